From an optimization exercise on the open Yosys and OpenROAD flow, aimed at small area, a short achievable clock period and few clock cycles per item; shortcuts taken in it are not production practice.
Function was checked by simulation only, so behaviour that the tests miss may differ from the original.
Runs are listed by start time; runs that overlapped did not see each other's results, and the first one shown may already differ from the original design.
The series may have gaps, and a smaller design here may also do less where the tests do not look.
Power and IR drop assume default switching activity.

`design.v`:
```
module ck_fp_round #(
    parameter W = 48
) (
    input  wire               sign,
    input  wire signed [11:0] e_pre,
    input  wire [W-1:0]       vec,
    output reg  [31:0]        result
);
    reg [6:0]         lz;
    reg [W-1:0]       norm;
    reg signed [11:0] e;
    reg [5:0]         rs;
    reg signed [11:0] under;
    reg [W+63:0]      ext;
    reg [23:0]        mant;
    reg               rnd, sticky, inc;
    reg [7:0]         efield;
    reg [30:0]        bits;
    integer           k;
    always @* begin
        lz = W[6:0];
        for (k = 0; k < W; k = k + 1)
            if (vec[k]) lz = W[6:0] - 7'd1 - k[6:0];
        norm = vec << lz;
        e    = e_pre - {5'd0, lz};
        under = 12'sd1 - e;
        if (e < 12'sd1) begin
            rs     = (under > 12'sd63) ? 6'd63 : under[5:0];
            efield = 8'd0;
        end else begin
            rs     = 6'd0;
            efield = e[7:0];
        end
        ext    = {norm, 64'd0} >> rs;
        mant   = ext[W+63:W+40];
        rnd    = ext[W+39];
        sticky = |ext[W+38:0];
        inc    = rnd & (sticky | mant[0]);
        bits = {efield, mant[22:0]} + {30'd0, inc};
        if (e > 12'sd254)
            result = {sign, 8'hff, 23'd0};
        else
            result = {sign, bits};
    end
endmodule
module ck_fmul (
    input  wire [31:0] a,
    input  wire [31:0] b,
    output reg  [31:0] y
);
    wire       sa = a[31], sb = b[31];
    wire [7:0] ea = a[30:23], eb = b[30:23];
    wire [22:0] fa = a[22:0], fb = b[22:0];
    wire a_nan  = (ea == 8'hff) && (fa != 0);
    wire b_nan  = (eb == 8'hff) && (fb != 0);
    wire a_inf  = (ea == 8'hff) && (fa == 0);
    wire b_inf  = (eb == 8'hff) && (fb == 0);
    wire a_zero = (ea == 8'h00) && (fa == 0);
    wire b_zero = (eb == 8'h00) && (fb == 0);
    wire sy     = sa ^ sb;
    wire [23:0] ma = {ea != 8'h00, fa};
    wire [23:0] mb = {eb != 8'h00, fb};
    wire [7:0]  xa = (ea == 8'h00) ? 8'd1 : ea;
    wire [7:0]  xb = (eb == 8'h00) ? 8'd1 : eb;
    wire [47:0]        prod  = ma * mb;
    wire signed [11:0] e_pre = $signed({4'd0, xa}) + $signed({4'd0, xb}) - 12'sd126;
    wire [31:0] rounded;
    ck_fp_round #(.W(48)) u_round (
        .sign(sy), .e_pre(e_pre), .vec(prod), .result(rounded)
    );
    always @* begin
        if (a_nan || b_nan || (a_inf && b_zero) || (a_zero && b_inf))
            y = 32'h7fc00000;
        else if (a_inf || b_inf)
            y = {sy, 8'hff, 23'd0};
        else if (a_zero || b_zero)
            y = {sy, 31'd0};
        else
            y = rounded;
    end
endmodule
module ck_fadd (
    input  wire [31:0] a,
    input  wire [31:0] b,
    output reg  [31:0] y
);
    wire [7:0]  ea = a[30:23], eb = b[30:23];
    wire [22:0] fa = a[22:0],  fb = b[22:0];
    wire a_nan  = (ea == 8'hff) && (fa != 0);
    wire b_nan  = (eb == 8'hff) && (fb != 0);
    wire a_inf  = (ea == 8'hff) && (fa == 0);
    wire b_inf  = (eb == 8'hff) && (fb == 0);
    wire a_zero = (ea == 8'h00) && (fa == 0);
    wire b_zero = (eb == 8'h00) && (fb == 0);
    wire        swap = b[30:0] > a[30:0];
    wire [31:0] p = swap ? b : a;
    wire [31:0] q = swap ? a : b;
    wire [23:0] mp = {p[30:23] != 8'h00, p[22:0]};
    wire [23:0] mq = {q[30:23] != 8'h00, q[22:0]};
    wire [7:0]  xp = (p[30:23] == 8'h00) ? 8'd1 : p[30:23];
    wire [7:0]  xq = (q[30:23] == 8'h00) ? 8'd1 : q[30:23];
    wire [7:0]  d  = xp - xq;
    wire [5:0]  dcap = (d > 8'd63) ? 6'd63 : d[5:0];
    wire [86:0] qwide = {mq, 63'd0} >> dcap;
    wire [63:0] pa = {mp, 40'd0};
    wire [63:0] qa = {qwide[86:24], |qwide[23:0]};
    wire        sub = p[31] ^ q[31];
    wire [64:0] sum = sub ? ({1'b0, pa} - {1'b0, qa}) : ({1'b0, pa} + {1'b0, qa});
    wire signed [11:0] e_pre = $signed({4'd0, xp}) + 12'sd1;
    wire [31:0] rounded;
    ck_fp_round #(.W(65)) u_round (
        .sign(p[31]), .e_pre(e_pre), .vec(sum), .result(rounded)
    );
    always @* begin
        if (a_nan || b_nan || (a_inf && b_inf && (a[31] != b[31])))
            y = 32'h7fc00000;
        else if (a_inf)
            y = a;
        else if (b_inf)
            y = b;
        else if (a_zero && b_zero)
            y = {a[31] & b[31], 31'd0};
        else if (a_zero)
            y = b;
        else if (b_zero)
            y = a;
        else if (sum == 65'd0)
            y = 32'd0;
        else
            y = rounded;
    end
endmodule
module ck_cubic (
    input  wire        clk,
    input  wire        rst,         
    input  wire        in_valid,
    output wire        in_ready,
    input  wire [31:0] in_f,
    input  wire [31:0] in_ym1,
    input  wire [31:0] in_y0,
    input  wire [31:0] in_y1,
    input  wire [31:0] in_y2,
    output wire        out_valid,
    input  wire        out_ready,
    output wire [31:0] out_data
);
    localparam [1:0] S_IDLE = 2'd0, S_RUN = 2'd1, S_DONE = 2'd2;
    localparam [1:0] OP_MUL = 2'd0, OP_ADD = 2'd1, OP_SUB = 2'd2;
    localparam [4:0] R_T0 = 5'd0, R_T1 = 5'd1, R_T2 = 5'd2, R_T3 = 5'd3,
                     R_T4 = 5'd4, R_T5 = 5'd5, R_T6 = 5'd6,
                     R_F  = 5'd8, R_YM1 = 5'd9, R_Y0 = 5'd10, R_Y1 = 5'd11, R_Y2 = 5'd12,
                     R_HALF = 5'd16, R_ONE = 5'd17, R_ONEHALF = 5'd18,
                     R_TWO = 5'd19, R_TWOHALF = 5'd20;
    localparam [4:0] LAST_STEP = 5'd23;
    reg [1:0]  state;
    reg [4:0]  step;
    reg [31:0] f, ym1, y0, y1, y2;
    reg [31:0] t [0:6];
    reg [31:0] result;
    assign in_ready  = (state == S_IDLE);
    assign out_valid = (state == S_DONE);
    assign out_data  = result;
    reg [1:0] op;
    reg [4:0] src_a, src_b;
    reg [2:0] dst;
    always @* begin
        case (step)
            5'd0:  begin op = OP_MUL; src_a = R_HALF;    src_b = R_F;       dst = 3'd0; end  
            5'd1:  begin op = OP_SUB; src_a = R_ONE;     src_b = R_T0;      dst = 3'd0; end  
            5'd2:  begin op = OP_MUL; src_a = R_F;       src_b = R_T0;      dst = 3'd0; end  
            5'd3:  begin op = OP_SUB; src_a = R_T0;      src_b = R_HALF;    dst = 3'd0; end  
            5'd4:  begin op = OP_MUL; src_a = R_F;       src_b = R_T0;      dst = 3'd1; end  
            5'd5:  begin op = OP_MUL; src_a = R_F;       src_b = R_F;       dst = 3'd2; end  
            5'd6:  begin op = OP_MUL; src_a = R_ONEHALF; src_b = R_F;       dst = 3'd3; end  
            5'd7:  begin op = OP_SUB; src_a = R_T3;      src_b = R_TWOHALF; dst = 3'd0; end  
            5'd8:  begin op = OP_MUL; src_a = R_T2;      src_b = R_T0;      dst = 3'd0; end  
            5'd9:  begin op = OP_ADD; src_a = R_ONE;     src_b = R_T0;      dst = 3'd4; end  
            5'd10: begin op = OP_SUB; src_a = R_TWO;     src_b = R_T3;      dst = 3'd0; end  
            5'd11: begin op = OP_MUL; src_a = R_F;       src_b = R_T0;      dst = 3'd0; end  
            5'd12: begin op = OP_ADD; src_a = R_HALF;    src_b = R_T0;      dst = 3'd0; end  
            5'd13: begin op = OP_MUL; src_a = R_F;       src_b = R_T0;      dst = 3'd5; end  
            5'd14: begin op = OP_MUL; src_a = R_HALF;    src_b = R_T2;      dst = 3'd0; end  
            5'd15: begin op = OP_SUB; src_a = R_F;       src_b = R_ONE;     dst = 3'd3; end  
            5'd16: begin op = OP_MUL; src_a = R_T0;      src_b = R_T3;      dst = 3'd6; end  
            5'd17: begin op = OP_MUL; src_a = R_T1;      src_b = R_YM1;     dst = 3'd0; end
            5'd18: begin op = OP_MUL; src_a = R_T4;      src_b = R_Y0;      dst = 3'd1; end
            5'd19: begin op = OP_ADD; src_a = R_T0;      src_b = R_T1;      dst = 3'd0; end
            5'd20: begin op = OP_MUL; src_a = R_T5;      src_b = R_Y1;      dst = 3'd1; end
            5'd21: begin op = OP_ADD; src_a = R_T0;      src_b = R_T1;      dst = 3'd0; end
            5'd22: begin op = OP_MUL; src_a = R_T6;      src_b = R_Y2;      dst = 3'd1; end
            5'd23: begin op = OP_ADD; src_a = R_T0;      src_b = R_T1;      dst = 3'd0; end
            default: begin op = OP_MUL; src_a = R_T0;    src_b = R_T0;      dst = 3'd0; end
        endcase
    end
    reg [31:0] opa, opb;
    always @* begin
        case (src_a)
            R_T0:      opa = t[0];
            R_T1:      opa = t[1];
            R_T2:      opa = t[2];
            R_T3:      opa = t[3];
            R_T4:      opa = t[4];
            R_T5:      opa = t[5];
            R_T6:      opa = t[6];
            R_F:       opa = f;
            R_YM1:     opa = ym1;
            R_Y0:      opa = y0;
            R_Y1:      opa = y1;
            R_Y2:      opa = y2;
            R_HALF:    opa = 32'h3f000000;  
            R_ONE:     opa = 32'h3f800000;  
            R_ONEHALF: opa = 32'h3fc00000;  
            R_TWO:     opa = 32'h40000000;  
            R_TWOHALF: opa = 32'h40200000;  
            default:   opa = 32'd0;
        endcase
        case (src_b)
            R_T0:      opb = t[0];
            R_T1:      opb = t[1];
            R_T2:      opb = t[2];
            R_T3:      opb = t[3];
            R_T4:      opb = t[4];
            R_T5:      opb = t[5];
            R_T6:      opb = t[6];
            R_F:       opb = f;
            R_YM1:     opb = ym1;
            R_Y0:      opb = y0;
            R_Y1:      opb = y1;
            R_Y2:      opb = y2;
            R_HALF:    opb = 32'h3f000000;
            R_ONE:     opb = 32'h3f800000;
            R_ONEHALF: opb = 32'h3fc00000;
            R_TWO:     opb = 32'h40000000;
            R_TWOHALF: opb = 32'h40200000;
            default:   opb = 32'd0;
        endcase
    end
    wire [31:0] mul_y, add_y;
    ck_fmul u_mul (.a(opa), .b(opb), .y(mul_y));
    ck_fadd u_add (.a(opa), .b((op == OP_SUB) ? {~opb[31], opb[30:0]} : opb), .y(add_y));
    wire [31:0] op_y = (op == OP_MUL) ? mul_y : add_y;
    always @(posedge clk) begin
        if (rst) begin
            state <= S_IDLE;
            step  <= 5'd0;
        end else begin
            case (state)
                S_IDLE: if (in_valid) begin
                    f     <= in_f;
                    ym1   <= in_ym1;
                    y0    <= in_y0;
                    y1    <= in_y1;
                    y2    <= in_y2;
                    step  <= 5'd0;
                    state <= S_RUN;
                end
                S_RUN: begin
                    t[dst] <= op_y;
                    if (step == LAST_STEP) begin
                        result <= op_y;
                        state  <= S_DONE;
                    end else begin
                        step <= step + 5'd1;
                    end
                end
                S_DONE: if (out_ready) state <= S_IDLE;
                default: state <= S_IDLE;
            endcase
        end
    end
endmodule
```
`run.sh`:
```
#!/bin/bash
# synth_recipe.tcl (not shown) runs the flow's synth.tcl, then flattens the netlist and writes it again
# the make line also repeats each setting of config.mk as NAME=value (left out here)
make -C /OpenROAD-flow-scripts/flow DESIGN_CONFIG=/design/flow/config.mk WORK_HOME=/design/flow/orfs CLKGATE_MAP_FILE= SYNTH_SCRIPT=/design/flow/synth_recipe.tcl finish
```
`config.mk`:
```
export PLATFORM = sky130hd
export DESIGN_NAME = ck_cubic
export DESIGN_NICKNAME = ck_cubic
export VERILOG_FILES = /design/flow/design.v
export SDC_FILE = /design/flow/constraint.sdc
export NUM_CORES = 4
export LEC_CHECK = 0
export CAP_MARGIN = 20
export CORE_MARGIN = 2
export CORE_UTILIZATION = 40
export SLEW_MARGIN = 20
```
`constraint.sdc`:
```
create_clock -name core_clock -period 25.0 [get_ports {clk}]
set_input_delay 5.0000 -clock core_clock [delete_from_list [all_inputs] [get_ports {clk}]]
set_output_delay 5.0000 -clock core_clock [all_outputs]
set_load 0.01 [all_outputs]
```
==> results of run 1 <==
[worst max-delay path by stage]
stage                       to  slack (ns)     start  depth (start not counted)
floorplan           result[26]        3.76  src_b[1]                         98
global placement      t[2][29]        1.80  src_a[0]                         90
detailed placement    t[3][29]        1.60  src_a[0]                         85
CTS                   t[4][30]        1.49  src_a[0]                         87
global route        result[27]        0.10  src_b[1]                         93
finish                t[1][24]        0.86  src_a[2]                         62
[worst max-delay path, delay by kind of cell (launching register included)]
kind	cells	cell delay [ns]
buf+inv	7	1.91
flops	1	0.79
simple gates	19	7.01
xor+xnor	3	1.37
compound gates	22	7.69
mux	1	0.21
fa+ha+maj	10	4.75
[power by group through the flow]
stage | clock network (mW) | registers, mW | logic [mW]
4_1_cts | 0.662 | 1.06 | 6.92
6_report | 0.651 | 1.06 | 7.29
3_3_place_gp | 0 | 1.07 | 6.93
3_5_place_dp | 0 | 1.07 | 6.88
2_1_floorplan | 0 | 1.05 | 4.26
5_1_grt | 0.683 | 1.06 | 7.57
[through the flow]
| step | worst slack, ns | total power [mW] |
|---|---|---|
| 2_1_floorplan | 3.76 | 5.31 |
| 3_3_place_gp | 1.80 | 8.00 |
| 3_5_place_dp | 1.60 | 7.95 |
| 4_1_cts | 1.49 | 8.64 |
| 5_1_grt | 0.104 | 9.31 |
| 6_report | 0.856 | 9.00 |
[flip-flops by register name, summed over array words and instances (netlist names), 3 cells and up]
register / flops
src_b: 5
t: 224
step: 5
src_a: 5
y1: 32
result: 32
y2: 32
dst: 3
y0: 32
ym1: 32
f: 32
[logic make-up after synthesis]
family | synth area share (%)
AND/OR/NAND/NOR | 21.8
adder cells (fa/ha/maj) | 19.8
buffers and inverters | 6.56
multiplexers | 4.75
XOR/XNOR | 2.23
AO/OA/AOI/OAI | 26.3
flip-flops | 18.6
[area by class of cell]
type | count | area share (%)
clock inverters | 23 | 0.472
flip-flops and latches | 438 | 17.0
inverters | 533 | 2.63
repair buffers | 538 | 6.02
diodes | 5 | 0.0164
clock buffers | 42 | 1.27
well taps | 2310 | 3.80
multi-input cells | 7036 | 68.8
[synthesized netlist by cell type (31+ instances only)]
| cell type | n |
|---|---|
| sky130_fd_sc_hd__and2_1 | 79 |
| sky130_fd_sc_hd__a21o_1 | 73 |
| sky130_fd_sc_hd__buf_2 | 82 |
| sky130_fd_sc_hd__o2111ai_1 | 45 |
| sky130_fd_sc_hd__o211ai_1 | 152 |
| sky130_fd_sc_hd__a22oi_1 | 284 |
| sky130_fd_sc_hd__o221ai_1 | 47 |
| sky130_fd_sc_hd__xnor2_1 | 110 |
| sky130_fd_sc_hd__a31oi_1 | 90 |
| sky130_fd_sc_hd__fa_1 | 487 |
| sky130_fd_sc_hd__mux2i_1 | 216 |
| sky130_fd_sc_hd__a22o_1 | 53 |
| sky130_fd_sc_hd__ha_1 | 321 |
| sky130_fd_sc_hd__o21ai_1 | 36 |
| sky130_fd_sc_hd__a311oi_1 | 31 |
| sky130_fd_sc_hd__a211oi_1 | 118 |
| sky130_fd_sc_hd__nor4_1 | 92 |
| sky130_fd_sc_hd__a211o_1 | 38 |
| sky130_fd_sc_hd__a2111oi_0 | 34 |
| sky130_fd_sc_hd__or3_1 | 46 |
| sky130_fd_sc_hd__o22ai_1 | 140 |
| sky130_fd_sc_hd__mux2_2 | 79 |
| sky130_fd_sc_hd__o31ai_1 | 46 |
| sky130_fd_sc_hd__nand2_1 | 1106 |
| sky130_fd_sc_hd__inv_1 | 512 |
| sky130_fd_sc_hd__o21ai_0 | 347 |
| sky130_fd_sc_hd__a222oi_1 | 44 |
| sky130_fd_sc_hd__a32oi_1 | 41 |
| sky130_fd_sc_hd__nand2b_1 | 65 |
| sky130_fd_sc_hd__nor2_1 | 772 |
| sky130_fd_sc_hd__nand4_1 | 102 |
| sky130_fd_sc_hd__and3_1 | 74 |
| sky130_fd_sc_hd__nor3_1 | 225 |
| sky130_fd_sc_hd__buf_1 | 86 |
| sky130_fd_sc_hd__edfxtp_1 | 416 |
| sky130_fd_sc_hd__o21bai_1 | 35 |
| sky130_fd_sc_hd__o21a_1 | 33 |
| sky130_fd_sc_hd__a21oi_1 | 471 |
| sky130_fd_sc_hd__nand3_1 | 308 |
| sky130_fd_sc_hd__xor2_1 | 62 |
| sky130_fd_sc_hd__clkbuf_1 | 416 |
| sky130_fd_sc_hd__a221oi_1 | 90 |
| sky130_fd_sc_hd__nor2b_1 | 60 |
| sky130_fd_sc_hd__or2_2 | 35 |
[cell usage in the layout, fill, tap and decap left out, types with 74 or more instances in the layout]
master                            instances
sky130_fd_sc_hd__a211oi_1               117
sky130_fd_sc_hd__a21oi_1                468
sky130_fd_sc_hd__a221oi_1                90
sky130_fd_sc_hd__a22oi_1                284
sky130_fd_sc_hd__a31oi_1                 88
sky130_fd_sc_hd__and2_1                  78
sky130_fd_sc_hd__and3_1                  74
sky130_fd_sc_hd__buf_4                  336
sky130_fd_sc_hd__clkdlybuf4s50_1        197
sky130_fd_sc_hd__edfxtp_1               416
sky130_fd_sc_hd__fa_1                   487
sky130_fd_sc_hd__ha_1                   320
sky130_fd_sc_hd__inv_1                  511
sky130_fd_sc_hd__mux2_2                  79
sky130_fd_sc_hd__mux2i_1                216
sky130_fd_sc_hd__nand2_1               1106
sky130_fd_sc_hd__nand3_1                303
sky130_fd_sc_hd__nand4_1                102
sky130_fd_sc_hd__nor2_1                 755
sky130_fd_sc_hd__nor3_1                 214
sky130_fd_sc_hd__nor4_1                  91
sky130_fd_sc_hd__o211ai_1               152
sky130_fd_sc_hd__o21ai_0                338
sky130_fd_sc_hd__o22ai_1                139
sky130_fd_sc_hd__xnor2_1                110
[what timing repair did]
item                       in CTS  in global routing
setup endpoints to repair       0                168
setup buffers                   0                  0
resized for setup               0                 14
[metal layers]
layer | routed length (um) | up-vias | GRT usage, %
li1 | - | 31900 | -
met1 | 142000 | 37200 | 52.5
met2 | 150000 | 5666 | 58.4
met3 | 46200 | 1218 | 11.4
met4 | 22800 | 20 | 19.8
met5 | 115 | - | 0
==> parameters.txt, run 1 <==
Parameter                              Value

GRT
  Initial antenna violation count ... 17
  Vias in the first global route ... 72700
  Total global-route track usage ... 39.5%
  Maximum number of pins on one net before global-route repair ... 76
  Overall overflow remaining after global route ... 0
  Wire length of the first global-routing pass ... 517 mm

Power and ir drop
  Share of total power in combinational logic ... 81.0%
  Internal power component ... 3.50 mW
  Leakage ... 27.5 nW
  Relative contribution of sequential cells to total power ... 11.8%
  Switching power share of the total ... 61.1%
  Share of power burned in the clock network ... 7.2%
  Largest voltage drop on the vdd net ... 0.000100 V
  Sw Pwr ... 5.50 mW
  Ratio of total power to cell area ... 118 nW/um^2

Worst setup path
  Data arrival time of the critical path ... 24.44 ns
  Reg2Reg Capture Point ... t[1][24]
  Logic depth of the worst register-to-register path ... 62
  Worst EP required ... 25.30 ns
  Kind of end point of the critical path ... flop
  Critical register-to-register path startpoint ... src_a[2]
  Peak per-stage delay on the critical path ... 1.05 ns
  Setup slack of the worst register-to-register path ... 0.86 ns
  Largest driver fanout on the critical path ... 43
  Slowest CP cell ... sky130_fd_sc_hd__nor2_1
  Crit Path Category ... flop to flop
  Cell mode on critical path ... sky130_fd_sc_hd__fa_1
  Startpoint kind of the worst setup timing path ... flop

Synthesis
  Distinct cell type count after synthesis ... 142
  Area share of the leading cell type in the synthesized netlist ... 18.0%
  Number of warnings issued by yosys ... 5
  Share of async-settable or async-resettable flops after synthesis ... 0%
  Average size of a mapped cell ... 8.07 sq um
  Number of flip-flops and latches in the synthesized netlist ... 438
  Top flip-flop cell by instance count after synthesis ... sky130_fd_sc_hd__edfxtp_1
  Cell types occupying the most area after synthesis ... sky130_fd_sc_hd__edfxtp_1 18%, sky130_fd_sc_hd__fa_1 14%, sky130_fd_sc_hd__nand2_1 6.0%, sky130_fd_sc_hd__ha_1 5.8%, sky130_fd_sc_hd__nor2_1 4.2%
  Number of instances in the synthesized netlist ... 8619
  Cell accounting for the most synthesized area ... sky130_fd_sc_hd__edfxtp_1
  Netlist area before placement ... 69500 sq um
  Sequential element share of the synthesized area ... 18.6%
  Number of enable-type register cells in the synthesized netlist ... 416

CTS
  Worst-Skew Late Latency ... 0.58 ns
  Clock transition at the registers of the reported paths ... 0.07 ns
  CTS hold repair buffers ... 0
  Number of levels in the clock H-tree ... 2
  Worst-case clock buffer depth ... 3
  Num CTS Buffers ... 36
  Root cell of the clock tree ... sky130_fd_sc_hd__clkbuf_16
  Clock tree from TritonCTS ... done
  TritonCTS Sinks ... 438

Layout
  Register Area ... 12900 sq um
  Share of final-layout standard cells stronger than drive strength 1 ... 8.46%
  Multi-input logic area ... 52400 sq um
  Post-route core utilization ... 44.2%
  Fill cell instance count of the final layout ... 17200
  Final instance count without filler cells ... 10900
  Post-route standard cell area excluding fillers ... 76100 sq um
  Total number of nets in the final design ... 9555
  Layout-stage area growth over the synthesis result ... 9.52%

Place
  Total instance count after detailed placement ... 10900
  Post-DP HPWL ... 281 mm
  Routability congestion estimate ... 1.10
  Placed cell area ... 74700 sq um
  I/O Buffers ... 197

Min path
  Worst Hold End ... step[1]
  Path class of the lowest-slack min-delay path ... flop to flop
  Hold path start ... step[1]
  Cell depth of the worst hold path ... 2

STA
  Worst max-slew margin expressed relative to the limit ... 6.78%
  Clock period minus worst slack ... 24.14 ns
  Final Setup Violations ... 0
  Top achievable clock speed ... 41.4 MHz
  Final cycle utilization of the critical path ... 96.6%
  Unrepaired setup endpoints after global routing ... no
  Post-route clock skew ... 0.0356 ns
  Summed negative setup slack over all endpoints ... 0 ns
  Transition time of the tightest slew-check pin ... 1.39 ns
  Max-slew violation count ... 0
  Final Hold Vio Count ... 0
  Minimum hold slack ... 0.525 ns

Routing
  Number of nets with antenna violations after routing ... 0
  Via count ... 76000
  Detail-routed via count per cell ... 6.96
  Wirelength, routed ... 361 mm
  Iter 0 DRT Violations ... 12800
  DR pass1 iterations ... 12
  Post-route DRC ... 0
  Wire per inst ... 33.1 um

Die
  Placement row count ... 152
  Die Height ... 421 um
  Overall die width ... 421 um
  Number of placed I/O pins ... 198
  Initial core utilization ... 40.4%
  CORE AREA ... 172000 sq um
  Area of the die ... 177000 sq um

Job
  Count of maximum capacitance violations ... 0

Run status
  Status ... finished clean
Testbench counts, summed over its fixed seeds: cycles 83,200, items 3,200.
==> run 2, diff against run 1 <==
==> design.v (replaced) <==
module ck_nf_round (
    input  wire               s,
    input  wire signed [10:0] e,
    input  wire [24:0]        M,
    input  wire [24:0]        F,
    input  wire               st,
    output wire [34:0]        y,
    output wire               ovf
);
    wire [24:0] oh_r = {M[23:0], 1'b1} & ~M;           
    wire [23:0] oh_l = oh_r[23:0];                     
    wire [23:0] K    = F[24:1] & ~M[23:0];
    wire rnd    = |(F & oh_r);
    wire lsb    = |(K & oh_l);
    wire sticky = st | |(F & M);
    wire inc    = rnd & (sticky | lsb);
    wire [24:0] KI   = {1'b0, K | M[23:0]} + 25'd1;
    wire [24:0] Ksum = inc ? KI : {1'b0, K};
    wire signed [10:0] eo = Ksum[24] ? e + 11'sd1 : e;
    wire [22:0]        mo = Ksum[24] ? 23'd0 : Ksum[22:0];
    wire               zo = (Ksum[24:23] == 2'b00);
    assign ovf = !zo && (eo > 11'sd127);
    assign y   = {s, zo, eo[9:0], mo};
endmodule
module ck_nf_round24 (
    input  wire               s,
    input  wire signed [10:0] e,
    input  wire [24:0]        F,
    input  wire               st,
    output wire [34:0]        y
);
    wire inc = F[0] & (st | F[1]);
    wire [24:0] Ksum = {1'b0, F[24:1]} + {24'd0, inc};
    wire signed [10:0] eo = Ksum[24] ? e + 11'sd1 : e;
    wire [22:0]        mo = Ksum[24] ? 23'd0 : Ksum[22:0];
    assign y = {s, 1'b0, eo[9:0], mo};
endmodule
module ck_nf_kpos (
    input  wire signed [10:0] e,
    output wire [4:0]         k
);
    wire signed [11:0] kr = -12'sd126 - e;
    assign k = (e >= -11'sd126) ? 5'd0 : ((kr > 12'sd25) ? 5'd25 : kr[4:0]);
endmodule
module ck_nf_therm (
    input  wire [4:0]  k,
    output reg  [24:0] M
);
    integer i;
    always @* begin
        for (i = 0; i < 25; i = i + 1)
            M[i] = (i < k);
    end
endmodule
module ck_nf_unpack (
    input  wire [31:0] x,
    output wire [34:0] y,
    output wire        inf,
    output wire        nan
);
    wire [7:0]  ex = x[30:23];
    wire [22:0] fx = x[22:0];
    reg  [4:0]  lz;
    integer i;
    always @* begin
        lz = 5'd0;
        for (i = 0; i < 23; i = i + 1)
            if (fx[i]) lz = 5'd22 - i[4:0];
    end
    wire [22:0] fn = (fx << lz) << 1;
    wire sub = (ex == 8'd0);
    wire signed [9:0] en = sub ? (-10'sd127 - {5'd0, lz}) : ({2'b0, ex} - 10'sd127);
    assign y   = {x[31], sub && (fx == 23'd0), en, sub ? fn : fx};
    assign inf = (ex == 8'hff) && (fx == 23'd0);
    assign nan = (ex == 8'hff) && (fx != 23'd0);
endmodule
module ck_nf_pack (
    input  wire [34:0] x,
    output wire [31:0] y
);
    wire               s = x[34], z = x[33];
    wire signed [9:0]  e = x[32:23];
    wire [22:0]        m = x[22:0];
    wire signed [10:0] kr = -11'sd126 - e;
    wire [4:0]  k  = kr[4:0];
    wire [23:0] dm = {1'b1, m} >> k;
    wire [7:0]  eb = e[7:0] + 8'd127;
    assign y = z ? {s, 31'd0} :
               (e < -10'sd126) ? {s, 8'd0, dm[22:0]} : {s, eb, m};
endmodule
module ck_nf_mul #(
    parameter EXACT = 1
) (
    input  wire        clk,
    input  wire [34:0] a,
    input  wire [34:0] b,
    output reg  [34:0] y,
    output reg         ovf
);
    wire [23:0] ma = {1'b1, a[22:0]};
    wire [23:0] mb = {1'b1, b[22:0]};
    wire signed [10:0] e_c  = {a[32], a[32:23]} + {b[32], b[32:23]};
    wire [4:0] k0_c, k1_c;
    ck_nf_kpos u_k0 (.e(e_c),          .k(k0_c));
    ck_nf_kpos u_k1 (.e(e_c + 11'sd1), .k(k1_c));
    reg  [35:0] pl, ph;
    reg  signed [10:0] ee;
    reg  [4:0] k0, k1;
    reg  s, z;
    always @(posedge clk) begin
        pl <= ma * mb[11:0];
        ph <= ma * mb[23:12];
        ee <= e_c;
        k0 <= EXACT ? k0_c : 5'd0;
        k1 <= EXACT ? k1_c : 5'd0;
        s  <= a[34] ^ b[34];
        z  <= a[33] | b[33];
    end
    wire [24:0] M0, M1;
    ck_nf_therm u_m0 (.k(k0), .M(M0));
    ck_nf_therm u_m1 (.k(k1), .M(M1));
    wire [47:0] P  = {12'd0, pl} + {ph, 12'd0};
    wire [24:0] F  = P[47] ? P[47:23] : P[46:22];
    wire        st = P[47] ? |P[22:0] : |P[21:0];
    wire signed [10:0] e = P[47] ? ee + 11'sd1 : ee;
    wire [34:0] r;
    wire        rovf;
    generate if (EXACT) begin : g_x
        wire [24:0] M = P[47] ? M1 : M0;
        ck_nf_round u_rnd (.s(s), .e(e), .M(M), .F(F), .st(st), .y(r), .ovf(rovf));
    end else begin : g_f
        ck_nf_round24 u_rnd (.s(s), .e(e), .F(F), .st(st), .y(r));
        assign rovf = 1'b0;
    end endgenerate
    always @(posedge clk) begin
        y   <= z ? {s, 1'b1, 33'd0} : r;
        ovf <= !z & rovf;
    end
endmodule
module ck_nf_half (
    input  wire        clk,
    input  wire [34:0] a,
    output reg  [34:0] y
);
    wire signed [10:0] e = {a[32], a[32:23]} - 11'sd1;
    wire [4:0]  k;
    wire [24:0] M;
    ck_nf_kpos  u_k (.e(e), .k(k));
    ck_nf_therm u_m (.k(k), .M(M));
    wire [34:0] r;
    wire        rovf;
    ck_nf_round u_rnd (.s(a[34]), .e(e), .M(M), .F({1'b1, a[22:0], 1'b0}), .st(1'b0), .y(r), .ovf(rovf));
    always @(posedge clk)
        y <= a[33] ? a : r;
endmodule
module ck_nf_x15 (
    input  wire        clk,
    input  wire [34:0] a,
    output reg  [34:0] y
);
    wire [23:0] ma = {1'b1, a[22:0]};
    wire [25:0] P  = {2'b0, ma} + {1'b0, ma, 1'b0};    
    wire [24:0] Fx = P[25] ? P[25:1] : P[24:0];
    wire        st = P[25] & P[0];
    wire signed [10:0] e = {a[32], a[32:23]} + (P[25] ? 11'sd1 : 11'sd0);
    wire [34:0] r;
    ck_nf_round24 u_rnd (.s(a[34]), .e(e), .F(Fx), .st(st), .y(r));
    always @(posedge clk)
        y <= a[33] ? a : r;
endmodule
module ck_nf_add (
    input  wire        clk,
    input  wire [34:0] a,
    input  wire [34:0] b,
    output reg  [34:0] y,
    output reg         ovf
);
    wire [33:0] ka = {~a[33], ~a[32], a[31:0]};
    wire [33:0] kb = {~b[33], ~b[32], b[31:0]};
    wire        swap = kb > ka;
    wire [34:0] p = swap ? b : a;
    wire [34:0] q = swap ? a : b;
    wire signed [10:0] dab = {a[32], a[32:23]} - {b[32], b[32:23]};
    wire signed [10:0] dba = {b[32], b[32:23]} - {a[32], a[32:23]};
    wire signed [10:0] d   = swap ? dba : dab;
    wire [4:0]  dc = (d > 11'sd26) ? 5'd26 : d[4:0];
    wire [49:0] wide = {1'b1, q[22:0], 26'd0} >> dc;
    reg  [26:0] xp, xq;
    reg         sub1, sp1, pass1;
    reg  signed [9:0] ep1;
    reg  [34:0] pv1;
    always @(posedge clk) begin
        xq    <= {wide[49:24], |wide[23:0]};
        xp    <= {1'b1, p[22:0], 3'd0};
        sub1  <= p[34] ^ q[34];
        sp1   <= p[34];
        ep1   <= p[32:23];
        pass1 <= q[33];
        pv1   <= p[33] ? {p[34] & q[34], 1'b1, 33'd0} : p;
    end
    wire [27:0] sum_c = sub1 ? ({1'b0, xp} - {1'b0, xq}) : ({1'b0, xp} + {1'b0, xq});
    reg [4:0] lz_c;
    integer i;
    always @* begin
        lz_c = 5'd27;
        for (i = 0; i < 27; i = i + 1)
            if (sum_c[i]) lz_c = 5'd26 - i[4:0];
    end
    reg  [27:0] sum;
    reg  [4:0]  lz;
    reg  signed [9:0] ep;
    reg  sp, pass;
    reg  [34:0] pv;
    always @(posedge clk) begin
        sum <= sum_c; lz <= lz_c; ep <= ep1; sp <= sp1; pass <= pass1; pv <= pv1;
    end
    wire [26:0] nsum = sum[26:0] << lz;
    wire [24:0] F  = sum[27] ? sum[27:3] : nsum[26:2];
    wire        st = sum[27] ? |sum[2:0] : |nsum[1:0];
    wire signed [10:0] e = sum[27] ? {ep[9], ep} + 11'sd1 : {ep[9], ep} - {6'd0, lz};
    wire [34:0] r;
    ck_nf_round24 u_rnd (.s(sp), .e(e), .F(F), .st(st), .y(r));
    wire zero = (sum == 28'd0);
    always @(posedge clk) begin
        y   <= pass ? pv : (zero ? {1'b0, 1'b1, 33'd0} : r);
        ovf <= !pass & !zero & (r[32:23] > 10'sd127) & ~r[32];
    end
endmodule
module ck_nf_cadd #(
    parameter [34:0] C   = 35'd0,
    parameter        SUB = 1
) (
    input  wire        clk,
    input  wire [34:0] x,
    output wire [34:0] y
);
    ck_nf_add u_a (.clk(clk), .a(C), .b({x[34] ^ SUB[0], x[33:0]}), .y(y), .ovf());
endmodule
module ck_cubic (
    input  wire        clk,
    input  wire        rst,         
    input  wire        in_valid,
    output wire        in_ready,
    input  wire [31:0] in_f,
    input  wire [31:0] in_ym1,
    input  wire [31:0] in_y0,
    input  wire [31:0] in_y1,
    input  wire [31:0] in_y2,
    output wire        out_valid,
    input  wire        out_ready,
    output wire [31:0] out_data
);
    localparam LM = 2;       
    localparam LA = 3;       
    localparam LC = 3;       
    function integer max2(input integer x, input integer y);
        max2 = (x > y) ? x : y;
    endfunction
    function integer clog2(input integer x);
        integer v;
        begin
            clog2 = 0;
            for (v = x - 1; v > 0; v = v >> 1) clog2 = clog2 + 1;
        end
    endfunction
    localparam T_F   = 1;
    localparam T_G   = T_F + 1;                   
    localparam T_B   = T_F + LC;                  
    localparam T_N   = T_F + LC;                  
    localparam T_S   = T_F + LM;                  
    localparam T_H   = T_G + LC;                  
    localparam T_J   = T_G + LC;                  
    localparam T_M   = T_S + 1;                   
    localparam T_C   = T_B + LM;                  
    localparam T_I   = max2(T_S, T_H) + LM;       
    localparam T_K   = T_J + LM;                  
    localparam T_W2  = max2(T_M, T_N) + LM;       
    localparam T_D   = T_C + LC;                  
    localparam T_W0  = T_I + LC;                  
    localparam T_L   = T_K + LC;                  
    localparam T_WM1 = T_D + LM;                  
    localparam T_W1  = T_L + LM;                  
    localparam T_PM1 = T_WM1 + LM;
    localparam T_P0  = T_W0 + LM;
    localparam T_P1  = T_W1 + LM;
    localparam T_P2  = T_W2 + LM;
    localparam T_S1  = max2(T_PM1, T_P0) + LA;
    localparam T_S2  = max2(T_S1, T_P1) + LA;
    localparam T_S3  = max2(T_S2, T_P2) + LA;
    localparam T_OUT = T_S3 + 1;
    localparam [34:0] C_HALF    = {1'b0, 1'b0, -10'sd1, 23'h000000};
    localparam [34:0] C_ONE     = {1'b0, 1'b0,  10'sd0, 23'h000000};
    localparam [34:0] C_NONE    = {1'b1, 1'b0,  10'sd0, 23'h000000};
    localparam [34:0] C_TWO     = {1'b0, 1'b0,  10'sd1, 23'h000000};
    localparam [34:0] C_NTWOH   = {1'b1, 1'b0,  10'sd1, 23'h200000};
    localparam [34:0] C_NHALF   = {1'b1, 1'b0, -10'sd1, 23'h000000};
    localparam CAP = T_OUT + 3;                    
    localparam CW  = clog2(CAP + 1);
    reg          rdy;
    reg [CW-1:0] cnt;                              
    reg          hv;                               
    reg [31:0]   head;
    wire acc  = in_valid & rdy & ~rst;
    wire take = hv & out_ready & ~rst;
    wire [CW-1:0] cnt_n = cnt + {{(CW-1){1'b0}}, acc} - {{(CW-1){1'b0}}, take};
    always @(posedge clk) begin
        if (rst) begin
            cnt <= {CW{1'b0}};
            rdy <= 1'b1;
        end else begin
            cnt <= cnt_n;
            rdy <= (cnt_n < CAP);
        end
    end
    assign in_ready  = rdy;
    assign out_valid = hv;
    assign out_data  = head;
    reg [T_OUT:0] vp;                              
    always @(posedge clk) begin
        if (rst) vp <= {(T_OUT+1){1'b0}};
        else     vp <= {vp[T_OUT-1:0], acc};
    end
    reg [31:0] r_f, r_ym1, r_y0, r_y1, r_y2;
    always @(posedge clk) begin
        r_f <= in_f; r_ym1 <= in_ym1; r_y0 <= in_y0; r_y1 <= in_y1; r_y2 <= in_y2;
    end
    wire [34:0] f_c;
    wire        f_inf, f_nan;
    ck_nf_unpack u_uf (.x(r_f), .y(f_c), .inf(f_inf), .nan(f_nan));
    reg  [34:0] f1;
    always @(posedge clk) f1 <= f_c;
    wire [34:0] g, s, n, b, h, j, m, w2, c, i_, k, d, w0, l, wm1, w1;
    wire [34:0] f_half = {f1[34:33], f1[32:23] - 10'd1, f1[22:0]};
    ck_nf_x15                                     u_g (.clk(clk), .a(f1), .y(g));
    ck_nf_cadd #(.C(C_ONE),   .SUB(1))            u_b (.clk(clk), .x(f_half), .y(b));
    ck_nf_cadd #(.C(C_NONE),  .SUB(0))            u_n (.clk(clk), .x(f1), .y(n));
    ck_nf_mul                                     u_s (.clk(clk), .a(f1), .b(f1), .y(s), .ovf());
    ck_nf_cadd #(.C(C_NTWOH), .SUB(0))            u_h (.clk(clk), .x(g), .y(h));
    ck_nf_cadd #(.C(C_TWO),   .SUB(1))            u_j (.clk(clk), .x(g), .y(j));
    ck_nf_half                                    u_m (.clk(clk), .a(s), .y(m));
    wire [34:0] m_d, n_d, f_cc, s_i, h_i, f_k;
    ck_dly #(35, T_W2 - LM - T_M) d_m (.clk(clk), .x(m), .y(m_d));
    ck_dly #(35, T_W2 - LM - T_N) d_n (.clk(clk), .x(n), .y(n_d));
    ck_nf_mul                                     u_w2 (.clk(clk), .a(m_d), .b(n_d), .y(w2), .ovf());
    ck_dly #(35, T_C - LM - T_F) d_fc (.clk(clk), .x(f1), .y(f_cc));
    ck_nf_mul #(.EXACT(0))                        u_c (.clk(clk), .a(f_cc), .b(b), .y(c), .ovf());
    ck_dly #(35, T_I - LM - T_S) d_s (.clk(clk), .x(s), .y(s_i));
    ck_dly #(35, T_I - LM - T_H) d_h (.clk(clk), .x(h), .y(h_i));
    ck_nf_mul #(.EXACT(0))                        u_i (.clk(clk), .a(s_i), .b(h_i), .y(i_), .ovf());
    ck_dly #(35, T_K - LM - T_F) d_fk (.clk(clk), .x(f1), .y(f_k));
    ck_nf_mul #(.EXACT(0))                        u_k (.clk(clk), .a(f_k), .b(j), .y(k), .ovf());
    ck_nf_cadd #(.C(C_NHALF), .SUB(0))            u_d  (.clk(clk), .x(c), .y(d));
    ck_nf_cadd #(.C(C_ONE),   .SUB(0))            u_w0 (.clk(clk), .x(i_), .y(w0));
    ck_nf_cadd #(.C(C_HALF),  .SUB(0))            u_l  (.clk(clk), .x(k), .y(l));
    wire [34:0] f_m1, f_1;
    ck_dly #(35, T_WM1 - LM - T_F) d_fm1 (.clk(clk), .x(f1), .y(f_m1));
    ck_nf_mul                                     u_wm1 (.clk(clk), .a(f_m1), .b(d), .y(wm1), .ovf());
    ck_dly #(35, T_W1 - LM - T_F) d_f1 (.clk(clk), .x(f1), .y(f_1));
    ck_nf_mul                                     u_w1  (.clk(clk), .a(f_1), .b(l), .y(w1), .ovf());
    wire [36:0] pm1, p0, p1, p2;       
    ck_prod #(T_WM1 - 1) u_pm1 (.clk(clk), .w(wm1), .yraw(r_ym1), .p(pm1));
    ck_prod #(T_W0 - 1)  u_p0  (.clk(clk), .w(w0),  .yraw(r_y0),  .p(p0));
    ck_prod #(T_W1 - 1)  u_p1  (.clk(clk), .w(w1),  .yraw(r_y1),  .p(p1));
    ck_prod #(T_W2 - 1)  u_p2  (.clk(clk), .w(w2),  .yraw(r_y2),  .p(p2));
    wire [36:0] pm1_d, p0_d, p1_d, p2_d, s1, s2, s3;
    ck_dly #(37, T_S1 - LA - T_PM1) d_pm1 (.clk(clk), .x(pm1), .y(pm1_d));
    ck_dly #(37, T_S1 - LA - T_P0)  d_p0  (.clk(clk), .x(p0),  .y(p0_d));
    ck_sum u_s1 (.clk(clk), .a(pm1_d), .b(p0_d), .y(s1));
    ck_dly #(37, T_S2 - LA - T_P1)  d_p1  (.clk(clk), .x(p1),  .y(p1_d));
    ck_sum u_s2 (.clk(clk), .a(s1), .b(p1_d), .y(s2));
    ck_dly #(37, T_S3 - LA - T_P2)  d_p2  (.clk(clk), .x(p2),  .y(p2_d));
    ck_sum u_s3 (.clk(clk), .a(s2), .b(p2_d), .y(s3));
    wire [31:0] pk_res;
    ck_nf_pack u_pk (.x(s3[34:0]), .y(pk_res));
    reg  [31:0] res;
    always @(posedge clk)
        res <= s3[36] ? 32'h7fc00000 : (s3[35] ? {s3[34], 8'hff, 23'd0} : pk_res);
    wire po = vp[T_OUT];
    localparam DS = CAP - 1;
    localparam PW = clog2(DS);
    reg [31:0]   mem [0:DS-1];
    reg [PW-1:0] rd, wr;
    reg [CW-1:0] fill;
    wire         load = ~hv | take;                
    wire         from_mem = load & (fill != 0);
    wire         direct   = load & (fill == 0) & po;
    wire         wr_en    = po & ~direct;
    always @(posedge clk) begin
        if (rst) begin
            hv   <= 1'b0;
            rd   <= {PW{1'b0}};
            wr   <= {PW{1'b0}};
            fill <= {CW{1'b0}};
        end else begin
            if (load) hv <= from_mem | direct;
            if (from_mem) rd <= (rd == DS - 1) ? {PW{1'b0}} : rd + 1'b1;
            if (wr_en)    wr <= (wr == DS - 1) ? {PW{1'b0}} : wr + 1'b1;
            fill <= fill + {{(CW-1){1'b0}}, wr_en} - {{(CW-1){1'b0}}, from_mem};
        end
        if (from_mem)    head <= mem[rd];
        else if (direct) head <= res;
        if (wr_en) mem[wr] <= res;
    end
endmodule
module ck_dly #(
    parameter W = 32,
    parameter N = 1
) (
    input  wire         clk,
    input  wire [W-1:0] x,
    output wire [W-1:0] y
);
    generate if (N == 0) begin : g_w
        assign y = x;
    end else begin : g_r
        reg [W-1:0] r [0:N-1];
        integer q;
        always @(posedge clk) begin
            r[0] <= x;
            for (q = 1; q < N; q = q + 1) r[q] <= r[q-1];
        end
        assign y = r[N-1];
    end endgenerate
endmodule
module ck_prod #(
    parameter D = 1
) (
    input  wire        clk,
    input  wire [34:0] w,          
    input  wire [31:0] yraw,       
    output wire [36:0] p           
);
    wire [31:0] yd;
    ck_dly #(32, D) d_y (.clk(clk), .x(yraw), .y(yd));
    wire [34:0] yn_c;
    wire        yi_c, yx_c;
    ck_nf_unpack u_u (.x(yd), .y(yn_c), .inf(yi_c), .nan(yx_c));
    reg [34:0] yn;
    reg        yi, yx;
    always @(posedge clk) begin
        yn <= yn_c; yi <= yi_c; yx <= yx_c;
    end
    wire [34:0] q;
    wire        ovf;
    ck_nf_mul u_m (.clk(clk), .a(w), .b(yn), .y(q), .ovf(ovf));
    reg [1:0] fl1, fl2;
    always @(posedge clk) begin
        fl1 <= {yx | (yi & w[33]), yi & ~w[33]};
        fl2 <= fl1;
    end
    assign p = {fl2[1], fl2[0] | ovf, q};
endmodule
module ck_sum (
    input  wire        clk,
    input  wire [36:0] a,
    input  wire [36:0] b,
    output wire [36:0] y
);
    wire [34:0] q;
    wire        ovf;
    ck_nf_add u_a (.clk(clk), .a(a[34:0]), .b(b[34:0]), .y(q), .ovf(ovf));
    wire nan_c = a[36] | b[36] | (a[35] & b[35] & (a[34] ^ b[34]));
    wire inf_c = ~nan_c & (a[35] | b[35]);
    wire sgn_c = a[35] ? a[34] : b[34];
    wire [2:0] fl;
    ck_dly #(3, 3) d_fl (.clk(clk), .x({nan_c, inf_c, sgn_c}), .y(fl));
    assign y = fl[2] ? {1'b1, 1'b0, 35'd0} :
               fl[1] ? {1'b0, 1'b1, fl[0], 34'd0} :
               ovf   ? {1'b0, 1'b1, q[34], 34'd0} : {2'b00, q};
endmodule
--- a/config.mk
+++ b/config.mk
@@ -9,3 +9,3 @@
 export CORE_MARGIN = 2
-export CORE_UTILIZATION = 40
+export CORE_UTILIZATION = 35
 export SLEW_MARGIN = 20
==> run 2 against run 1 <==
  * Via count grew to 4.9 times the previous value
  * Hold slack lost 0.30 ns
  * Largest cell class unchanged
  * Still clean
  * Die area grew to 8.0 times the previous value
  * Global-route usage shrank 20 points
  * Synthesized cell count grew to 6.2 times the previous value
  * Fmax grew to 2.7 times the previous value
  * Flip-flop and latch count grew 6448
  * Final area grew to 7.2 times the previous value
  * Routed wire length grew to 3.9 times the previous value
  * Register-to-register slack gained 15 ns
  * Sequential share of layout area grew 9.8 points
  * Highest routed layer unchanged
==> parameters.txt, run 2 <==
Parameter                              Value

Layout
  Top library cells by usage in the layout, fill and taps aside ... 6496 x sky130_fd_sc_hd__inv_1, 6140 x sky130_fd_sc_hd__nand2_1, 6029 x sky130_fd_sc_hd__dfxtp_1
  Max reg flops ... 800
  Layout-stage area growth over the synthesis result ... 10.3%
  Fill cell instance count of the final layout ... 141000
  Register bank with the most flops ... mem
  Leading cell type in the layout, fill and taps excluded ... sky130_fd_sc_hd__inv_1
  Post-route core utilization ... 38.7%
  Regs by FF count ... mem (800), d_p2.g_r.r (407), u_p1.d_y.g_r.r (352)
  Share of final-layout standard cells stronger than drive strength 1 ... 6.28%
  Total number of nets in the final design ... 60900

Synthesis
  Number of warnings issued by yosys ... 38
  Number of flip-flops and latches in the synthesized netlist ... 6886
  Area share of the leading cell type in the synthesized netlist ... 24.5%
  Most numerous cell types in the synthesized netlist ... 6496 x sky130_fd_sc_hd__inv_1, 6142 x sky130_fd_sc_hd__nand2_1, 6054 x sky130_fd_sc_hd__dfxtp_1
  Distinct cell type count after synthesis ... 133
  Number of enable-type register cells in the synthesized netlist ... 832
  Most frequent cell after synthesis ... sky130_fd_sc_hd__inv_1
  Number of instances in the synthesized netlist ... 53600
  Cell accounting for the most synthesized area ... sky130_fd_sc_hd__dfxtp_1
  Cell types occupying the most area after synthesis ... sky130_fd_sc_hd__dfxtp_1 24%, sky130_fd_sc_hd__fa_1 20%, sky130_fd_sc_hd__ha_1 7.4%, sky130_fd_sc_hd__edfxtp_1 5.0%, sky130_fd_sc_hd__inv_1 4.9%
  Netlist area before placement ... 495000 sq um
  Share of async-settable or async-resettable flops after synthesis ... 0%
  Average size of a mapped cell ... 9.23 sq um
  Sequential element share of the synthesized area ... 29.5%
  Top flip-flop cell by instance count after synthesis ... sky130_fd_sc_hd__dfxtp_1

Worst setup path
  Reg2Reg Capture Point ... u_s.pl[35]
  Crit Path Category ... flop to flop
  Largest driver fanout on the critical path ... 20
  Setup slack of the worst register-to-register path ... 16.12 ns
  Data arrival time of the critical path ... 10.00 ns
  Startpoint kind of the worst setup timing path ... flop
  Kind of end point of the critical path ... flop
  Critical register-to-register path startpoint ... f1[9]
  Logic depth of the worst register-to-register path ... 26
  Worst EP required ... 26.12 ns

GRT
  Total global-route track usage ... 19.4%
  Maximum number of pins on one net before global-route repair ... 122
  Initial antenna violation count ... 126
  Wire length of the first global-routing pass ... 2200 mm
  Vias in the first global route ... 374000
  Overall overflow remaining after global route ... 0

CTS
  Post-CTS setup buffer count ... 0
  CTS hold repair buffers ... 0
  Worst-case clock buffer depth ... 5
  Post-cts resize count ... 0
  TritonCTS Sinks ... 6886
  Number of levels in the clock H-tree ... 6
  Root cell of the clock tree ... sky130_fd_sc_hd__clkbuf_16
  Worst-Skew Late Latency ... 1.26 ns
  Num CTS Buffers ... 755
  Clock transition at the registers of the reported paths ... 0.06 ns
  Clock tree from TritonCTS ... done

Place
  I/O Buffers ... 197
  Routability congestion estimate ... 0.929
  Post-DP HPWL ... 1060 mm
  Worst slack, placed ... 15.60 ns

Die
  Initial core utilization ... 35.1%
  CORE AREA ... 1410000 sq um
  Area of the die ... 1420000 sq um
  Placement row count ... 436
  Number of placed I/O pins ... 198
  Die Height ... 1.19 mm
  Overall die width ... 1.19 mm

STA
  Final Hold Vio Count ... 0
  Unrepaired setup endpoints after global routing ... no
  Transition time of the tightest slew-check pin ... 1.21 ns
  Post-route clock skew ... 0.176 ns
  Worst max-slew margin expressed relative to the limit ... 18.4%
  Final Setup Violations ... 0
  Clock period minus worst slack ... 8.88 ns
  Minimum hold slack ... 0.223 ns
  Summed negative setup slack over all endpoints ... 0 ns
  Final cycle utilization of the critical path ... 35.5%
  Setup slack of the critical path after layout ... 16.12 ns
  Top achievable clock speed ... 113 MHz
  Max-slew violation count ... 0

Min path
  Cell depth of the worst hold path ... 0
  Hold path start ... u_s1.u_a.pv1[8]
  Path class of the lowest-slack min-delay path ... flop to flop
  Worst Hold End ... u_s1.u_a.pv[8]

Routing
  Wirelength, routed ... 1420 mm
  Via count ... 375000
  Wire per inst ... 19.4 um
  Iter 0 DRT Violations ... 28700
  Post-route DRC ... 0
  Detail-routed via count per cell ... 5.14
  DR pass1 iterations ... 7
  Number of nets with antenna violations after routing ... 0

Job
  Count of maximum capacitance violations ... 0

Run status
  Status ... finished clean
==> run 2: worst max-delay path, stage by stage (launching register included) <==
cell and delay (ns):
sky130_fd_sc_hd__dfxtp_1 0.30, sky130_fd_sc_hd__buf_4 0.24, sky130_fd_sc_hd__inv_1 0.49, sky130_fd_sc_hd__buf_4 0.35, sky130_fd_sc_hd__nor2_1 0.09, sky130_fd_sc_hd__fa_1 0.64, sky130_fd_sc_hd__inv_1 0.07, sky130_fd_sc_hd__fa_1 0.48
sky130_fd_sc_hd__inv_1 0.05, sky130_fd_sc_hd__fa_1 0.48, sky130_fd_sc_hd__inv_1 0.06, sky130_fd_sc_hd__fa_1 0.50, sky130_fd_sc_hd__inv_1 0.06, sky130_fd_sc_hd__fa_1 0.44, sky130_fd_sc_hd__ha_1 0.22, sky130_fd_sc_hd__o31ai_1 0.41
sky130_fd_sc_hd__a211oi_1 0.21, sky130_fd_sc_hd__o311ai_0 0.69, sky130_fd_sc_hd__o22ai_1 0.26, sky130_fd_sc_hd__o41ai_1 0.82, sky130_fd_sc_hd__o21ai_0 0.36, sky130_fd_sc_hd__or4_1 0.51, sky130_fd_sc_hd__a31oi_1 0.29, sky130_fd_sc_hd__nor2b_1 0.09
sky130_fd_sc_hd__o21a_1 0.19, sky130_fd_sc_hd__o41a_1 0.32, sky130_fd_sc_hd__xnor2_1 0.13
==> run 2: worst max-delay path by stage <==
stage / start / to / slack [ns] / cells after the start
3_3_place_gp: rst / mem[24][15] / 15.65 / 9
2_1_floorplan: rst / wr[0] / 15.93 / 10
3_5_place_dp: rst / mem[24][19] / 15.60 / 9
5_1_grt: f1[9] / u_s.pl[35] / 15.67 / 26
4_1_cts: f1[9] / u_s.pl[35] / 16.01 / 26
6_report: f1[9] / u_s.pl[35] / 16.12 / 26
==> run 2: stage by stage <==
stage,cell area (sq um),instances
2_1_floorplan,495000,53600
4_1_cts,545000,72400
5_1_grt,546000,72800
3_3_place_gp,518000,71000
6_report,546000,72800
3_5_place_dp,518000,71000
==> run 2: cell type report <==
cell class                 instances  area, sq um  share of cell area, %
timing repair buffer            1043         8480                   1.55
clock buffer                     961        20800                   3.81
sequential                      6886       146000                   26.8
antenna                          409         1020                  0.188
inverter                        6539        24500                   4.50
clock inverter                   426         5810                   1.06
tap                            18800        23600                   4.32
multi-input combinational      37700       315000                   57.8
==> run 2: cell families (layout without fill, tap and decap cells) <==
kind of cell | count (synthesis) | count (layout) | synth area share [%]
buffers and inverters | 9022 | 8969 | 6.91
adder cells (fa/ha/maj) | 7766 | 7766 | 27.0
other | 1 | 426 | 0.000758
XOR/XNOR | 2157 | 2157 | 3.82
AO/OA/AOI/OAI | 8924 | 8924 | 11.7
AND/OR/NAND/NOR | 17100 | 17100 | 16.5
flip-flops | 6886 | 6886 | 29.5
multiplexers | 1749 | 1749 | 4.60
==> run 2: per-layer routing <==
layer | track usage (%) | part of all wire [%]
met3 | 2.67 | 6.0
met1 | 25.9 | 44
met5 | 0 | 0.011
met4 | 7.96 | 4.4
met2 | 31.7 | 46
Testbench counts for the RTL of run 2, summed over its fixed seeds: cycles 3,400, items 3,200.
Power of run 2 is left out: the tool's default activity adds up to more than one toggle a clock period on the data nets, which glitch-free logic cannot reach.
==> run 3, diff against run 2 <==
--- a/design.v
+++ b/design.v
@@ -102,8 +102,4 @@
     wire signed [10:0] e_c  = {a[32], a[32:23]} + {b[32], b[32:23]};
-    wire [4:0] k0_c, k1_c;
-    ck_nf_kpos u_k0 (.e(e_c),          .k(k0_c));
-    ck_nf_kpos u_k1 (.e(e_c + 11'sd1), .k(k1_c));
     reg  [35:0] pl, ph;
     reg  signed [10:0] ee;
-    reg  [4:0] k0, k1;
     reg  s, z;
@@ -113,4 +109,2 @@
         ee <= e_c;
-        k0 <= EXACT ? k0_c : 5'd0;
-        k1 <= EXACT ? k1_c : 5'd0;
         s  <= a[34] ^ b[34];
@@ -118,2 +112,5 @@
     end
+    wire [4:0] k0, k1;
+    ck_nf_kpos u_k0 (.e(ee),          .k(k0));
+    ck_nf_kpos u_k1 (.e(ee + 11'sd1), .k(k1));
     wire [24:0] M0, M1;
@@ -155,18 +152,63 @@
 endmodule
+module ck_nf_sqr (
+    input  wire        clk,
+    input  wire [31:0] x,
+    output reg  [34:0] y
+);
+    wire [11:0] A = {1'b1, x[22:12]};
+    wire [11:0] B = x[11:0];
+    wire signed [10:0] e_c = {2'b0, x[30:23], 1'b0} - 11'sd254;
+    reg  [23:0] qa, qb, qab;
+    reg  signed [10:0] ee;
+    reg  z;
+    always @(posedge clk) begin
+        qa  <= A * A;
+        qb  <= B * B;
+        qab <= A * B;
+        ee  <= e_c;
+        z   <= (x[30:23] == 8'd0);
+    end
+    wire [4:0] k0, k1;
+    ck_nf_kpos u_k0 (.e(ee),          .k(k0));
+    ck_nf_kpos u_k1 (.e(ee + 11'sd1), .k(k1));
+    wire [24:0] M0, M1;
+    ck_nf_therm u_m0 (.k(k0), .M(M0));
+    ck_nf_therm u_m1 (.k(k1), .M(M1));
+    wire [47:0] P  = {qa, qb} + {11'd0, qab, 13'd0};
+    wire [24:0] F  = P[47] ? P[47:23] : P[46:22];
+    wire        st = P[47] ? |P[22:0] : |P[21:0];
+    wire signed [10:0] e = P[47] ? ee + 11'sd1 : ee;
+    wire [24:0] M  = P[47] ? M1 : M0;
+    wire [34:0] r;
+    wire        rovf;
+    ck_nf_round u_rnd (.s(1'b0), .e(e), .M(M), .F(F), .st(st), .y(r), .ovf(rovf));
+    always @(posedge clk)
+        y <= z ? {1'b0, 1'b1, 33'd0} : r;
+endmodule
 module ck_nf_x15 (
     input  wire        clk,
-    input  wire [34:0] a,
+    input  wire [31:0] x,
     output reg  [34:0] y
 );
-    wire [23:0] ma = {1'b1, a[22:0]};
-    wire [25:0] P  = {2'b0, ma} + {1'b0, ma, 1'b0};    
+    wire [23:0] ma = {1'b1, x[22:0]};
+    reg  [25:0] P;           
+    reg  signed [10:0] ea;
+    reg  sa, za;
+    always @(posedge clk) begin
+        P  <= {2'b0, ma} + {1'b0, ma, 1'b0};
+        ea <= {3'b0, x[30:23]} - 11'sd127;
+        sa <= x[31];
+        za <= (x[30:23] == 8'd0);
+    end
     wire [24:0] Fx = P[25] ? P[25:1] : P[24:0];
     wire        st = P[25] & P[0];
-    wire signed [10:0] e = {a[32], a[32:23]} + (P[25] ? 11'sd1 : 11'sd0);
+    wire signed [10:0] e = P[25] ? ea + 11'sd1 : ea;
     wire [34:0] r;
-    ck_nf_round24 u_rnd (.s(a[34]), .e(e), .F(Fx), .st(st), .y(r));
+    ck_nf_round24 u_rnd (.s(sa), .e(e), .F(Fx), .st(st), .y(r));
     always @(posedge clk)
-        y <= a[33] ? a : r;
+        y <= za ? {sa, 1'b1, 33'd0} : r;
 endmodule
-module ck_nf_add (
+module ck_nf_add #(
+    parameter PIPE = 3
+) (
     input  wire        clk,
@@ -186,16 +228,23 @@
     wire [4:0]  dc = (d > 11'sd26) ? 5'd26 : d[4:0];
-    wire [49:0] wide = {1'b1, q[22:0], 26'd0} >> dc;
+    wire [4:0]  tza, tzb;
+    ck_nf_tz u_tza (.m({~a[33], a[22:0]}), .tz(tza));
+    ck_nf_tz u_tzb (.m({~b[33], b[22:0]}), .tz(tzb));
+    wire [4:0]  tzq = swap ? tza : tzb;
+    wire [25:0] al  = {~q[33], q[22:0], 2'b00} >> dc;
+    wire [26:0] xq_c = {al, ~q[33] & ({1'b0, dc} > {1'b0, tzq} + 6'd2)};
+    wire [26:0] xp_c = {~p[33], p[22:0], 3'd0};
+    wire        sub_c = p[34] ^ q[34];
+    wire        zs_c = p[34] & q[34];
     reg  [26:0] xp, xq;
-    reg         sub1, sp1, pass1;
+    reg         sub1, sp1, zs1;
     reg  signed [9:0] ep1;
-    reg  [34:0] pv1;
-    always @(posedge clk) begin
-        xq    <= {wide[49:24], |wide[23:0]};
-        xp    <= {1'b1, p[22:0], 3'd0};
-        sub1  <= p[34] ^ q[34];
-        sp1   <= p[34];
-        ep1   <= p[32:23];
-        pass1 <= q[33];
-        pv1   <= p[33] ? {p[34] & q[34], 1'b1, 33'd0} : p;
-    end
+    generate if (PIPE >= 3) begin : g_p3
+        always @(posedge clk) begin
+            xp <= xp_c; xq <= xq_c; sub1 <= sub_c; sp1 <= p[34]; ep1 <= p[32:23]; zs1 <= zs_c;
+        end
+    end else begin : g_p2
+        always @* begin
+            xp = xp_c; xq = xq_c; sub1 = sub_c; sp1 = p[34]; ep1 = p[32:23]; zs1 = zs_c;
+        end
+    end endgenerate
     wire [27:0] sum_c = sub1 ? ({1'b0, xp} - {1'b0, xq}) : ({1'b0, xp} + {1'b0, xq});
@@ -211,6 +260,5 @@
     reg  signed [9:0] ep;
-    reg  sp, pass;
-    reg  [34:0] pv;
+    reg  sp, zs;
     always @(posedge clk) begin
-        sum <= sum_c; lz <= lz_c; ep <= ep1; sp <= sp1; pass <= pass1; pv <= pv1;
+        sum <= sum_c; lz <= lz_c; ep <= ep1; sp <= sp1; zs <= zs1;
     end
@@ -224,4 +272,4 @@
     always @(posedge clk) begin
-        y   <= pass ? pv : (zero ? {1'b0, 1'b1, 33'd0} : r);
-        ovf <= !pass & !zero & (r[32:23] > 10'sd127) & ~r[32];
+        y   <= zero ? {zs, 1'b1, 33'd0} : r;
+        ovf <= !zero & (r[32:23] > 10'sd127) & ~r[32];
     end
@@ -229,4 +277,5 @@
 module ck_nf_cadd #(
-    parameter [34:0] C   = 35'd0,
-    parameter        SUB = 1
+    parameter [34:0] C    = 35'd0,
+    parameter        SUB  = 1,
+    parameter        PIPE = 3
 ) (
@@ -236,3 +285,14 @@
 );
-    ck_nf_add u_a (.clk(clk), .a(C), .b({x[34] ^ SUB[0], x[33:0]}), .y(y), .ovf());
+    ck_nf_add #(.PIPE(PIPE)) u_a (.clk(clk), .a(C), .b({x[34] ^ SUB[0], x[33:0]}), .y(y), .ovf());
+endmodule
+module ck_nf_tz (
+    input  wire [23:0] m,
+    output reg  [4:0]  tz
+);
+    integer i;
+    always @* begin
+        tz = 5'd24;
+        for (i = 23; i >= 0; i = i - 1)
+            if (m[i]) tz = i[4:0];
+    end
 endmodule
@@ -266,6 +326,6 @@
     localparam T_F   = 1;
-    localparam T_G   = T_F + 1;                   
-    localparam T_B   = T_F + LC;                  
-    localparam T_N   = T_F + LC;                  
-    localparam T_S   = T_F + LM;                  
+    localparam T_G   = 2;                         
+    localparam T_B   = LC;                        
+    localparam T_N   = LC;                        
+    localparam T_S   = 2;                         
     localparam T_H   = T_G + LC;                  
@@ -289,3 +349,3 @@
     localparam T_S3  = max2(T_S2, T_P2) + LA;
-    localparam T_OUT = T_S3 + 1;
+    localparam T_OUT = T_S3;
     localparam [34:0] C_HALF    = {1'b0, 1'b0, -10'sd1, 23'h000000};
@@ -302,5 +362,9 @@
     reg [31:0]   head;
-    wire acc  = in_valid & rdy & ~rst;
-    wire take = hv & out_ready & ~rst;
-    wire [CW-1:0] cnt_n = cnt + {{(CW-1){1'b0}}, acc} - {{(CW-1){1'b0}}, take};
+    wire acc  = in_valid & rdy;
+    wire take = hv & out_ready;
+    wire [CW-1:0] cnt_up = cnt + 1'b1;
+    wire [CW-1:0] cnt_dn = cnt - 1'b1;
+    wire rdy_up = (cnt_up < CAP);
+    wire rdy_eq = (cnt < CAP);
+    wire rdy_dn = (cnt_dn < CAP);
     always @(posedge clk) begin
@@ -310,4 +374,7 @@
         end else begin
-            cnt <= cnt_n;
-            rdy <= (cnt_n < CAP);
+            case ({acc, take})
+                2'b10:   begin cnt <= cnt_up; rdy <= rdy_up; end
+                2'b01:   begin cnt <= cnt_dn; rdy <= rdy_dn; end
+                default: begin cnt <= cnt;    rdy <= rdy_eq; end
+            endcase
         end
@@ -332,7 +399,9 @@
     wire [34:0] g, s, n, b, h, j, m, w2, c, i_, k, d, w0, l, wm1, w1;
-    wire [34:0] f_half = {f1[34:33], f1[32:23] - 10'd1, f1[22:0]};
-    ck_nf_x15                                     u_g (.clk(clk), .a(f1), .y(g));
+    wire        f_nrm  = (r_f[30:23] != 8'd0);
+    wire [34:0] f_raw  = {r_f[31], ~f_nrm, {2'b0, r_f[30:23]} - 10'd127, r_f[22:0] & {23{f_nrm}}};
+    wire [34:0] f_half = {r_f[31], ~f_nrm, {2'b0, r_f[30:23]} - 10'd128, r_f[22:0] & {23{f_nrm}}};
+    ck_nf_x15                                     u_g (.clk(clk), .x(r_f), .y(g));
     ck_nf_cadd #(.C(C_ONE),   .SUB(1))            u_b (.clk(clk), .x(f_half), .y(b));
-    ck_nf_cadd #(.C(C_NONE),  .SUB(0))            u_n (.clk(clk), .x(f1), .y(n));
-    ck_nf_mul                                     u_s (.clk(clk), .a(f1), .b(f1), .y(s), .ovf());
+    ck_nf_cadd #(.C(C_NONE),  .SUB(0))            u_n (.clk(clk), .x(f_raw), .y(n));
+    ck_nf_sqr                                     u_s (.clk(clk), .x(r_f), .y(s));
     ck_nf_cadd #(.C(C_NTWOH), .SUB(0))            u_h (.clk(clk), .x(g), .y(h));
@@ -374,5 +443,3 @@
     ck_nf_pack u_pk (.x(s3[34:0]), .y(pk_res));
-    reg  [31:0] res;
-    always @(posedge clk)
-        res <= s3[36] ? 32'h7fc00000 : (s3[35] ? {s3[34], 8'hff, 23'd0} : pk_res);
+    wire [31:0] res = s3[36] ? 32'h7fc00000 : (s3[35] ? {s3[34], 8'hff, 23'd0} : pk_res);
     wire po = vp[T_OUT];
@@ -382,7 +449,14 @@
     reg [PW-1:0] rd, wr;
+    reg          ne;                               
     reg [CW-1:0] fill;
-    wire         load = ~hv | take;                
-    wire         from_mem = load & (fill != 0);
-    wire         direct   = load & (fill == 0) & po;
-    wire         wr_en    = po & ~direct;
+    wire [PW-1:0] rd_n = (rd == DS - 1) ? {PW{1'b0}} : rd + 1'b1;
+    wire [PW-1:0] wr_n = (wr == DS - 1) ? {PW{1'b0}} : wr + 1'b1;
+    wire [CW-1:0] fill_up = fill + 1'b1;
+    wire [CW-1:0] fill_dn = fill - 1'b1;
+    wire          ne_dn   = (fill_dn != {CW{1'b0}});
+    wire [31:0]   mem_rd  = mem[rd];
+    wire          load     = ~hv | out_ready;      
+    wire          from_mem = load & ne;
+    wire          direct   = load & ~ne & po;
+    wire          keep     = po & ~(load & ~ne);   
     always @(posedge clk) begin
@@ -393,11 +467,16 @@
             fill <= {CW{1'b0}};
+            ne   <= 1'b0;
         end else begin
-            if (load) hv <= from_mem | direct;
-            if (from_mem) rd <= (rd == DS - 1) ? {PW{1'b0}} : rd + 1'b1;
-            if (wr_en)    wr <= (wr == DS - 1) ? {PW{1'b0}} : wr + 1'b1;
-            fill <= fill + {{(CW-1){1'b0}}, wr_en} - {{(CW-1){1'b0}}, from_mem};
+            if (load) hv <= ne | po;
+            if (from_mem) rd <= rd_n;
+            if (keep)     wr <= wr_n;
+            case ({keep, from_mem})
+                2'b10:   begin fill <= fill_up; ne <= 1'b1;  end
+                2'b01:   begin fill <= fill_dn; ne <= ne_dn; end
+                default: ;
+            endcase
         end
-        if (from_mem)    head <= mem[rd];
+        if (from_mem)    head <= mem_rd;
         else if (direct) head <= res;
-        if (wr_en) mem[wr] <= res;
+        if (po) mem[wr] <= res;
     end
@@ -466,5 +545,3 @@
     ck_dly #(3, 3) d_fl (.clk(clk), .x({nan_c, inf_c, sgn_c}), .y(fl));
-    assign y = fl[2] ? {1'b1, 1'b0, 35'd0} :
-               fl[1] ? {1'b0, 1'b1, fl[0], 34'd0} :
-               ovf   ? {1'b0, 1'b1, q[34], 34'd0} : {2'b00, q};
+    assign y = {fl[2], fl[1] | ovf, fl[1] ? fl[0] : q[34], q[33:0]};
 endmodule
--- a/config.mk
+++ b/config.mk
@@ -7,2 +7,3 @@
 export LEC_CHECK = 0
+export ABC_AREA = 1
 export CAP_MARGIN = 20
@@ -10,2 +11,3 @@
 export CORE_UTILIZATION = 35
+export PLACE_DENSITY = 0.42
 export SLEW_MARGIN = 20
==> run 3 against run 2 <==
  * First-iteration DRC count shrank 14%
  * Critical path depth fell by 25
  * Core utilization down 0.22 points
  * Critical endpoint is now out_data[26]
  * Area after synthesis down 4.9%
  * Clock skew shrank 0.074 ns
  * Sequential share of layout area shrank 2.3 points
  * Largest cell class unchanged
==> parameters.txt, run 3 <==
Parameter                              Value

Synthesis
  Number of instances in the synthesized netlist ... 61100
  Share of async-settable or async-resettable flops after synthesis ... 0%
  Area share of the leading cell type in the synthesized netlist ... 22.0%
  Top flip-flop cell by instance count after synthesis ... sky130_fd_sc_hd__dfxtp_1
  Number of flip-flops and latches in the synthesized netlist ... 5952
  Netlist area before placement ... 471000 sq um
  Most frequent cell after synthesis ... sky130_fd_sc_hd__nand2_1
  Average size of a mapped cell ... 7.71 sq um
  Most numerous cell types in the synthesized netlist ... 14500 x sky130_fd_sc_hd__nand2_1, 12000 x sky130_fd_sc_hd__inv_1, 5184 x sky130_fd_sc_hd__dfxtp_1
  Number of warnings issued by yosys ... 36
  Distinct cell type count after synthesis ... 100
  Number of enable-type register cells in the synthesized netlist ... 768
  Cell types occupying the most area after synthesis ... sky130_fd_sc_hd__dfxtp_1 22%, sky130_fd_sc_hd__fa_1 20%, sky130_fd_sc_hd__nand2_1 12%, sky130_fd_sc_hd__inv_1 9.6%, sky130_fd_sc_hd__ha_1 8.0%
  Sequential element share of the synthesized area ... 26.9%
  Cell accounting for the most synthesized area ... sky130_fd_sc_hd__dfxtp_1

Routing
  Wire per inst ... 19.0 um
  Wirelength, routed ... 1500 mm
  DR pass1 iterations ... 6
  Detail-routed via count per cell ... 4.78
  Post-route DRC ... 0
  Via count ... 378000
  Iter 0 DRT Violations ... 24500
  Number of nets with antenna violations after routing ... 0

Place
  Placed cell area ... 492000 sq um
  Post-DP HPWL ... 1160 mm
  Worst slack, placed ... 17.42 ns
  Routability congestion estimate ... 0.907
  I/O Buffers ... 197

CTS
  CTS hold repair buffers ... 0
  Number of levels in the clock H-tree ... 6
  TritonCTS Sinks ... 5952
  Post-cts resize count ... 0
  Clock tree from TritonCTS ... done
  Worst-case clock buffer depth ... 5
  Root cell of the clock tree ... sky130_fd_sc_hd__clkbuf_16
  Num CTS Buffers ... 722
  Post-CTS setup buffer count ... 0
  Worst-Skew Late Latency ... 1.21 ns
  Clock transition at the registers of the reported paths ... 0.06 ns

Layout
  Share of final-layout standard cells stronger than drive strength 1 ... 4.18%
  Post-route core utilization ... 38.5%
  Post-route standard cell area excluding fillers ... 517000 sq um
  Fill cell instance count of the final layout ... 141000
  Leading cell type in the layout, fill and taps excluded ... sky130_fd_sc_hd__nand2_1
  Layout-stage area growth over the synthesis result ... 9.83%
  Total number of nets in the final design ... 68400
  Register bank with the most flops ... mem
  Regs by FF count ... mem (736), d_p2.g_r.r (407), u_p1.d_y.g_r.r (352)
  Max reg flops ... 736
  Top library cells by usage in the layout, fill and taps aside ... 14500 x sky130_fd_sc_hd__nand2_1, 12000 x sky130_fd_sc_hd__inv_1, 5161 x sky130_fd_sc_hd__dfxtp_1

GRT
  Overall overflow remaining after global route ... 0
  Vias in the first global route ... 382000
  Initial antenna violation count ... 108
  Total global-route track usage ... 22.0%
  Wire length of the first global-routing pass ... 2330 mm
  Maximum number of pins on one net before global-route repair ... 147

Die
  Number of placed I/O pins ... 198
  Die Height ... 1.16 mm
  Area of the die ... 1350000 sq um
  CORE AREA ... 1340000 sq um
  Placement row count ... 426
  Initial core utilization ... 35.1%
  Overall die width ... 1.16 mm

Worst setup path
  Largest driver fanout on the critical path ... 1
  Family of cells with the greatest summed delay on the critical path ... buffers and inverters
  Worst EP required ... 20.00 ns
  Peak per-stage delay on the critical path ... 0.59 ns
  Slowest CP cell ... sky130_fd_sc_hd__clkdlybuf4s50_1
  Kind of end point of the critical path ... primary output
  Crit Path Category ... flop to primary output
  Critical path buffer and inverter count ... 1
  Startpoint kind of the worst setup timing path ... flop
  Data arrival time of the critical path ... 2.27 ns
  Crit path cell chain ... clkdlybuf4s50_1

STA
  Summed negative setup slack over all endpoints ... 0 ns
  Max-slew violation count ... 0
  Final cycle utilization of the critical path ... 29.1%
  Clock period minus worst slack ... 7.27 ns
  Worst max-slew margin expressed relative to the limit ... 19.4%
  Setup slack of the critical path after layout ... 17.73 ns
  Top achievable clock speed ... 138 MHz
  Unrepaired setup endpoints after global routing ... no
  Post-route clock skew ... 0.101 ns
  Final Hold Vio Count ... 0
  Final Setup Violations ... 0
  Transition time of the tightest slew-check pin ... 1.20 ns

Job
  Count of maximum capacitance violations ... 0

Run status
  Status ... finished clean

Min path
  Path class of the lowest-slack min-delay path ... flop to flop
-- run 3: area by class of cell --
| class | instances | area (sq um) | share of cell area [%] |
|---|---|---|---|
| inverter | 12200 | 45600 | 8.82 |
| timing repair buffer | 877 | 7110 | 1.37 |
| sequential | 5952 | 127000 | 24.5 |
| clock inverter | 392 | 4890 | 0.946 |
| clock buffer | 920 | 19900 | 3.85 |
| tap | 17800 | 22200 | 4.30 |
| multi-input combinational | 40900 | 290000 | 56.1 |
| antenna | 106 | 265 | 0.0513 |
-- run 3: stage by stage --
step	std cells	hold slack, ns
2_1_floorplan	61100	0.310
3_3_place_gp	77600	0.310
3_5_place_dp	77600	0.312
4_1_cts	78900	0.273
5_1_grt	79000	0.277
6_report	79000	0.277
-- run 3: logic make-up (layout without fill, tap and decap cells) --
| group | count (synthesis) | after routing | synth area share [%] |
|---|---|---|---|
| compound gates | 8203 | 8203 | 9.69 |
| flops | 5952 | 5952 | 26.9 |
| buf+inv | 14300 | 14300 | 11.5 |
| simple gates | 22700 | 22700 | 19.7 |
| other cells | 2 | 118 | 0.00159 |
| fa+ha+maj | 7713 | 7713 | 28.0 |
| mux | 150 | 150 | 0.319 |
| xor+xnor | 2048 | 2048 | 3.83 |
-- run 3: worst paths after layout --
check	cells after the start	slack (ns)	endpoint	from
max reg2reg	23	17.83	u_p2.u_m.ph[32]	u_p2.yn[15]
min	0	0.28	u_p2.d_y.g_r.r[3][25]	u_p2.d_y.g_r.r[2][25]
min reg2reg	0	0.28	u_p2.d_y.g_r.r[3][25]	u_p2.d_y.g_r.r[2][25]
max	1	17.73	out_data[26]	head[26]
-- run 3: per-layer routing --
| layer | track usage, % | share of wire (%) | up-vias |
|---|---|---|---|
| li1 | - | - | 188000 |
| met1 | 31.7 | 49 | 181000 |
| met2 | 35.6 | 45 | 7080 |
| met3 | 2.01 | 3.9 | 1535 |
| met4 | 4.86 | 2.4 | 16 |
| met5 | 0 | 0.0061 | - |
Testbench counts for the RTL of run 3, summed over its fixed seeds: cycles 3,384, items 3,200.
Power of run 3 is left out for the same reason.

-- separate check: timing with driven ports --
The results above use ideal ports. As a check the final layouts listed here were re-extracted and re-timed, cells and wires unchanged. Step 1: set_driving_cell puts a clkbuf_16 on clk and a buf_2 on each other input, an assumption about the parent block. Step 2 times the ports against the registers' clock, not the clock port: input delays grow and output delays shrink by t, the midpoint of the rising clock arrivals with the driver on. Slacks: no drivers / after step 1 / after step 2; pairs: no drivers / after step 1.
run | t, ns | setup WS [ns] | cell pins on the clock port's net
run 1 | 0.618 | 0.856 / 0.856 / 0.856 | 1
run 2 | 1.354 | 16.118 / 16.118 / 15.612 | 1
run 3 | 1.326 | 17.731 / 17.564 / 17.441 | 1
After both steps every run listed still meets setup and hold. The setup slack of run 2, which loses most, moves by 0.000 ns with the drivers and by -0.506 ns with both steps.
